Context: an optimization exercise on an open-source flow, tuned for small area, a short achievable clock period and few clock cycles. The choices shown serve that exercise and are no tape-out recipe.
In this exercise RTL edits were held to simulation tests only and were not proved equivalent to the original.
The runs stand in the order in which they began. Some may have run side by side, so a run need not build on the results above it, and the first need not be the original design.
The series may have gaps, and a smaller design here may also do less where the tests do not look.
Power and IR drop assume default switching activity.

**flow/run.sh**
```bash
#!/bin/bash
# synth_recipe.tcl (not shown) runs the flow's synth.tcl, then flattens the netlist and writes it again
# the make line also repeats each setting of config.mk as NAME=value (left out here)
make -C /OpenROAD-flow-scripts/flow DESIGN_CONFIG=/design/flow/config.mk WORK_HOME=/design/flow/orfs CLKGATE_MAP_FILE= SYNTH_SCRIPT=/design/flow/synth_recipe.tcl finish
```
**flow/config.mk**
```make
export PLATFORM = sky130hd
export DESIGN_NAME = ppm_sync
export DESIGN_NICKNAME = ppm_sync
export VERILOG_FILES = /design/flow/design.v
export SDC_FILE = /design/flow/constraint.sdc
export NUM_CORES = 4
export LEC_CHECK = 0
export CAP_MARGIN = 20
export CORE_MARGIN = 2
export CORE_UTILIZATION = 40
export SLEW_MARGIN = 30
```
**flow/constraint.sdc**
```tcl
create_clock -name core_clock -period 12.0 [get_ports {clk}]
set_input_delay 2.4000 -clock core_clock [delete_from_list [all_inputs] [get_ports {clk}]]
set_output_delay 2.4000 -clock core_clock [all_outputs]
set_load 0.01 [all_outputs]
```
**flow/design.v**
```verilog
module ppm_sync (
    input  wire        clk,
    input  wire        rst,
    input  wire [31:0] t0,
    input  wire        edge_valid,
    input  wire [31:0] edge_ts,
    output wire        edge_ready,
    input  wire        cmd_valid,
    input  wire [35:0] cmd,
    output wire        cmd_ready,
    output reg         rsp_valid,
    output reg  [31:0] rsp,
    output reg         commit,
    output wire [7:0]  axis1,
    output wire [7:0]  axis2,
    output wire [7:0]  axis3,
    output wire [7:0]  axis4,
    output reg  [1:0]  btn,
    output reg  [6:0]  stat
);
    localparam [3:0] OP_NOP    = 4'h0;
    localparam [3:0] OP_EDGE   = 4'h1;
    localparam [3:0] OP_POLL   = 4'h2;
    localparam [3:0] OP_INSYNC = 4'h3;
    localparam [3:0] OP_SIGP   = 4'h4;
    localparam [3:0] OP_MAPCH  = 4'h5;
    localparam [3:0] OP_RDSLOT = 4'h6;
    localparam [3:0] OP_RDMIN  = 4'h7;
    localparam [3:0] OP_RDMAX  = 4'h8;
    localparam [3:0] OP_RDAXIS = 4'h9;
    localparam [3:0] OP_RDBTN  = 4'hA;
    localparam [3:0] OP_RDSTAT = 4'hB;
    localparam [3:0] OP_RDRAW  = 4'hC;
    localparam [3:0] OP_RDTS   = 4'hD;
    localparam [31:0] PAUSE_MIN    = 32'd5000;
    localparam [31:0] PAUSE_MAX    = 32'd20000;
    localparam [31:0] STALE_LIMIT  = 32'd250000;
    localparam [31:0] CAL_CENTER   = 32'd1500;
    localparam [31:0] CAL_WINDOW   = 32'd30000000;
    localparam [31:0] BTN_THRESH   = 32'd1500;
    localparam [7:0]  NEUTRAL      = 8'd128;
    localparam [1:0] CAL_CALIBRATING = 2'd1;
    localparam [1:0] CAL_CALIBRATED  = 2'd2;
    localparam [2:0] K_IMM  = 3'd0;    
    localparam [2:0] K_POLL = 3'd1;    
    localparam [2:0] K_MAP  = 3'd2;    
    localparam [2:0] K_AX   = 3'd3;    
    localparam [2:0] K_RD   = 3'd4;    
    localparam DEPTH = 4;
    reg [31:0] frame    [0:6];
    reg [2:0]  idx;
    reg [31:0] t_last;
    reg        sync_trusted;
    reg        frame_done;
    reg [31:0] cmin     [1:6];
    reg [31:0] cmax     [1:6];
    reg [1:0]  cal_state;
    reg [31:0] cal_start;
    reg [31:0] last_raw [1:4];
    reg [7:0]  axis     [1:4];      
    reg [1:0]  button;
    assign axis1 = axis[1];
    assign axis2 = axis[2];
    assign axis3 = axis[3];
    assign axis4 = axis[4];
    reg        eb_v;
    reg [31:0] eb_ts;
    reg        cb_v;
    reg [35:0] cb;
    reg        cfirst;      
    wire sel_c = cb_v && (!eb_v || cfirst);
    wire sel_e = eb_v && !sel_c;
    wire [3:0]  op  = cb[35:32];
    wire [31:0] arg = cb[31:0];
    wire c_edge = (op == OP_EDGE);
    wire c_poll = (op == OP_POLL);
    wire is_edge = sel_e || (sel_c && c_edge);
    wire [31:0] x = sel_c ? arg : eb_ts;
    reg [2:0]  f_kind [0:DEPTH-1];
    reg [8:0]  f_data [0:DEPTH-1];
    reg [6:0]  f_stat [0:DEPTH-1];
    reg [1:0]  f_btn  [0:DEPTH-1];
    reg [DEPTH-1:0] f_v;
    reg [1:0]  rp, wp;
    reg [4:1]  hdone;       
    reg [31:0] rdata;
    reg        rd_busy;
    wire [4:1]  ubusy;
    wire [31:0] ures;       
    wire [2:0] h_kind = f_kind[rp];
    wire [8:0] h_data = f_data[rp];
    wire       h_v    = f_v[rp];
    wire [4:1] h_upd  = h_data[7:4];
    wire [4:1] h_mch  = 4'b0001 << h_data[1:0];
    reg  h_ready;
    always @(*) begin
        case (h_kind)
            K_POLL:  h_ready = ((h_upd & ~hdone) & ubusy) == 4'd0;
            K_MAP:   h_ready = (h_mch & ubusy) == 4'd0;
            default: h_ready = 1'b1;
        endcase
    end
    wire pop = h_v && h_ready;
    reg [4:1] need;
    integer j;
    always @(*) begin
        need = 4'd0;
        for (j = 0; j < DEPTH; j = j + 1) begin
            if (f_v[j] && f_kind[j] == K_POLL)
                need = need | (f_data[j][7:4] & ~((j == rp) ? hdone : 4'd0));
            if (f_v[j] && f_kind[j] == K_MAP)
                need = need | (4'b0001 << f_data[j][1:0]);
        end
    end
    wire [31:0] diff    = x - t_last;
    wire [2:0]  next_k  = (idx == 3'd6) ? 3'd0 : idx + 3'd1;
    wire        edge_fc = (next_k == 3'd6);
    wire        edge_rs = !sync_trusted && (diff > PAUSE_MIN) && (diff < PAUSE_MAX);
    wire [4:1]  k_oh    = {next_k == 3'd4, next_k == 3'd3, next_k == 3'd2, next_k == 3'd1};
    wire        present  = diff <= STALE_LIMIT;
    wire        in_sync  = frame[0] >= PAUSE_MIN;
    wire        cal1     = (cal_state == CAL_CALIBRATING);
    wire        cal2     = (cal_state == CAL_CALIBRATED);
    wire        cal_exp  = cal1 && ((arg - cal_start) >= CAL_WINDOW);
    wire        p_insync = present && in_sync;
    wire        p_sample = p_insync && cal1 && frame_done;
    wire        p_fwd    = p_insync && cal2;
    reg  [6:1]  lo_upd, hi_upd;
    reg  [32:0] tl, th;
    integer c;
    always @(*) begin
        for (c = 1; c <= 6; c = c + 1) begin
            tl = {1'b0, cmin[c]} + {1'b1, ~frame[c]};    
            th = {1'b0, frame[c]} + {1'b1, ~cmax[c]};    
            lo_upd[c] = tl < 33'd200;
            hi_upd[c] = th < 33'd200;
        end
    end
    reg  [4:1]  fwd_c;
    reg  [32:0] fd33;
    reg  [31:0] fx;
    always @(*) begin
        for (c = 1; c <= 4; c = c + 1) begin
            fd33 = {1'b0, frame[c]} - {1'b0, last_raw[c]};
            fx   = fd33[32] ? ~fd33[31:0] : fd33[31:0];
            fwd_c[c] = (fx[31:5] != 27'd0) || (fd33[32] ? (fx[4:0] >= 5'd20) : (fx[4:0] > 5'd20));
        end
    end
    wire [4:1] upd = p_fwd ? fwd_c : 4'd0;
    wire [1:0] btn_new = {!(frame[6] > BTN_THRESH), !(frame[5] > BTN_THRESH)};
    wire arg_slot = arg <= 32'd6;
    wire arg_chan = (arg >= 32'd1) && (arg <= 32'd6);
    wire arg_axis = (arg >= 32'd1) && (arg <= 32'd4);
    wire [2:0] a3 = arg[2:0];
    reg [31:0] rd_val;
    always @(*) begin
        case (op)
            OP_RDSLOT: rd_val = arg_slot ? frame[a3] : 32'd0;
            OP_RDMIN:  rd_val = arg_chan ? cmin[a3] : 32'd0;
            OP_RDMAX:  rd_val = arg_chan ? cmax[a3] : 32'd0;
            OP_RDRAW:  rd_val = arg_axis ? last_raw[a3] : 32'd0;
            default:   rd_val = (arg == 32'd0) ? t_last :
                                (arg == 32'd1) ? cal_start : 32'd0;
        endcase
    end
    wire c_rd32 = (op == OP_RDSLOT) || (op == OP_RDMIN) || (op == OP_RDMAX) ||
                  (op == OP_RDRAW) || (op == OP_RDTS);
    wire [6:0] stat_now = {idx, cal_state, frame_done, sync_trusted};
    reg  [2:0] r_kind;
    reg  [8:0] r_data;
    reg  [6:0] r_stat;
    reg  [1:0] r_btn;
    always @(*) begin
        r_kind = K_IMM;
        r_data = 9'd0;
        r_stat = stat_now;
        r_btn  = button;
        case (op)
            OP_EDGE: begin
                r_data = {7'd0, edge_rs, edge_fc};
                r_stat = {edge_rs ? 3'd0 : next_k, cal_state,
                          !edge_rs && (edge_fc || frame_done), edge_rs || sync_trusted};
            end
            OP_POLL: begin
                r_kind = K_POLL;
                r_data = {cal_exp, upd, p_fwd, p_sample, p_insync, present};
                r_stat = {idx, cal_exp ? CAL_CALIBRATED : cal_state, 1'b0,
                          sync_trusted && !(present && !in_sync)};
                r_btn  = p_fwd ? btn_new : button;
            end
            OP_INSYNC: r_data = {8'd0, in_sync};
            OP_SIGP:   r_data = {8'd0, present};
            OP_MAPCH: begin
                if (arg_axis) begin
                    r_kind = K_MAP;
                    r_data = {7'd0, a3[1:0] - 2'd1};
                end else if (arg == 32'd5 || arg == 32'd6) begin
                    r_data = {8'd0, frame[a3] > BTN_THRESH};
                end
            end
            OP_RDAXIS: begin
                if (arg_axis) begin
                    r_kind = K_AX;
                    r_data = {7'd0, a3[1:0] - 2'd1};
                end
            end
            OP_RDBTN:  r_data = {7'd0, button};
            OP_RDSTAT: r_data = {2'd0, stat_now};
            OP_RDSLOT, OP_RDMIN, OP_RDMAX, OP_RDRAW, OP_RDTS: r_kind = K_RD;
            default: ;
        endcase
    end
    wire f_full   = &f_v;
    wire haz_edge = is_edge && ((k_oh & need) != 4'd0);
    wire haz_poll = sel_c && c_poll && cal1 && frame_done && (need != 4'd0);
    wire haz_rd   = sel_c && c_rd32 && rd_busy;
    wire haz_full = sel_c && f_full && !pop;
    wire go       = (sel_e || sel_c) && !(haz_edge || haz_poll || haz_rd || haz_full);
    wire go_c     = go && sel_c;
    wire go_e     = go && sel_e;
    wire do_edge  = go && is_edge;
    wire do_poll  = go_c && c_poll;
    assign edge_ready = !eb_v || go_e;
    assign cmd_ready  = !cb_v || go_c;
    wire take_e = !rst && edge_valid && edge_ready;
    wire take_c = !rst && cmd_valid && cmd_ready;
    wire [4:1] u_trig = (do_edge ? k_oh : 4'd0) | ((do_poll && p_sample) ? 4'b1111 : 4'd0);
    integer i;
    always @(posedge clk) begin
        if (rst) begin
            eb_v   <= 1'b0;
            cb_v   <= 1'b0;
            cfirst <= 1'b0;
        end else begin
            if (take_e) begin
                eb_v   <= 1'b1;
                eb_ts  <= edge_ts;
                cfirst <= cb_v && !go_c;
            end else if (go_e) begin
                eb_v   <= 1'b0;
            end
            if (take_c) begin
                cb_v <= 1'b1;
                cb   <= cmd;
                if (!take_e) cfirst <= 1'b0;
            end else if (go_c) begin
                cb_v <= 1'b0;
            end
        end
    end
    always @(posedge clk) begin
        if (rst) begin
            for (i = 0; i <= 6; i = i + 1) frame[i] <= 32'd0;
            idx          <= 3'd0;
            t_last       <= t0;
            sync_trusted <= 1'b0;
            frame_done   <= 1'b0;
            for (i = 1; i <= 6; i = i + 1) begin
                cmin[i] <= CAL_CENTER;
                cmax[i] <= CAL_CENTER;
            end
            cal_state    <= CAL_CALIBRATING;
            cal_start    <= t0;
            for (i = 1; i <= 4; i = i + 1) last_raw[i] <= 32'd0;
            button       <= 2'b00;
        end else begin
            if (do_edge) begin
                t_last <= x;
                idx    <= edge_rs ? 3'd0 : next_k;
                for (i = 0; i <= 6; i = i + 1)
                    if (next_k == i || (i == 0 && edge_rs)) frame[i] <= diff;
                if (edge_rs) begin
                    sync_trusted <= 1'b1;
                    frame_done   <= 1'b0;
                end else if (edge_fc) begin
                    frame_done   <= 1'b1;
                end
            end
            if (do_poll) begin
                frame_done <= 1'b0;
                if (present && !in_sync) sync_trusted <= 1'b0;
                if (p_sample) begin
                    for (i = 1; i <= 6; i = i + 1) begin
                        if (lo_upd[i]) cmin[i] <= frame[i];
                        if (hi_upd[i]) cmax[i] <= frame[i];
                    end
                end
                if (cal_exp) cal_state <= CAL_CALIBRATED;
                if (p_fwd) begin
                    button <= btn_new;
                    for (i = 1; i <= 4; i = i + 1)
                        if (fwd_c[i]) last_raw[i] <= frame[i];
                end
            end
        end
    end
    reg [31:0] h_val;
    always @(*) begin
        case (h_kind)
            K_MAP:   h_val = {24'd0, ures[8*h_data[1:0] +: 8]};
            K_AX:    h_val = {24'd0, axis[h_data[1:0] + 3'd1]};
            K_RD:    h_val = rdata;
            default: h_val = {23'd0, h_data};
        endcase
    end
    always @(posedge clk) begin
        if (rst) begin
            f_v       <= {DEPTH{1'b0}};
            rp        <= 2'd0;
            wp        <= 2'd0;
            hdone     <= 4'd0;
            rd_busy   <= 1'b0;
            rsp_valid <= 1'b0;
            commit    <= 1'b0;
            for (i = 1; i <= 4; i = i + 1) axis[i] <= NEUTRAL;
        end else begin
            if (h_v && h_kind == K_POLL) begin
                for (i = 1; i <= 4; i = i + 1)
                    if (h_upd[i] && !hdone[i] && !ubusy[i]) begin
                        axis[i]  <= ures[8*i-1 -: 8];
                        hdone[i] <= 1'b1;
                    end
            end
            rsp_valid <= pop;
            commit    <= pop && h_kind == K_POLL;
            if (pop) begin
                rsp   <= h_val;
                stat  <= f_stat[rp];
                btn   <= f_btn[rp];
                f_v[rp] <= 1'b0;
                rp    <= rp + 2'd1;
                hdone <= 4'd0;
                if (h_kind == K_RD) rd_busy <= 1'b0;
            end
            if (go_c) begin
                f_kind[wp] <= r_kind;
                f_data[wp] <= r_data;
                f_stat[wp] <= r_stat;
                f_btn[wp]  <= r_btn;
                f_v[wp]    <= 1'b1;
                wp         <= wp + 2'd1;
                if (r_kind == K_RD) begin
                    rdata   <= rd_val;
                    rd_busy <= 1'b1;
                end
            end
        end
    end
    genvar g;
    generate
        for (g = 1; g <= 4; g = g + 1) begin : mapper
            reg        setup;
            reg [1:0]  cnt;
            reg [33:0] r;        
            reg [6:0]  s;        
            reg [31:0] w;        
            reg        busy;
            reg [7:0]  res;
            assign ubusy[g] = busy;
            assign ures[8*g-1 -: 8] = res;
            wire [31:0] p  = frame[g];
            wire [31:0] lo = cmin[g];
            wire [31:0] hi = cmax[g];
            wire degen = hi <= lo;
            wire low   = p <= lo;
            wire high  = p >= hi;
            wire [40:0] n = {p, 9'd0} - {8'd0, p, 1'd0} - {lo, 9'd0} + {9'd0, lo} + {9'd0, hi};
            wire [32:0] dv = {w, 1'b0};
            wire        ge_a = r >= {1'b0, dv};
            wire [33:0] ra   = ge_a ? r - {1'b0, dv} : r;
            wire [33:0] r1   = {ra[32:0], s[6]};
            wire [6:0]  s1   = {s[5:0], ge_a};
            wire        ge_b = r1 >= {1'b0, dv};
            wire [33:0] rb   = ge_b ? r1 - {1'b0, dv} : r1;
            wire [33:0] r2   = {rb[32:0], s1[6]};
            wire [6:0]  s2   = {s1[5:0], ge_b};
            always @(posedge clk) begin
                if (rst) begin
                    busy <= 1'b0;
                    res  <= NEUTRAL;
                    setup     <= 1'b0;
                end else if (u_trig[g]) begin
                    busy <= 1'b1;
                    setup     <= 1'b1;
                end else if (setup) begin
                    setup <= 1'b0;
                    cnt   <= 2'd0;
                    r     <= n[40:7];
                    s     <= n[6:0];
                    w     <= hi - lo;
                    if (degen) begin
                        res  <= NEUTRAL;
                        busy <= 1'b0;
                    end else if (low) begin
                        res  <= 8'd0;
                        busy <= 1'b0;
                    end else if (high) begin
                        res  <= 8'd255;
                        busy <= 1'b0;
                    end
                end else if (busy) begin
                    r   <= r2;
                    s   <= s2;
                    cnt <= cnt + 2'd1;
                    if (cnt == 2'd3) begin
                        res  <= {s1, ge_b};
                        busy <= 1'b0;
                    end
                end
            end
        end
    endgenerate
endmodule
```
==> flow_metrics.py, run 1 <==
metrics = {
    "sta": {
        "hold_viol_final": 0,
        "finalSetupTns_ns": 0,
        "finalClockSkew_ns": 0.110,
        "post-route-min-period_ns": 8.12,
        "max-slew-margin-rel": 0.184,
        "clock.fmax_mhz": 123,
        "min_period_over_period": 0.677,
        "finalSetupViolCount": 0,
        "holdWs_ns": 0.456,
        "slew_violations": 0,
        "worstMarginPinSlew_ns": 1.21,
        "rsz0062_at_grt": "false",
    },
    "floorplan": {
        "rows": 210,
        "die_width_um": 578,
        "core_um2": 328000,
        "initial_utilization": 0.403,
        "die_area_um2": 335000,
        "die_h_um": 578,
        "pin_count": 181,
    },
    "routing": {
        "drt_iter0_drc": 15900,
        "vias": 125000,
        "wl_per_cell_um": 29.5,
        "routed_wl_um": 596000,
        "drt-vias-per-instance": 6.16,
        "drt_first_pass_iters": 9,
        "drcViolationCount": 0,
        "ant_nets": 0,
    },
    "setup_path": {
        "critPathRequiredTime_ns": 12.81,
        "r2r_end": "cmax[2][4]$_SDFFE_PP1P_",
        "worst_setup_path_start_kind": "flop",
        "crit_type": "flop to flop",
        "r2r_cells": 19,
        "critPathBufInv": 3,
        "worstSetupStartpoint": "eb_v$_SDFFE_PP0P_",
        "cp_data_arrival_time_ns": 8.94,
        "crit_family": "compound AO/OA/AOI/OAI gates",
        "crit_chain": "inv_1 > o21ai_4 > buf_4 > nor2_1 > a21oi_1 > ha_2 > inv_1 > fa_1 > a211oi_1 > o21ai_0 > a21oi_1 > xnor2_2 > a211oi_1 > a311oi_2 > a2111oi_4 > nand4_4 > or4_1 > nand4b_4 > mux2i_1",
        "cp_max_fo": 32,
        "r2r_setup_slack_ns": 3.88,
        "end_kind": "flop",
        "crit_slowest_cell": "nand4b_4",
        "slowest_delay_ns": 0.81,
        "r2r-start": "eb_v$_SDFFE_PP0P_",
        "critical_path.endpoint": "cmax[2][4]$_SDFFE_PP1P_",
        "path_depth": 19,
    },
    "global_route": {
        "grt_pass1_vias": 114000,
        "grt_pass1_wl_um": 836000,
        "grt_usage": 0.344,
        "overflow": 0,
        "grt_start_max_net_pins": 145,
        "antenna_found_initial": 40,
    },
    "synth": {
        "yosysSeqAreaShare": 0.261,
        "ys_types": 112,
        "syn_area_um2": 132000,
        "yosysTopAreaCell": "edfxtp_1",
        "yosysWarnings": 110,
        "synth_top_area_frac": 0.134,
        "synthTopCellsByArea": "edfxtp_1, ha_1, dfxtp_1",
        "synth-edff-count": 589,
        "async_flop_share": 0,
        "synth-seq-cells": 1426,
        "synth_flop_cell": "dfxtp_1",
        "postSynthCellCount": 15600,
        "syn-num-nets": 17500,
        "avgSynthCellArea_um2": 8.45,
    },
    "final_layout": {
        "final_common_cell": "nand2_1",
        "stdcell_count": 20200,
        "drive_gt1_frac": 0.0656,
        "regArea_um2": 34500,
        "final_cell_mix": "nand2_1, ha_1, a21oi_1",
        "synthToLayoutAreaGrowth_pct": 10.8,
        "multi_input_area_um2": 90900,
        "utilization": 0.446,
        "n_fill_cell": 32600,
        "final_nets": 17600,
    },
    "pwr": {
        "seq_power_share": 0.334,
        "power_frac_clock": 0.376,
        "finalPower_w": 0.0158,
        "p_comb_frac": 0.290,
        "switching_share": 0.349,
        "p_leak_nw": 60.9,
        "peakVddDrop_mv": 0.110,
        "power.density_nw_per_um2": 108,
        "p_switching_w": 0.00550,
        "intPower_w": 0.0103,
    },
    "cts": {
        "htreeDepth": 4,
        "clock-sinks": 1426,
        "clk_pin_slew_ns": 0.07,
        "cts.path.max_buffers": 4,
        "cts_tree": "built",
        "clk_latency_ns": 0.95,
        "cts_buffers": 182,
        "cts_root_buf": "clkbuf_16",
        "cts.repair.resized": 0,
        "cts-hold-fix-buffers": 0,
        "cts_setup_buffers": 0,
    },
    "job": {
        "drv_cap": 0,
    },
    "placed_design": {
        "placed_cells": 19900,
        "io_buffers": 180,
        "hpwlAfterDp_um": 474000,
        "gp_congestion": 1.09,
    },
    "min_path": {
        "hp-class": "flop to flop",
    },
    "status": {
        "status": "complete, no violations",
    },
}
metrics by stage:
step	setup WS, ns	cell area, µm²
final	3.88	146000
after global placement	4.31	140000
after detailed placement	4.14	140000
after floorplan	3.65	132000
after global routing	3.68	146000
after CTS	4.07	146000
registers in the layout, summed over array words and instances, names as in the netlist, 36 cells and up, named ones only:
register,count
f_data,36
cmax,192
mapper.w,128
mapper.r,136
cb,36
frame,224
last_raw,128
cmin,192
routing by layer:
| layer | routed length (µm) | up-vias | track usage |
|---|---|---|---|
| met4 | 45800 | 20 | 0.220 |
| li1 | - | 56800 | - |
| met3 | 60200 | 1410 | 0.0794 |
| met1 | 250000 | 60200 | 0.464 |
| met2 | 240000 | 6306 | 0.491 |
| met5 | 171 | - | 0.000851 |
cells in the mapped netlist, types with 91 or more instances:
cell,instances
fa_1,358
nor3_1,250
dfxtp_1,837
o21bai_1,127
a211oi_1,180
nand3_1,243
o21a_1,161
o21ai_0,775
xor2_1,252
nor2b_1,167
nand2_1,1808
nor4_1,121
a21o_1,430
nand2b_1,175
edfxtp_1,589
a221oi_1,101
o211ai_1,91
mux2_2,150
and2_1,105
mux2i_1,745
a22oi_1,125
inv_1,1303
nand4_1,192
a21oi_1,1314
and3_1,103
nor2_1,1089
a31oi_1,142
ha_1,1391
xnor2_1,424
clkbuf_1,448
kinds of logic (layout without fill, tap and decap cells):
logic type               count (synthesis)  after routing  synth area share
AND/OR/NAND/NOR                       4660           4660             0.166
AO/OA/AOI/OAI                         4290           4290             0.212
buffers and inverters                 1883           2131            0.0552
adder cells (fa/ha/maj)               1749           1749             0.186
flip-flops                            1426           1426             0.261
multiplexers                           932            932            0.0756
XOR/XNOR                               676            676            0.0449
other                                    0             29                 0
worst reg2reg max path, delay by kind of cell, from the launching register on:
kind	cells	cell delay, ns
compound gates	8	3.18
xor+xnor	1	0.33
mux	1	0.47
buf+inv	3	0.54
flops	1	0.34
fa+ha+maj	2	0.67
simple gates	4	2.45
how the worst min path moves through the flow:
stage / endpoint / slack [ns] / start / depth (start not counted)
6_report: cmax[5][31]$_SDFFE_PP0P_ / 0.46 / cmax[5][31]$_SDFFE_PP0P_ / 2
5_1_grt: cmax[6][17]$_SDFFE_PP0P_ / 0.47 / cmax[6][17]$_SDFFE_PP0P_ / 2
4_1_cts: cmax[5][31]$_SDFFE_PP0P_ / 0.46 / cmax[5][31]$_SDFFE_PP0P_ / 2
3_5_place_dp: cmax[5][9]$_SDFFE_PP0P_ / 0.45 / cmax[5][9]$_SDFFE_PP0P_ / 2
3_3_place_gp: cmax[5][11]$_SDFFE_PP0P_ / 0.44 / cmax[5][11]$_SDFFE_PP0P_ / 2
2_1_floorplan: cmax[5][11]$_SDFFE_PP0P_ / 0.43 / cmax[5][11]$_SDFFE_PP0P_ / 2
cell type report:
type,instances,share of cell area
clock inverters,96,0.00834
clock buffers,241,0.0347
inverters,1307,0.0336
multi-input cells,12300,0.621
diodes,29,0.000496
repair buffers,487,0.0287
flip-flops and latches,1426,0.236
well taps,4346,0.0372
power by group through the flow:
stage / clock, W / sequential [W] / combinational (W)
after floorplan: 0 / 0.00533 / 0.00294
after global placement: 0 / 0.00536 / 0.00439
after detailed placement: 0 / 0.00536 / 0.00440
after CTS: 0.00596 / 0.00526 / 0.00443
after global routing: 0.00614 / 0.00526 / 0.00489
final: 0.00592 / 0.00526 / 0.00457
Testbench counts, summed over its fixed seeds: cycles 22,116.
==> inputs of run 2 (changes only) <==
==> flow/design.v (replaced) <==
module ppm_sync (
    input  wire        clk,
    input  wire        rst,
    input  wire [31:0] t0,
    input  wire        edge_valid,
    input  wire [31:0] edge_ts,
    output wire        edge_ready,
    input  wire        cmd_valid,
    input  wire [35:0] cmd,
    output wire        cmd_ready,
    output reg         rsp_valid,
    output reg  [31:0] rsp,
    output reg         commit,
    output wire [7:0]  axis1,
    output wire [7:0]  axis2,
    output wire [7:0]  axis3,
    output wire [7:0]  axis4,
    output reg  [1:0]  btn,
    output reg  [6:0]  stat
);
    localparam [3:0] OP_NOP    = 4'h0;
    localparam [3:0] OP_EDGE   = 4'h1;
    localparam [3:0] OP_POLL   = 4'h2;
    localparam [3:0] OP_INSYNC = 4'h3;
    localparam [3:0] OP_SIGP   = 4'h4;
    localparam [3:0] OP_MAPCH  = 4'h5;
    localparam [3:0] OP_RDSLOT = 4'h6;
    localparam [3:0] OP_RDMIN  = 4'h7;
    localparam [3:0] OP_RDMAX  = 4'h8;
    localparam [3:0] OP_RDAXIS = 4'h9;
    localparam [3:0] OP_RDBTN  = 4'hA;
    localparam [3:0] OP_RDSTAT = 4'hB;
    localparam [3:0] OP_RDRAW  = 4'hC;
    localparam [3:0] OP_RDTS   = 4'hD;
    localparam [31:0] PAUSE_MIN    = 32'd5000;
    localparam [31:0] PAUSE_MAX    = 32'd20000;
    localparam [31:0] STALE_LIMIT  = 32'd250000;
    localparam [31:0] CAL_CENTER   = 32'd1500;
    localparam [31:0] CAL_WINDOW   = 32'd30000000;
    localparam [31:0] BTN_THRESH   = 32'd1500;
    localparam [7:0]  NEUTRAL      = 8'd128;
    localparam [1:0] CAL_CALIBRATING = 2'd1;
    localparam [1:0] CAL_CALIBRATED  = 2'd2;
    localparam [2:0] K_IMM  = 3'd0;    
    localparam [2:0] K_POLL = 3'd1;    
    localparam [2:0] K_MAP  = 3'd2;    
    localparam [2:0] K_AX   = 3'd3;    
    localparam [2:0] K_RD   = 3'd4;    
    localparam DEPTH = 8;
    integer i, j;
    function automatic sum_zero;
        input [32:0] a, b;
        input integer k, m;
        input c;
        integer n;
        begin
            sum_zero = ((a[k] ^ b[k]) == c);
            for (n = k + 1; n <= m; n = n + 1)
                sum_zero = sum_zero && ((a[n] ^ b[n]) == (a[n-1] | b[n-1]));
        end
    endfunction
    function automatic sum_ones;
        input [32:0] a, b;
        input integer k, m;
        input c;
        integer n;
        begin
            sum_ones = ((a[k] ^ b[k]) != c);
            for (n = k + 1; n <= m; n = n + 1)
                sum_ones = sum_ones && ((a[n] ^ b[n]) != (a[n-1] & b[n-1]));
        end
    endfunction
    reg [31:0] frame    [0:6];
    reg [2:0]  idx;
    reg [31:0] t_last;
    reg        sync_trusted;
    reg        frame_done;
    reg [31:0] cmin     [1:6];
    reg [31:0] cmax     [1:6];
    reg [1:0]  cal_state;
    reg [31:0] cal_start;
    reg [31:0] last_raw [1:4];
    reg [7:0]  axis     [1:4];      
    reg [1:0]  button;
    assign axis1 = axis[1];
    assign axis2 = axis[2];
    assign axis3 = axis[3];
    assign axis4 = axis[4];
    reg [4:1]  dirty;        
    reg [63:0] mres;         
    reg [4:1]  gen;          
    reg [4:1]  fl;           
    reg        cal_busy;     
    reg [6:1]  cal_oh;       
    reg        w2v;          
    reg [6:1]  w2_oh;        
    reg        w2_lo, w2_hi; 
    reg        eb_v;
    reg [31:0] eb_ts;
    reg [1:0]  eprec;       
    reg [1:0]  ccnt;        
    reg [35:0] cb, cb1;     
    wire sel_e = eb_v && (eprec == 2'd0);
    wire sel_c = (ccnt != 2'd0) && !sel_e;
    reg        ev;           
    reg        e_port;       
    reg [3:0]  op;
    reg [31:0] arg;          
    reg [31:0] diff;         
    reg        e_axis;       
    reg        e_slot;       
    reg        e_chan;       
    reg        e_btnch;      
    reg        e_a0, e_a1;   
    reg        e_calx;       
    reg        e_pres;       
    reg        e_rsr;        
    reg [6:0]  e_aoh;        
    wire c_edge = (op == OP_EDGE);
    wire c_poll = (op == OP_POLL);
    wire c_mapx = (op == OP_MAPCH);
    wire c_rd32 = (op == OP_RDSLOT) || (op == OP_RDMIN) || (op == OP_RDMAX) ||
                  (op == OP_RDRAW) || (op == OP_RDTS);
    wire [2:0] a3 = arg[2:0];
    wire [1:0] a_ch = a3[1:0] - 2'd1;    
    reg [2:0]  f_kind [0:DEPTH-1];
    reg [8:0]  f_data [0:DEPTH-1];
    reg [6:0]  f_stat [0:DEPTH-1];
    reg [5:0]  f_aux  [0:DEPTH-1];    
    reg [DEPTH-1:0] f_v;
    reg [2:0]  rp, wp;
    reg [31:0] rdata;
    reg        rd_busy;
    reg  [7:0] infl;        
    wire [2:0] h_kind = f_kind[rp];
    wire [8:0] h_data = f_data[rp];
    wire [5:0] h_aux  = f_aux[rp];
    wire       h_v    = f_v[rp];
    wire [4:1] h_upd  = h_data[7:4];
    wire [4:1] h_mch  = 4'b0001 << h_data[1:0];
    wire [3:0] h_gen  = h_aux[3:0];
    reg  [4:1]  h_busy;
    reg  [31:0] h_res;
    always @(*) begin
        for (j = 1; j <= 4; j = j + 1) begin
            h_busy[j] = infl[2*(j-1) + h_gen[j-1]];
            h_res[8*j-1 -: 8] = mres[16*(j-1) + 8*h_gen[j-1] +: 8];
        end
    end
    reg  h_ready;
    always @(*) begin
        case (h_kind)
            K_POLL:  h_ready = (h_upd & h_busy) == 4'd0;
            K_MAP:   h_ready = (h_mch & h_busy) == 4'd0;
            default: h_ready = 1'b1;
        endcase
    end
    wire pop = h_v && h_ready;
    reg [7:0] need;
    reg [4:1] used;
    always @(*) begin
        need = 8'd0;
        for (j = 0; j < DEPTH; j = j + 1) begin
            used = 4'd0;
            if (f_v[j] && f_kind[j] == K_POLL) used = f_data[j][7:4];
            if (f_v[j] && f_kind[j] == K_MAP)  used = 4'b0001 << f_data[j][1:0];
            for (i = 1; i <= 4; i = i + 1)
                if (used[i]) need[2*(i-1) + f_aux[j][i-1]] = 1'b1;
        end
    end
    wire [2:0]  next_k  = (idx == 3'd6) ? 3'd0 : idx + 3'd1;
    wire        edge_fc = (next_k == 3'd6);
    wire        edge_rs = !sync_trusted && e_rsr;
    wire [4:1]  k_oh    = {next_k == 3'd4, next_k == 3'd3, next_k == 3'd2, next_k == 3'd1};
    wire        present  = e_pres;
    wire        in_sync  = frame[0] >= PAUSE_MIN;
    wire        cal1     = (cal_state == CAL_CALIBRATING);
    wire        cal2     = (cal_state == CAL_CALIBRATED);
    wire        cal_exp  = cal1 && e_calx;
    wire        p_insync = present && in_sync;
    wire        p_sample = p_insync && cal1 && frame_done;
    wire        p_fwd    = p_insync && cal2;
    wire [4:1]  upd      = p_fwd ? fl : 4'd0;
    wire [1:0] btn_new = {!(frame[6] > BTN_THRESH), !(frame[5] > BTN_THRESH)};
    wire [6:0]  s_oh  = cal_busy ? {cal_oh, 1'b0} : e_aoh;
    reg  [31:0] s_fr, s_mn, s_mx, s_lr;
    always @(*) begin
        s_fr = 32'd0;
        s_mn = 32'd0;
        s_mx = 32'd0;
        s_lr = 32'd0;
        for (i = 0; i <= 6; i = i + 1)
            if (s_oh[i]) s_fr = s_fr | frame[i];
        for (i = 1; i <= 6; i = i + 1)
            if (s_oh[i]) begin
                s_mn = s_mn | cmin[i];
                s_mx = s_mx | cmax[i];
            end
        for (i = 1; i <= 4; i = i + 1)
            if (s_oh[i]) s_lr = s_lr | last_raw[i];
    end
    wire [8:0]  tl_lo  = {1'b0, s_mn[7:0]} + {1'b0, ~s_fr[7:0]};
    wire [8:0]  th_lo  = {1'b0, s_fr[7:0]} + {1'b0, ~s_mx[7:0]};
    wire        lo_upd = sum_zero({1'b0, s_mn}, {1'b1, ~s_fr}, 8, 32, tl_lo[8]) && (tl_lo[7:0] < 8'd200);
    wire        hi_upd = sum_zero({1'b0, s_fr}, {1'b1, ~s_mx}, 8, 32, th_lo[8]) && (th_lo[7:0] < 8'd200);
    reg [31:0] rd_val;
    always @(*) begin
        case (op)
            OP_RDSLOT: rd_val = e_slot ? s_fr : 32'd0;
            OP_RDMIN:  rd_val = e_chan ? s_mn : 32'd0;
            OP_RDMAX:  rd_val = e_chan ? s_mx : 32'd0;
            OP_RDRAW:  rd_val = e_axis ? s_lr : 32'd0;
            default:   rd_val = e_a0 ? t_last : e_a1 ? cal_start : 32'd0;
        endcase
    end
    reg [4:1]  cur_busy;
    reg [31:0] cur_res;
    reg [4:1]  blocked;     
    always @(*) begin
        for (i = 1; i <= 4; i = i + 1) begin
            cur_busy[i] = infl[2*(i-1) + gen[i]];
            cur_res[8*i-1 -: 8] = mres[16*(i-1) + 8*gen[i] +: 8];
            blocked[i]  = need[2*(i-1) + !gen[i]] || infl[2*(i-1) + !gen[i]];
        end
    end
    wire [6:0] stat_now = {idx, cal_state, frame_done, sync_trusted};
    reg  [2:0] r_kind;
    reg  [8:0] r_data;
    reg  [6:0] r_stat;
    reg  [1:0] r_btn;
    always @(*) begin
        r_kind = K_IMM;
        r_data = 9'd0;
        r_stat = stat_now;
        r_btn  = button;
        case (op)
            OP_EDGE: begin
                r_data = {7'd0, edge_rs, edge_fc};
                r_stat = {edge_rs ? 3'd0 : next_k, cal_state,
                          !edge_rs && (edge_fc || frame_done), edge_rs || sync_trusted};
            end
            OP_POLL: begin
                r_kind = K_POLL;
                r_data = {cal_exp, upd, p_fwd, p_sample, p_insync, present};
                r_stat = {idx, cal_exp ? CAL_CALIBRATED : cal_state, 1'b0,
                          sync_trusted && !(present && !in_sync)};
                r_btn  = p_fwd ? btn_new : button;
            end
            OP_INSYNC: r_data = {8'd0, in_sync};
            OP_SIGP:   r_data = {8'd0, present};
            OP_MAPCH: begin
                if (e_axis && (cur_busy & e_aoh[4:1]) != 4'd0) begin
                    r_kind = K_MAP;
                    r_data = {7'd0, a3[1:0] - 2'd1};
                end else if (e_axis) begin
                    r_data = {1'b0, cur_res[8*a_ch +: 8]};
                end else if (e_btnch) begin
                    r_data = {8'd0, (a3[0] ? frame[5] : frame[6]) > BTN_THRESH};
                end
            end
            OP_RDAXIS: begin
                if (e_axis) begin
                    r_kind = K_AX;
                    r_data = {7'd0, a3[1:0] - 2'd1};
                end
            end
            OP_RDBTN:  r_data = {7'd0, button};
            OP_RDSTAT: r_data = {2'd0, stat_now};
            OP_RDSLOT, OP_RDMIN, OP_RDMAX, OP_RDRAW, OP_RDTS: r_kind = K_RD;
            default: ;
        endcase
    end
    wire f_full = &f_v;
    reg [4:1] walk_left;
    always @(*) begin
        walk_left[1] = cal_busy && cal_oh[1];
        for (i = 2; i <= 4; i = i + 1)
            walk_left[i] = walk_left[i-1] || (cal_busy && cal_oh[i]);
        walk_left = walk_left | (w2v ? w2_oh[4:1] : 4'd0);
    end
    reg [6:0] walk_slot;    
    always @(*) begin
        walk_slot[0] = 1'b0;
        walk_slot[1] = cal_busy && cal_oh[1];
        for (i = 2; i <= 6; i = i + 1)
            walk_slot[i] = walk_slot[i-1] || (cal_busy && cal_oh[i]);
    end
    wire [6:0] k_oh7 = 7'b1 << next_k;
    wire haz_edge = c_edge && ((k_oh7 & walk_slot) != 7'd0);
    wire haz_cmd  = !e_port && (cal_busy || w2v) &&
                    (c_rd32 || (c_poll && (frame_done || !cal1)));
    wire haz_poll = !e_port && c_poll && cal2 && (dirty != 4'd0);
    wire haz_map  = !e_port && c_mapx && e_axis && (((dirty | walk_left) & e_aoh[4:1]) != 4'd0);
    wire haz_rd   = !e_port && c_rd32 && rd_busy;
    wire haz_full = !e_port && f_full && !pop;
    wire go       = ev && !(haz_edge || haz_cmd || haz_poll || haz_map || haz_rd || haz_full);
    wire go_c     = go && !e_port;
    wire do_edge  = go && c_edge;
    wire do_poll  = go_c && c_poll;
    assign edge_ready = !eb_v;
    assign cmd_ready  = !ccnt[1];
    wire take_e = !rst && edge_valid && edge_ready;
    wire take_c = !rst && cmd_valid && cmd_ready;
    wire        e_load = (!ev || go) && (sel_e || sel_c);
    wire        ld_c   = e_load && sel_c;
    wire        ld_e   = e_load && sel_e;
    wire [35:0] n_cmd  = sel_c ? cb : {OP_EDGE, eb_ts};
    wire [31:0] n_arg  = n_cmd[31:0];
    wire [31:0] tl_eff = (ev && c_edge) ? arg : t_last;
    wire [15:0] d_lo15 = {1'b0, n_arg[14:0]} + {1'b0, ~tl_eff[14:0]} + 16'd1;
    wire [18:0] d_lo18 = {1'b0, n_arg[17:0]} + {1'b0, ~tl_eff[17:0]} + 19'd1;
    wire [25:0] c_lo25 = {1'b0, n_arg[24:0]} + {1'b0, ~cal_start[24:0]} + 26'd1;
    always @(posedge clk) begin
        if (edge_ready) eb_ts <= edge_ts;
        if (ld_c)
            cb <= ccnt[1] ? cb1 : cmd;
        else if (ccnt == 2'd0)
            cb <= cmd;
        if (ccnt == 2'd1 && !ld_c) cb1 <= cmd;
        if (e_load) begin
            e_port  <= !sel_c;
            op      <= n_cmd[35:32];
            arg     <= n_arg;
            diff    <= n_arg - tl_eff;
            e_axis  <= (n_arg >= 32'd1) && (n_arg <= 32'd4);
            e_slot  <= n_arg <= 32'd6;
            e_chan  <= (n_arg >= 32'd1) && (n_arg <= 32'd6);
            e_btnch <= (n_arg == 32'd5) || (n_arg == 32'd6);
            e_a0    <= n_arg == 32'd0;
            e_a1    <= n_arg == 32'd1;
            e_calx  <= !(sum_zero({1'b0, n_arg}, {1'b0, ~cal_start}, 25, 31, c_lo25[25]) &&
                         (c_lo25[24:0] < CAL_WINDOW[24:0]));
            e_pres  <= sum_zero({1'b0, n_arg}, {1'b0, ~tl_eff}, 18, 31, d_lo18[18]) &&
                       (d_lo18[17:0] <= STALE_LIMIT[17:0]);
            e_rsr   <= sum_zero({1'b0, n_arg}, {1'b0, ~tl_eff}, 15, 31, d_lo15[15]) &&
                       (d_lo15[14:0] > PAUSE_MIN[14:0]) && (d_lo15[14:0] < PAUSE_MAX[14:0]);
            e_aoh   <= 7'b1 << n_arg[2:0];
        end
        if (rst) begin
            eb_v  <= 1'b0;
            eprec <= 2'd0;
            ccnt  <= 2'd0;
            ev    <= 1'b0;
        end else begin
            ccnt <= ccnt + {1'b0, take_c} - {1'b0, ld_c};
            if (take_e) begin
                eb_v  <= 1'b1;
                eprec <= ccnt - {1'b0, ld_c};
            end else begin
                if (ld_e) eb_v <= 1'b0;
                if (ld_c && eprec != 2'd0) eprec <= eprec - 2'd1;
            end
            if (e_load)  ev <= 1'b1;
            else if (go) ev <= 1'b0;
        end
    end
    always @(posedge clk) begin
        if (rst) begin
            for (i = 0; i <= 6; i = i + 1) frame[i] <= 32'd0;
            idx          <= 3'd0;
            t_last       <= t0;
            sync_trusted <= 1'b0;
            frame_done   <= 1'b0;
            for (i = 1; i <= 6; i = i + 1) begin
                cmin[i] <= CAL_CENTER;
                cmax[i] <= CAL_CENTER;
            end
            cal_state    <= CAL_CALIBRATING;
            cal_start    <= t0;
            for (i = 1; i <= 4; i = i + 1) last_raw[i] <= 32'd0;
            button       <= 2'b00;
            cal_busy     <= 1'b0;
            cal_oh       <= 6'd1;
            w2v          <= 1'b0;
        end else begin
            if (do_edge) begin
                t_last <= arg;
                idx    <= edge_rs ? 3'd0 : next_k;
                for (i = 0; i <= 6; i = i + 1)
                    if (k_oh7[i] || (i == 0 && edge_rs)) frame[i] <= diff;
                if (edge_rs) begin
                    sync_trusted <= 1'b1;
                    frame_done   <= 1'b0;
                end else if (edge_fc) begin
                    frame_done   <= 1'b1;
                end
            end
            if (do_poll) begin
                frame_done <= 1'b0;
                if (present && !in_sync) sync_trusted <= 1'b0;
                if (p_sample) begin
                    cal_busy <= 1'b1;
                    cal_oh   <= 6'd1;
                end
                if (cal_exp) cal_state <= CAL_CALIBRATED;
                if (p_fwd) begin
                    button <= btn_new;
                    for (i = 1; i <= 4; i = i + 1)
                        if (fl[i]) last_raw[i] <= frame[i];
                end
            end
            w2v   <= cal_busy;
            w2_oh <= cal_oh;
            w2_lo <= lo_upd;
            w2_hi <= hi_upd;
            if (cal_busy) begin
                cal_oh <= {cal_oh[5:1], 1'b0};
                if (cal_oh[6]) cal_busy <= 1'b0;
            end
            if (w2v)
                for (i = 1; i <= 6; i = i + 1)
                    if (w2_oh[i]) begin
                        if (w2_lo) cmin[i] <= frame[i];
                        if (w2_hi) cmax[i] <= frame[i];
                    end
        end
    end
    reg [31:0] h_val;
    always @(*) begin
        case (h_kind)
            K_MAP:   h_val = {24'd0, h_res[8*h_data[1:0] +: 8]};
            K_AX:    h_val = {24'd0, axis[h_data[1:0] + 3'd1]};
            K_RD:    h_val = rdata;
            default: h_val = {23'd0, h_data};
        endcase
    end
    always @(posedge clk) begin
        if (rst) begin
            f_v       <= {DEPTH{1'b0}};
            rp        <= 3'd0;
            wp        <= 3'd0;
            rd_busy   <= 1'b0;
            rsp_valid <= 1'b0;
            commit    <= 1'b0;
            btn       <= 2'b00;
            for (i = 1; i <= 4; i = i + 1) axis[i] <= NEUTRAL;
        end else begin
            rsp_valid <= pop;
            commit    <= pop && h_kind == K_POLL;
            if (pop) begin
                rsp     <= h_val;
                stat    <= f_stat[rp];
                f_v[rp] <= 1'b0;
                rp      <= rp + 3'd1;
                if (h_kind == K_RD) rd_busy <= 1'b0;
                if (h_kind == K_POLL) begin
                    btn <= h_aux[5:4];
                    for (i = 1; i <= 4; i = i + 1)
                        if (h_upd[i]) axis[i] <= h_res[8*i-1 -: 8];
                end
            end
            if (go_c) begin
                f_kind[wp] <= r_kind;
                f_data[wp] <= r_data;
                f_stat[wp] <= r_stat;
                f_aux[wp]  <= {r_btn, gen};
                f_v[wp]    <= 1'b1;
                wp         <= wp + 3'd1;
                if (r_kind == K_RD) begin
                    rdata   <= rd_val;
                    rd_busy <= 1'b1;
                end
            end
        end
    end
    reg        u_busy [1:4];
    reg        u_gen  [1:4];
    reg [2:0]  u_cnt  [1:4];
    reg [33:0] u_r    [1:4];    
    reg [6:0]  u_s    [1:4];    
    reg [31:0] u_w    [1:4];    
    reg        av;
    reg [4:1]  ac;              
    reg        ag;
    reg [32:0] ad;              
    reg [32:0] aw;              
    always @(*) begin
        infl = 8'd0;
        for (i = 1; i <= 4; i = i + 1)
            if ((av && ac[i]) || u_busy[i]) begin
                if (av && ac[i])  infl[2*(i-1) + ag] = 1'b1;
                if (u_busy[i])    infl[2*(i-1) + u_gen[i]] = 1'b1;
            end
    end
    reg [4:1] u_soon;
    always @(*) begin
        for (i = 1; i <= 4; i = i + 1)
            u_soon[i] = !u_busy[i] || (u_cnt[i] >= 3'd5);
    end
    wire [4:1] w2_chg = (w2v && (w2_lo || w2_hi)) ? w2_oh[4:1] : 4'd0;
    wire [4:1] trig = (do_edge ? k_oh : 4'd0) | w2_chg;
    reg  [4:1] ic;              
    wire       iv     = (ic & dirty) != 4'd0;
    wire [4:1] ic_oh  = iv ? ic : 4'd0;
    wire [4:1] nxt    = (dirty | ((ev && c_edge) ? k_oh : 4'd0) | w2_chg) &
                        ~blocked & u_soon & ~ic_oh & ~(av ? ac : 4'd0);
    wire [4:1] nxt_oh = nxt[1] ? 4'b0001 : nxt[2] ? 4'b0010 : nxt[3] ? 4'b0100 :
                        nxt[4] ? 4'b1000 : 4'b0000;
    reg [31:0] m_p, m_lo, m_hi, m_lr;
    always @(*) begin
        m_p = 32'd0; m_lo = 32'd0; m_hi = 32'd0; m_lr = 32'd0;
        for (i = 1; i <= 4; i = i + 1)
            if (ic[i]) begin
                m_p  = m_p  | frame[i];
                m_lo = m_lo | cmin[i];
                m_hi = m_hi | cmax[i];
                m_lr = m_lr | last_raw[i];
            end
    end
    wire [32:0] m_d  = {1'b0, m_p} - {1'b0, m_lo};
    wire [32:0] m_w  = {1'b0, m_hi} - {1'b0, m_lo};
    wire [5:0]  f_lo  = {1'b0, m_p[4:0]} + {1'b0, ~m_lr[4:0]} + 6'd1;
    wire        f_pos = sum_zero({1'b0, m_p}, {1'b1, ~m_lr}, 5, 32, f_lo[5]) && (f_lo[4:0] <= 5'd20);
    wire        f_neg = sum_ones({1'b0, m_p}, {1'b1, ~m_lr}, 5, 32, f_lo[5]) && (f_lo[4:0] >= 5'd12);
    wire        m_fl  = !(f_pos || f_neg);
    wire b_degen = aw[32] || (aw[31:0] == 32'd0);
    wire b_low   = ad[32] || (ad[31:0] == 32'd0);
    wire b_high  = ad[31:0] >= aw[31:0];
    wire b_div   = !b_degen && !b_low && !b_high;
    wire [7:0]  b_fixed = b_degen ? NEUTRAL : (b_low ? 8'd0 : 8'd255);
    wire [40:0] b_n = {ad[31:0], 9'd0} - {8'd0, ad[31:0], 1'd0} + {9'd0, aw[31:0]};
    reg ag_n;
    always @(*) begin
        ag_n = 1'b0;
        for (i = 1; i <= 4; i = i + 1)
            if (ic[i]) ag_n = !gen[i];
    end
    always @(posedge clk) begin
        ac <= ic;
        ag <= ag_n;
        ad <= m_d;
        aw <= m_w;
    end
    reg [34:0] u_t  [1:4];
    reg [4:1]  u_ge;
    reg [4:1]  u_load;
    always @(*) begin
        for (i = 1; i <= 4; i = i + 1) begin
            u_t[i]    = {1'b0, u_r[i]} - {2'b0, u_w[i], 1'b0};
            u_ge[i]   = !u_t[i][34];
            u_load[i] = av && b_div && ac[i];
        end
    end
    always @(posedge clk) begin
        for (i = 1; i <= 4; i = i + 1) begin
            if (u_load[i]) begin
                u_r[i]   <= b_n[40:7];
                u_s[i]   <= b_n[6:0];
                u_w[i]   <= aw[31:0];
                u_gen[i] <= ag;
                u_cnt[i] <= 3'd0;
            end else begin
                u_r[i]   <= {(u_ge[i] ? u_t[i][32:0] : u_r[i][32:0]), u_s[i][6]};
                u_s[i]   <= {u_s[i][5:0], u_ge[i]};
                u_cnt[i] <= u_cnt[i] + 3'd1;
            end
        end
    end
    always @(posedge clk) begin
        if (rst) begin
            dirty <= 4'd0;
            fl    <= 4'd0;
            mres  <= {8{NEUTRAL}};
            gen   <= 4'd0;
            ic    <= 4'd0;
            av    <= 1'b0;
            for (i = 1; i <= 4; i = i + 1) u_busy[i] <= 1'b0;
        end else begin
            dirty <= (dirty & ~ic_oh) | trig;
            ic    <= nxt_oh;
            av    <= iv;
            for (i = 1; i <= 4; i = i + 1) begin
                if (ic_oh[i]) begin
                    gen[i] <= !gen[i];
                    fl[i]  <= m_fl;
                end
                if (av && !b_div && ac[i])
                    mres[16*(i-1) + 8*ag +: 8] <= b_fixed;
                if (u_busy[i] && u_cnt[i] == 3'd7) begin
                    u_busy[i] <= 1'b0;
                    mres[16*(i-1) + 8*u_gen[i] +: 8] <= {u_s[i], u_ge[i]};
                end
                if (u_load[i]) u_busy[i] <= 1'b1;
            end
            if (do_poll && p_fwd)
                fl <= 4'd0;        
        end
    end
endmodule
==> flow/flow/run.sh (new file) <==
#!/bin/bash
set -euo pipefail
export SETUP_SLACK_MARGIN=8.0
bash standard.sh > standard.log 2>&1
==> flow/standard.sh (new file) <==
#!/bin/bash
# synth_recipe.tcl (not shown) runs the flow's synth.tcl, then flattens the netlist and writes it again
# the make line also repeats each setting of config.mk as NAME=value (left out here)
make -C /OpenROAD-flow-scripts/flow DESIGN_CONFIG=/design/flow/config.mk WORK_HOME=/design/flow/orfs CLKGATE_MAP_FILE= SYNTH_SCRIPT=/design/flow/synth_recipe.tcl "${@:-finish}"
removed: flow/run.sh
==> run 2 against run 1 <==
The layout now fails its checks (max-capacitance violations, max-slew violations). Synthesized area fell by 28%. Register-to-register slack improved by 3.4 ns. Largest power group is now combinational logic. Sequential share of layout area is 12 points higher. Critical path depth shrank 6. Critical endpoint is now w2_hi$_DFFE_PN_.
==> flow_metrics.py, run 2 <==
metrics = {
    "setup_path": {
        "end_kind": "flop",
        "cp_data_arrival_time_ns": 5.49,
        "r2r_cells": 13,
        "r2r_setup_slack_ns": 7.27,
        "worst_setup_path_start_kind": "flop",
        "cp_max_fo": 8,
        "r2r-start": "cal_busy$_SDFF_PP0_",
        "critPathRequiredTime_ns": 12.76,
        "worstSetupStartpoint": "cal_busy$_SDFF_PP0_",
        "r2r_end": "w2_hi$_DFFE_PN_",
        "crit_type": "flop to flop",
    },
    "synth": {
        "synth.most_common_cell": "nand2_1",
        "async_flop_share": 0,
        "ys_types": 94,
        "synthTopCellsByCount": "nand2_1, a21oi_1, dfxtp_1",
        "synth_flop_cell": "dfxtp_1",
        "syn_area_um2": 94500,
        "synth-seq-cells": 1809,
        "yosysTopAreaCell": "dfxtp_1",
        "syn-num-nets": 10900,
        "yosysWarnings": 21,
        "yosysSeqAreaShare": 0.454,
        "synth_top_area_frac": 0.243,
        "avgSynthCellArea_um2": 9.25,
        "postSynthCellCount": 10200,
        "synthTopCellsByArea": "dfxtp_1, edfxtp_1, nand2_1",
        "synth-edff-count": 664,
    },
    "placed_design": {
        "hpwlAfterDp_um": 246000,
        "gp_congestion": 0.970,
        "io_buffers": 180,
    },
    "final_layout": {
        "final_cell_mix": "nand2_1, dfxtp_1, a21oi_1",
        "multi_input_area_um2": 54000,
        "n_fill_cell": 20800,
        "reg_top3": "frame (224), cmax (192), cmin (192)",
        "final_common_cell": "nand2_1",
        "regArea_um2": 43000,
        "final_nets": 11200,
        "synthToLayoutAreaGrowth_pct": 26.3,
        "largest_reg_flops": 224,
        "drive_gt1_frac": 0.207,
        "max_flop_register": "frame",
    },
    "routing": {
        "vias": 89300,
        "drt_iter0_drc": 13200,
        "wl_per_cell_um": 30.9,
        "drcViolationCount": 0,
        "drt_first_pass_iters": 10,
        "drt-vias-per-instance": 6.41,
        "ant_nets": 0,
        "routed_wl_um": 431000,
    },
    "cts": {
        "cts-hold-fix-buffers": 0,
        "clk_pin_slew_ns": 0.07,
        "clk_latency_ns": 0.89,
        "cts_buffers": 197,
        "cts_root_buf": "clkbuf_16",
        "htreeDepth": 4,
        "clock-sinks": 1809,
        "cts.path.max_buffers": 3,
        "cts_tree": "built",
    },
    "min_path": {
        "hp-class": "flop to flop",
        "min_to": "u_r[1][1]$_DFF_P_",
        "min_path_cells": 2,
        "hp-start": "u_r[1][0]$_DFF_P_",
    },
    "pwr": {
        "p_leak_nw": 45.3,
        "peakVddDrop_mv": 0.222,
        "seq_power_share": 0.300,
        "switching_share": 0.421,
        "intPower_w": 0.0163,
        "power_frac_clock": 0.227,
        "power.density_nw_per_um2": 236,
        "p_comb_frac": 0.473,
        "p_switching_w": 0.0118,
    },
    "floorplan": {
        "die_area_um2": 240000,
        "die_h_um": 490,
        "core_um2": 235000,
        "initial_utilization": 0.402,
        "pin_count": 181,
        "die_width_um": 490,
        "rows": 178,
    },
    "sta": {
        "min_period_over_period": 0.394,
        "finalSetupTns_ns": 0,
        "hold_viol_final": 0,
        "max-slew-margin-rel": -0.212,
        "holdWs_ns": 0.433,
        "rsz0062_at_grt": "true",
        "worstMarginPinSlew_ns": 1.82,
        "finalSetupViolCount": 0,
        "clock.fmax_mhz": 211,
        "slew_violations": 35,
        "finalClockSkew_ns": 0.0545,
        "post-route-min-period_ns": 4.73,
    },
    "global_route": {
        "overflow": 0,
        "grt_start_max_net_pins": 204,
        "grt_usage": 0.307,
        "antenna_found_initial": 23,
        "grt_pass1_wl_um": 551000,
        "grt_pass1_vias": 80700,
    },
    "status": {
        "violations": "max-capacitance violations, max-slew violations",
        "status": "failed layout checks",
    },
    "job": {
        "drv_cap": 3,
    },
}
## run 2: layout make-up
type                       instances  area share
timing repair buffer             750      0.0799
sequential                      1809       0.360
clock buffer                     263      0.0452
multi-input combinational       7304       0.452
timing repair inverter             4    0.000294
inverter                         539      0.0176
clock inverter                   103      0.0110
tap                             3150      0.0330
antenna                           14    0.000294
## run 2: worst max path at each step
| stage | endpoint | slack (ns) |
|---|---|---|
| 6_report | w2_hi$_DFFE_PN_ | 7.27 |
| 5_1_grt | w2_hi$_DFFE_PN_ | 7.36 |
| 4_1_cts | e_calx$_DFFE_PP_ | 7.58 |
| 3_5_place_dp | op[1]$_SDFFCE_PN0P_ | 6.03 |
| 3_3_place_gp | op[0]$_SDFFCE_PN1P_ | 6.14 |
| 2_1_floorplan | arg[0]$_DFFE_PP_ | 7.73 |
## run 2: metal layers
layer,part of all wire,GRT usage,vias to the layer above
met5,0.0013,0,-
met4,0.081,0.178,34
met3,0.14,0.0920,1949
met2,0.41,0.462,6518
met1,0.36,0.388,43100
li1,-,-,37700
## run 2: what timing repair did
| item | CTS | global route |
|---|---|---|
| gates resized for setup | 566 | 1387 |
| setup buffers | 152 | 185 |
| pin swaps | 84 | 643 |
| setup endpoints to repair | 1515 | 1108 |
| gates cloned | 32 | 108 |
## run 2: kinds of logic after synthesis
group / share of synthesized area
buffers and inverters: 0.0481
adders and majority gates: 0.0729
xor gates and xnor gates: 0.0337
muxes: 0.0514
AOI/OAI and AO/OA: 0.195
DFF: 0.454
and+or+nand+nor: 0.146
## run 2: power groups by stage
stage	clock, W	sequential, W	combinational (W)
finish	0.00639	0.00845	0.0133
global route	0.00666	0.00848	0.0140
CTS	0.00641	0.00828	0.0114
detailed placement	0	0.00841	0.0102
global placement	0	0.00839	0.0101
floorplan	0	0.00792	0.00714
## run 2: critical path: stages (launching register included)
cell	delay (ns)
dfxtp_4	0.36
buf_12	0.14
mux2_8	0.45
buf_4	0.18
buf_4	0.20
a22oi_1	0.25
nand3_2	0.16
ha_1	0.35
xnor2_1	0.25
nor4_4	0.44
nand3_2	0.26
or4_4	0.57
a2111oi_4	0.71
buf_4	0.25
## run 2: through the flow
| step | setup slack [ns] | cells | area [µm²] | power [W] | utilization |
|---|---|---|---|---|---|
| global placement | 6.14 | 13100 | 99400 | 0.0184 | 0.423 |
| CTS | 7.58 | 13600 | 110000 | 0.0261 | 0.468 |
| finish | 7.27 | 13900 | 119000 | 0.0281 | 0.508 |
| floorplan | 7.73 | 10200 | 95000 | 0.0151 | - |
| detailed placement | 6.03 | 13100 | 99500 | 0.0186 | 0.424 |
| global route | 7.36 | 13900 | 119000 | 0.0292 | 0.508 |
Testbench counts for the RTL of run 2, summed over its fixed seeds: cycles 21,435.
==> inputs of run 3 (changes only) <==
--- a/flow/design.v
+++ b/flow/design.v
@@ -306,10 +306,16 @@
     wire        ld_e   = e_load && sel_e;
     wire [35:0] n_cmd  = sel_c ? cb : {OP_EDGE, eb_ts};
     wire [31:0] n_arg  = n_cmd[31:0];
-    wire [31:0] tl_eff = (ev && c_edge) ? arg : t_last;
-    wire [15:0] d_lo15 = {1'b0, n_arg[14:0]} + {1'b0, ~tl_eff[14:0]} + 16'd1;
-    wire [18:0] d_lo18 = {1'b0, n_arg[17:0]} + {1'b0, ~tl_eff[17:0]} + 19'd1;
-    wire [25:0] c_lo25 = {1'b0, n_arg[24:0]} + {1'b0, ~cal_start[24:0]} + 26'd1;
+    reg  [31:0] tl_pend;
+    wire [31:0] ca     = cb[31:0];
+    wire [15:0] d_lo15 = {1'b0, ca[14:0]} + {1'b0, ~tl_pend[14:0]} + 16'd1;
+    wire [15:0] e_lo15 = {1'b0, eb_ts[14:0]} + {1'b0, ~tl_pend[14:0]} + 16'd1;
+    wire [18:0] d_lo18 = {1'b0, ca[17:0]} + {1'b0, ~tl_pend[17:0]} + 19'd1;
+    wire [25:0] c_lo25 = {1'b0, ca[24:0]} + {1'b0, ~cal_start[24:0]} + 26'd1;
+    wire        rs_c   = sum_zero({1'b0, ca}, {1'b0, ~tl_pend}, 15, 31, d_lo15[15]) &&
+                         (d_lo15[14:0] > PAUSE_MIN[14:0]) && (d_lo15[14:0] < PAUSE_MAX[14:0]);
+    wire        rs_e   = sum_zero({1'b0, eb_ts}, {1'b0, ~tl_pend}, 15, 31, e_lo15[15]) &&
+                         (e_lo15[14:0] > PAUSE_MIN[14:0]) && (e_lo15[14:0] < PAUSE_MAX[14:0]);
     always @(posedge clk) begin
         if (edge_ready) eb_ts <= edge_ts;
         if (ld_c)
@@ -321,27 +327,28 @@
             e_port  <= !sel_c;
             op      <= n_cmd[35:32];
             arg     <= n_arg;
-            diff    <= n_arg - tl_eff;
-            e_axis  <= (n_arg >= 32'd1) && (n_arg <= 32'd4);
-            e_slot  <= n_arg <= 32'd6;
-            e_chan  <= (n_arg >= 32'd1) && (n_arg <= 32'd6);
-            e_btnch <= (n_arg == 32'd5) || (n_arg == 32'd6);
-            e_a0    <= n_arg == 32'd0;
-            e_a1    <= n_arg == 32'd1;
-            e_calx  <= !(sum_zero({1'b0, n_arg}, {1'b0, ~cal_start}, 25, 31, c_lo25[25]) &&
+            diff    <= n_arg - tl_pend;
+            e_axis  <= (ca >= 32'd1) && (ca <= 32'd4);
+            e_slot  <= ca <= 32'd6;
+            e_chan  <= (ca >= 32'd1) && (ca <= 32'd6);
+            e_btnch <= (ca == 32'd5) || (ca == 32'd6);
+            e_a0    <= ca == 32'd0;
+            e_a1    <= ca == 32'd1;
+            e_calx  <= !(sum_zero({1'b0, ca}, {1'b0, ~cal_start}, 25, 31, c_lo25[25]) &&
                          (c_lo25[24:0] < CAL_WINDOW[24:0]));
-            e_pres  <= sum_zero({1'b0, n_arg}, {1'b0, ~tl_eff}, 18, 31, d_lo18[18]) &&
+            e_pres  <= sum_zero({1'b0, ca}, {1'b0, ~tl_pend}, 18, 31, d_lo18[18]) &&
                        (d_lo18[17:0] <= STALE_LIMIT[17:0]);
-            e_rsr   <= sum_zero({1'b0, n_arg}, {1'b0, ~tl_eff}, 15, 31, d_lo15[15]) &&
-                       (d_lo15[14:0] > PAUSE_MIN[14:0]) && (d_lo15[14:0] < PAUSE_MAX[14:0]);
-            e_aoh   <= 7'b1 << n_arg[2:0];
+            e_rsr   <= sel_c ? rs_c : rs_e;
+            e_aoh   <= 7'b1 << ca[2:0];
         end
         if (rst) begin
-            eb_v  <= 1'b0;
-            eprec <= 2'd0;
-            ccnt  <= 2'd0;
-            ev    <= 1'b0;
+            eb_v    <= 1'b0;
+            eprec   <= 2'd0;
+            ccnt    <= 2'd0;
+            ev      <= 1'b0;
+            tl_pend <= t0;
         end else begin
+            if (e_load && n_cmd[35:32] == OP_EDGE) tl_pend <= n_arg;
             ccnt <= ccnt + {1'b0, take_c} - {1'b0, ld_c};
             if (take_e) begin
                 eb_v  <= 1'b1;
==> flow/flow/run.sh (replaced) <==
#!/bin/bash
# Layout flow: the standard ORFS flow (standard.sh) with the same SDC,
# clock period and settings, run in two parts:
#  * synthesis to clock tree synthesis, with timing repair (repair_timing
#    after CTS) asked to leave 8 ns of setup slack at the design's 12 ns
#    period, so it also shortens paths that already meet the period;
#  * global routing to the final layout, with a smaller repair target, so
#    the repair after global routing only touches the slowest paths.
# Gate cloning is left out of timing repair: clones loaded some drivers up
# to the max-slew and max-capacitance limits.
# Each part's full output goes to a log file of its own here.
set -euo pipefail
export SKIP_GATE_CLONING=1
SETUP_SLACK_MARGIN=8.0 bash standard.sh cts > standard_cts.log 2>&1
SETUP_SLACK_MARGIN=7.0 bash standard.sh > standard_finish.log 2>&1
==> run 3 against run 2 <==
Synthesized cell count is 3.7% higher. Cell count rose by 0.83%. Critical path type unchanged. Count of clock-buffer cells in the layout is 15 higher. Synthesized area increased by 4.6%. Non-clock buffer count decreased by 270. Worst setup slack gained 0.23 ns. Worst hold slack worse by 0.0046 ns. Critical path depth is 6 lower. Die area grew 4.5%. The run now finishes clean.
==> flow_metrics.py, run 3 <==
metrics = {
    "min_path": {
        "hp-start": "u_r[3][0]$_DFF_P_",
        "hp-class": "flop to flop",
        "min_path_cells": 2,
        "min_to": "u_r[3][1]$_DFF_P_",
    },
    "cts": {
        "clk_pin_slew_ns": 0.06,
        "htreeDepth": 4,
        "cts_root_buf": "clkbuf_16",
        "clk_latency_ns": 0.94,
        "cts_tree": "built",
        "cts_buffers": 200,
        "clock-sinks": 1841,
        "cts.path.max_buffers": 3,
    },
    "setup_path": {
        "r2r_setup_slack_ns": 7.50,
        "end_kind": "flop",
        "slowest_delay_ns": 0.82,
        "r2r-start": "frame[6][23]$_SDFFE_PP0P_",
        "cp_data_arrival_time_ns": 5.05,
        "worstSetupStartpoint": "frame[6][23]$_SDFFE_PP0P_",
        "worst_setup_path_start_kind": "flop",
        "r2r_end": "f_data[5][0]$_DFFE_PP_",
        "crit_chain": "nor4_1 > nand3_1 > nor3_1 > a21oi_1 > o41ai_1 > o21ai_0 > a311o_1",
        "crit_type": "flop to flop",
        "r2r_cells": 7,
        "cp_max_fo": 8,
        "crit_slowest_cell": "nor4_1",
        "critPathRequiredTime_ns": 12.54,
    },
    "routing": {
        "wl_met1_um": 157000,
        "wl_per_cell_um": 28.5,
        "drt_first_pass_iters": 9,
        "routed_wl_um": 400000,
        "ant_nets": 0,
        "vias": 87100,
        "drt-vias-per-instance": 6.20,
        "drt_iter0_drc": 11600,
        "route.met3.wl_um": 44400,
        "wl_met2_um": 171000,
        "drcViolationCount": 0,
        "highest_layer": "met5",
    },
    "synth": {
        "synthTopCellsByCount": "nand2_1, dfxtp_1, a21oi_1",
        "synth.most_common_cell": "nand2_1",
        "synth_mux_area_frac": 0.0560,
        "synth-edff-count": 696,
        "synth-seq-cells": 1841,
        "synth_comb_area_leader": "compound AO/OA/AOI/OAI gates",
        "synth_xor_area_frac": 0.0360,
        "synthAdderAreaFrac": 0.0762,
        "synth_compound_area_frac": 0.190,
        "syn_area_um2": 98800,
        "yosysSeqAreaShare": 0.444,
        "synth-simple-area-share": 0.151,
        "yosysWarnings": 21,
        "yosysTopAreaCell": "dfxtp_1",
        "synthTopCellsByArea": "dfxtp_1, edfxtp_1, ha_1",
        "avgSynthCellArea_um2": 9.33,
        "synth_top_area_frac": 0.232,
        "syn-num-nets": 11300,
        "synth_flop_cell": "dfxtp_1",
        "async_flop_share": 0,
        "postSynthCellCount": 10600,
        "ys_types": 95,
    },
    "floorplan": {
        "core_um2": 246000,
        "initial_utilization": 0.402,
        "pin_count": 181,
        "die_area_um2": 251000,
        "rows": 182,
        "die_width_um": 501,
        "die_h_um": 501,
    },
    "placed_design": {
        "hpwlAfterDp_um": 254000,
        "io_buffers": 180,
        "dp_slack_ns": 5.71,
        "placed_cell_area_um2": 104000,
        "gp_congestion": 0.976,
    },
    "sta": {
        "slew_violations": 0,
        "finalSetupTns_ns": 0,
        "worstMarginPinSlew_ns": 1.15,
        "rsz0062_at_grt": "false",
        "post-route-min-period_ns": 4.50,
        "clock.fmax_mhz": 222,
        "hold_viol_final": 0,
        "finalSetupViolCount": 0,
        "finalClockSkew_ns": 0.0802,
        "worst_slack_ns": 7.50,
        "max-slew-margin-rel": 0.232,
        "holdWs_ns": 0.428,
        "min_period_over_period": 0.375,
    },
    "final_layout": {
        "final_common_cell": "nand2_1",
        "n_fill_cell": 22800,
        "largest_reg_flops": 224,
        "synthToLayoutAreaGrowth_pct": 15.8,
        "drive_gt1_frac": 0.119,
        "final_area_um2": 114000,
        "final_cell_mix": "nand2_1, dfxtp_1, a21oi_1",
        "multi_input_area_um2": 51600,
        "max_flop_register": "frame",
        "utilization": 0.466,
        "reg_top3": "frame (224), cmax (192), cmin (192)",
        "regArea_um2": 43900,
        "final_nets": 11300,
    },
    "global_route": {
        "grt_pass1_vias": 83600,
        "antenna_found_initial": 25,
        "grt_usage": 0.308,
        "grt_start_max_net_pins": 196,
        "overflow": 0,
        "grt_pass1_wl_um": 573000,
    },
    "job": {
        "drv_cap": 0,
    },
    "status": {
        "status": "complete, no violations",
    },
    "pwr": {
        "power.density_nw_per_um2": 241,
        "peakVddDrop_mv": 0.179,
        "p_leak_nw": 43.3,
    },
}
-- run 3: cell types whose count changed in the layout (fill, tap and decap cells not counted), moves of 46 or more --
cell | previous run | this run
buf_4 | 298 | 167
nand2_1 | 1426 | 1605
nand2_2 | 110 | 2
nand3_2 | 10 | 89
nor2_1 | 399 | 578
nand2_4 | 272 | 1
a211oi_1 | 154 | 221
ha_1 | 453 | 534
a21oi_2 | 283 | 92
mux2_2 | 58 | 141
clkbuf_16 | 260 | 202
a21oi_1 | 863 | 995
mux2_4 | 49 | 1
buf_12 | 103 | 57
-- run 3: cells by family (layout without fill, tap and decap cells) --
group                    after synthesis  in the layout
XOR/XNOR                             406            406
adder cells (fa/ha/maj)              581            581
buffers and inverters               1189           1421
other                                  0              8
multiplexers                         455            455
AND/OR/NAND/NOR                     3280           3280
AO/OA/AOI/OAI                       2840           2840
flip-flops                          1841           1841
-- run 3: stage by stage --
step,cells,power [W]
2_1_floorplan,10600,0.0157
3_3_place_gp,13500,0.0195
3_5_place_dp,13500,0.0197
4_1_cts,14000,0.0273
5_1_grt,14000,0.0288
6_report,14100,0.0276
-- run 3: timing repair --
action                      CTS  global route
hold buffers                  0             0
hold endpoints to repair      0             0
resized for setup           559             0
setup endpoints to repair  1607             0
setup buffers               167             0
-- run 3: critical path, delay by kind of cell, from the launching register on --
family / cells / cell delay [ns]
flops: 1 / 0.42
simple gates: 3 / 2.03
compound gates: 4 / 1.64
-- run 3: worst max path at each step --
stage / endpoint / slack, ns
5_1_grt: ad[31]$_DFF_P_ / 7.56
2_1_floorplan: tl_pend[0]$_DFFE_PP_ / 6.99
3_5_place_dp: frame[5][31]$_SDFFE_PP0P_ / 5.71
6_report: f_data[5][0]$_DFFE_PP_ / 7.50
4_1_cts: ad[31]$_DFF_P_ / 7.87
3_3_place_gp: frame[3][22]$_SDFFE_PP0P_ / 5.70
-- run 3: cell type report --
type / instances / share of cell area
flip-flops and latches: 1841 / 0.384
multi-input cells: 7562 / 0.451
clock inverters: 96 / 0.0126
diodes: 8 / 0.000175
inverters: 567 / 0.0190
repair buffers: 480 / 0.0486
clock buffers: 278 / 0.0489
well taps: 3220 / 0.0352
-- run 3: power by group --
part	internal, W	switching (W)
Sequential	0.00759	0.000980
Combinational	0.00454	0.00783
Clock	0.00380	0.00281
Total	0.0159	0.0116
-- run 3: per-layer routing --
metal,track usage,up-vias
li1,-,38400
met1,0.393,42000
met2,0.465,5291
met3,0.0839,1447
met4,0.183,14
met5,0,-
Testbench counts for the RTL of run 3, summed over its fixed seeds: cycles 21,435.
==> inputs of run 4 (changes only) <==
==> flow/run.sh (new file) <==
#!/bin/bash
# synth_recipe.tcl (not shown) runs the flow's synth.tcl, then flattens the netlist and writes it again
# the make line also repeats each setting of config.mk as NAME=value (left out here)
make -C /OpenROAD-flow-scripts/flow DESIGN_CONFIG=/design/flow/config.mk WORK_HOME=/design/flow/orfs CLKGATE_MAP_FILE= SYNTH_SCRIPT=/design/flow/synth_recipe.tcl finish
--- a/flow/config.mk
+++ b/flow/config.mk
@@ -8,4 +8,5 @@
 export CAP_MARGIN = 20
 export CORE_MARGIN = 2
 export CORE_UTILIZATION = 40
+export SETUP_SLACK_MARGIN = 5
 export SLEW_MARGIN = 30
removed: flow/flow/run.sh
removed: flow/standard.sh
==> run 4 against run 3 <==
Still clean on timing, DRC and antenna. Clock power about the same. Power is 4.4% lower. Register-to-register slack got worse by 1.3 ns. Combinational power down 9.7%. Flip-flop and latch count stayed put. Cell count fell by 1.1%. Die area did not move. Highest routed layer unchanged.
==> flow_metrics.py, run 4 <==
metrics = {
    "synth": {
        "yosysWarnings": 21,
        "async_flop_share": 0,
        "syn_area_um2": 98800,
        "synth-seq-cells": 1841,
        "synth_flop_cell": "dfxtp_1",
        "yosysTopAreaCell": "dfxtp_1",
        "synth.most_common_cell": "nand2_1",
        "ys_types": 95,
        "synth-edff-count": 696,
        "yosysSeqAreaShare": 0.444,
        "avgSynthCellArea_um2": 9.33,
        "postSynthCellCount": 10600,
        "synthTopCellsByArea": "dfxtp_1, edfxtp_1, ha_1",
        "synthTopCellsByCount": "nand2_1, dfxtp_1, a21oi_1",
        "syn-num-nets": 11300,
        "synth_top_area_frac": 0.232,
    },
    "floorplan": {
        "pin_count": 181,
        "core_um2": 246000,
        "die_h_um": 501,
        "rows": 182,
        "initial_utilization": 0.402,
        "die_width_um": 501,
        "die_area_um2": 251000,
    },
    "sta": {
        "min_period_over_period": 0.480,
        "holdWs_ns": 0.432,
        "post-route-min-period_ns": 5.76,
        "worstMarginPinSlew_ns": 1.14,
        "hold_viol_final": 0,
        "finalSetupViolCount": 0,
        "worst_slack_ns": 6.24,
        "finalSetupTns_ns": 0,
        "clock.fmax_mhz": 174,
        "max-slew-margin-rel": 0.240,
        "slew_violations": 0,
        "rsz0062_at_grt": "false",
        "finalClockSkew_ns": 0.0602,
    },
    "cts": {
        "clk_pin_slew_ns": 0.06,
        "cts_tree": "built",
        "htreeDepth": 4,
        "cts_buffers": 196,
        "cts-hold-fix-buffers": 0,
        "cts_setup_buffers": 0,
        "cts.repair.resized": 0,
        "clk_latency_ns": 0.91,
        "cts.path.max_buffers": 3,
        "cts_root_buf": "clkbuf_16",
        "clock-sinks": 1841,
    },
    "routing": {
        "drt_iter0_drc": 11400,
        "ant_nets": 0,
        "drcViolationCount": 0,
        "drt_first_pass_iters": 8,
        "routed_wl_um": 386000,
        "drt-vias-per-instance": 6.20,
        "vias": 86100,
        "wl_per_cell_um": 27.8,
    },
    "global_route": {
        "grt_start_max_net_pins": 170,
        "use_met2": 0.453,
        "grt_pass1_wl_um": 554000,
        "gr-usage-met1": 0.392,
        "grt_pass1_vias": 81000,
        "busiest_layer": "met2",
        "grt_usage": 0.295,
        "met3_usage": 0.0661,
        "overflow": 0,
        "antenna_found_initial": 15,
    },
    "min_path": {
        "hp-class": "flop to flop",
    },
    "final_layout": {
        "utilization": 0.451,
        "final_cell_mix": "nand2_1, dfxtp_1, a21oi_1",
        "final_common_cell": "nand2_1",
        "synthToLayoutAreaGrowth_pct": 12.1,
        "largest_reg_flops": 224,
        "reg_top3": "frame (224), cmax (192), cmin (192)",
        "final_nets": 11200,
        "n_fill_cell": 23300,
        "drive_gt1_frac": 0.0908,
        "max_flop_register": "frame",
    },
    "placed_design": {
        "dp_slack_ns": 5.89,
        "hpwlAfterDp_um": 259000,
        "io_buffers": 180,
        "gp_congestion": 0.953,
    },
    "pwr": {
        "intPower_w": 0.0153,
        "p_leak_nw": 41.7,
        "switching_share": 0.419,
        "finalPower_w": 0.0263,
        "power_frac_clock": 0.250,
        "peakVddDrop_mv": 0.186,
        "p_comb_frac": 0.424,
        "seq_power_share": 0.326,
        "p_switching_w": 0.0110,
        "power.density_nw_per_um2": 238,
    },
    "setup_path": {
        "crit_slowest_cell": "clkinv_1",
        "end_kind": "flop",
        "cp_max_fo": 56,
        "crit_chain": "inv_1 > ha_1 > a21oi_4 > buf_4 > clkinv_1 > nand2_1 > nand2_1 > ha_1 > nor2b_1 > o21a_1 > o21ai_0 > a21oi_1 > o2111ai_1 > a21boi_0 > o31ai_1 > o31ai_1 > a21o_1 > a21oi_1 > xnor2_1",
        "cp_data_arrival_time_ns": 6.41,
        "crit_type": "flop to flop",
        "critPathRequiredTime_ns": 12.65,
        "r2r_setup_slack_ns": 6.24,
        "slowest_delay_ns": 0.74,
        "worst_setup_path_start_kind": "flop",
    },
    "job": {
        "drv_cap": 0,
    },
    "status": {
        "status": "complete, no violations",
    },
}
run 4: final cells by class:
cell class / count / area [µm²] / share of cell area
clock inverters: 118 / 1540 / 0.0139
flip-flops and latches: 1841 / 43800 / 0.396
diodes: 3 / 7.51 / 0.0000678
multi-input cells: 7562 / 50800 / 0.459
inverters: 567 / 2140 / 0.0193
repair buffers: 327 / 2990 / 0.0270
well taps: 3220 / 4030 / 0.0364
clock buffers: 254 / 5440 / 0.0491
run 4: per-stage QoR:
| stage | instance area (µm²) | instances |
|---|---|---|
| after floorplan | 98800 | 10600 |
| after global placement | 104000 | 13500 |
| after detailed placement | 104000 | 13500 |
| after CTS | 111000 | 13900 |
| after global routing | 111000 | 13900 |
| final | 111000 | 13900 |
run 4: critical path: cells and delay by family (launching register included):
kind	cells	cell delay (ns)
and+or+nand+nor	3	0.48
AOI/OAI and AO/OA	10	2.63
buffers and inverters	3	1.30
adders and majority gates	2	0.62
xor gates and xnor gates	1	0.09
DFF	1	0.36
run 4: metal layers:
layer	share of wire	wire length, µm	vias up
li1	-	-	38100
met1	0.40	155000	41600
met2	0.44	168000	5180
met3	0.11	40800	1224
met4	0.057	21800	16
met5	0.00029	112	-
run 4: path summary, 6_finish.rpt:
kind,end,cells after the start,from
setup reg to reg,diff[28]$_DFFE_PP_,19,eprec[0]$_SDFFE_PP0P_
hold reg to reg,u_r[3][1]$_DFF_P_,2,u_r[3][0]$_DFF_P_
setup / recovery,diff[28]$_DFFE_PP_,19,eprec[0]$_SDFFE_PP0P_
hold / removal,u_r[3][1]$_DFF_P_,2,u_r[3][0]$_DFF_P_
run 4: cell families after synthesis:
family | synth area share
mux | 0.0560
simple gates | 0.151
buf+inv | 0.0471
fa+ha+maj | 0.0762
compound gates | 0.190
flops | 0.444
xor+xnor | 0.0360
run 4: power groups by stage:
| stage | Combinational [W] | Sequential [W] | Clock [W] |
|---|---|---|---|
| finish | 0.0112 | 0.00860 | 0.00658 |
| detailed placement | 0.0109 | 0.00869 | 0 |
| CTS | 0.0110 | 0.00856 | 0.00663 |
| global route | 0.0121 | 0.00865 | 0.00688 |
| floorplan | 0.00760 | 0.00812 | 0 |
| global placement | 0.0108 | 0.00867 | 0 |
==> inputs of run 5 (changes only) <==
==> flow/flow/run.sh (new file) <==
#!/bin/bash
# Layout flow: the standard ORFS flow (standard.sh) with the same SDC,
# clock period and settings, run in two parts:
#  * synthesis to clock tree synthesis, with timing repair (repair_timing
#    after CTS) asked to leave 8 ns of setup slack at the design's 12 ns
#    period, so it also shortens paths that already meet the period;
#  * global routing to the final layout, with a smaller repair target, so
#    the repair after global routing only touches the slowest paths.
# Gate cloning is left out of timing repair: clones loaded some drivers up
# to the max-slew and max-capacitance limits.
# Each part's full output goes to a log file of its own here.
set -euo pipefail
export SKIP_GATE_CLONING=1
SETUP_SLACK_MARGIN=8.0 bash standard.sh cts > standard_cts.log 2>&1
SETUP_SLACK_MARGIN=7.0 bash standard.sh > standard_finish.log 2>&1
==> flow/standard.sh (new file) <==
#!/bin/bash
# synth_recipe.tcl (not shown) runs the flow's synth.tcl, then flattens the netlist and writes it again
# the make line also repeats each setting of config.mk as NAME=value (left out here)
make -C /OpenROAD-flow-scripts/flow DESIGN_CONFIG=/design/flow/config.mk WORK_HOME=/design/flow/orfs CLKGATE_MAP_FILE= SYNTH_SCRIPT=/design/flow/synth_recipe.tcl "${@:-finish}"
--- a/flow/config.mk
+++ b/flow/config.mk
@@ -8,5 +8,6 @@
 export CAP_MARGIN = 20
 export CORE_MARGIN = 2
 export CORE_UTILIZATION = 40
-export SETUP_SLACK_MARGIN = 5
+export CTS_CLUSTER_DIAMETER = 60
+export CTS_CLUSTER_SIZE = 25
 export SLEW_MARGIN = 30
removed: flow/run.sh
==> run 5 against run 4 <==
Still clean on timing, DRC and antenna. Worst setup slack improved by 1.3 ns. Worst hold slack improved by 0.00051 ns. Utilization rose by 0.65 points. Power rose by 0.25%. Maximum frequency rose by 28%. Highest routed layer unchanged.
==> flow_metrics.py, run 5 <==
metrics = {
    "status": {
        "status": "complete, no violations",
    },
    "synth": {
        "avgSynthCellArea_um2": 9.33,
        "synth_top_area_frac": 0.232,
        "ys_types": 95,
        "syn_area_um2": 98800,
        "yosysWarnings": 21,
        "synth-edff-count": 696,
        "yosysSeqAreaShare": 0.444,
        "synthTopCellsByCount": "nand2_1, dfxtp_1, a21oi_1",
        "synth.most_common_cell": "nand2_1",
        "synthTopCellsByArea": "dfxtp_1, edfxtp_1, ha_1",
        "syn-num-nets": 11300,
        "async_flop_share": 0,
        "yosysTopAreaCell": "dfxtp_1",
        "synth_flop_cell": "dfxtp_1",
        "synth-seq-cells": 1841,
        "postSynthCellCount": 10600,
    },
    "setup_path": {
        "worstSetupStartpoint": "frame[5][23]$_SDFFE_PP0P_",
        "r2r_setup_slack_ns": 7.51,
        "end_kind": "flop",
        "worst_setup_path_start_kind": "flop",
        "critical_path.endpoint": "f_data[5][0]$_DFFE_PP_",
        "cp_data_arrival_time_ns": 4.99,
        "r2r-start": "frame[5][23]$_SDFFE_PP0P_",
        "crit_type": "flop to flop",
        "r2r_end": "f_data[5][0]$_DFFE_PP_",
        "r2r_cells": 7,
        "critPathRequiredTime_ns": 12.50,
        "slowest_delay_ns": 0.93,
        "cp_max_fo": 8,
        "crit_chain": "nor4_1 > nand3_1 > nor2_1 > a21oi_1 > o41ai_1 > o21ai_0 > a311o_1",
        "crit_slowest_cell": "nor4_1",
    },
    "floorplan": {
        "die_width_um": 501,
        "die_h_um": 501,
        "pin_count": 181,
        "initial_utilization": 0.402,
        "rows": 182,
        "core_um2": 246000,
        "die_area_um2": 251000,
    },
    "routing": {
        "vias": 86700,
        "wl_per_cell_um": 28.5,
        "drt_first_pass_iters": 9,
        "drt-vias-per-instance": 6.22,
        "routed_wl_um": 398000,
        "ant_nets": 0,
        "drt_iter0_drc": 11300,
        "drcViolationCount": 0,
    },
    "final_layout": {
        "stdcell_count": 13900,
        "largest_reg_flops": 224,
        "final_nets": 11300,
        "n_fill_cell": 23000,
        "synthToLayoutAreaGrowth_pct": 13.8,
        "final_common_cell": "nand2_1",
        "final_cell_mix": "nand2_1, dfxtp_1, a21oi_1",
        "final_area_um2": 112000,
        "reg_top3": "frame (224), cmax (192), cmin (192)",
        "utilization": 0.457,
        "max_flop_register": "frame",
        "drive_gt1_frac": 0.110,
    },
    "sta": {
        "min_period_over_period": 0.374,
        "finalSetupViolCount": 0,
        "worst_slack_ns": 7.51,
        "post-route-min-period_ns": 4.49,
        "slew_violations": 0,
        "clock.fmax_mhz": 223,
        "hold_viol_final": 0,
        "max-slew-margin-rel": 0.262,
        "worstMarginPinSlew_ns": 1.11,
        "rsz0062_at_grt": "false",
        "finalClockSkew_ns": 0.0555,
        "finalSetupTns_ns": 0,
    },
    "placed_design": {
        "io_buffers": 180,
        "dp_slack_ns": 5.71,
        "placed_cells": 13500,
        "placed_cell_area_um2": 104000,
        "hpwlAfterDp_um": 254000,
        "gp_congestion": 0.976,
    },
    "cts": {
        "cts-hold-fix-buffers": 0,
        "clk_latency_ns": 0.87,
        "htreeDepth": 4,
        "cts_buffers": 146,
        "cts.path.max_buffers": 3,
        "cts_root_buf": "clkbuf_16",
        "clk_pin_slew_ns": 0.09,
        "clock-sinks": 1841,
        "cts_tree": "built",
    },
    "pwr": {
        "peakVddDrop_mv": 0.180,
        "p_leak_nw": 42.4,
        "power.density_nw_per_um2": 235,
    },
    "global_route": {
        "grt_pass1_wl_um": 569000,
        "overflow": 0,
        "antenna_found_initial": 23,
        "grt_pass1_vias": 82800,
        "grt_start_max_net_pins": 100,
        "grt_usage": 0.306,
    },
    "job": {
        "drv_cap": 0,
    },
    "min_path": {
        "hp-class": "flop to flop",
    },
}
[run 5: layout make-up]
cell class | count | area (µm²) | area share
Antenna cell | 7 | 17.5 | 0.000156
Inverter | 567 | 2170 | 0.0193
Multi-Input combinational cell | 7562 | 51600 | 0.459
Timing Repair Buffer | 463 | 5290 | 0.0470
Sequential cell | 1841 | 43900 | 0.391
Clock buffer | 169 | 3990 | 0.0355
Tap cell | 3220 | 4030 | 0.0358
Clock inverter | 101 | 1370 | 0.0122
[run 5: critical path: cells and delay by family (launching register included)]
kind | cells | cell delay, ns
AND/OR/NAND/NOR | 3 | 1.98
flip-flops | 1 | 0.44
AO/OA/AOI/OAI | 4 | 1.68
[run 5: metrics by stage]
stage               power, W  hold slack [ns]
detailed placement    0.0197            0.415
floorplan             0.0157            0.329
global route          0.0276            0.470
global placement      0.0195            0.410
CTS                   0.0262            0.434
finish                0.0264            0.433
[run 5: how the worst min path moves through the flow]
stage / start / to / slack (ns) / depth (start not counted)
after floorplan: ic[1]$_SDFF_PP0_ / ac[1]$_DFF_P_ / 0.33 / 0
after global placement: u_r[2][0]$_DFF_P_ / u_r[2][1]$_DFF_P_ / 0.41 / 2
after detailed placement: u_r[2][0]$_DFF_P_ / u_r[2][1]$_DFF_P_ / 0.42 / 2
after CTS: u_r[2][0]$_DFF_P_ / u_r[2][1]$_DFF_P_ / 0.43 / 2
after global routing: u_r[3][0]$_DFF_P_ / u_r[3][1]$_DFF_P_ / 0.47 / 2
final: u_r[2][0]$_DFF_P_ / u_r[2][1]$_DFF_P_ / 0.43 / 2
[run 5: metal layers]
layer | GRT usage | wire length, µm | vias up
met5 | 0.00174 | 211 | -
met4 | 0.168 | 26300 | 24
met3 | 0.0836 | 43900 | 1383
met2 | 0.467 | 171000 | 5076
met1 | 0.391 | 156000 | 42000
li1 | - | - | 38300
[run 5: where the power goes]
group          total, W  internal (W)  switching [W]
Clock           0.00551       0.00277        0.00274
Combinational    0.0124       0.00454        0.00782
Sequential      0.00854       0.00758       0.000963
Total            0.0264        0.0149         0.0115
[run 5: repair_timing]
item | 4_1_cts | 5_1_grt
setup endpoints to repair | 1634 | 0
gates resized for setup | 439 | 0
setup buffers | 150 | 0
endpoints found under the hold margin | 0 | 0
[run 5: kinds of logic (layout without fill, tap and decap cells)]
family	after synthesis	in the layout	synth area share
compound gates	2840	2840	0.190
xor+xnor	406	406	0.0360
fa+ha+maj	581	581	0.0762
buf+inv	1189	1300	0.0471
flops	1841	1841	0.444
mux	455	455	0.0560
other cells	0	7	0
simple gates	3280	3280	0.151
==> inputs of run 6 (changes only) <==
--- a/flow/config.mk
+++ b/flow/config.mk
@@ -10,4 +10,5 @@
 export CORE_UTILIZATION = 40
 export CTS_CLUSTER_DIAMETER = 60
 export CTS_CLUSTER_SIZE = 25
+export PLACE_DENSITY = 0.7
 export SLEW_MARGIN = 30
==> run 6 against run 5 <==
Cell count decreased by 0.32%. Worst hold slack worse by 0.027 ns. Routed wire length down 3.6%. Power decreased by 2.6%. Non-clock buffer count decreased by 31. Die area unchanged. Clock skew grew 0.020 ns.
==> flow_metrics.py, run 6 <==
metrics = {
    "synth": {
        "yosysWarnings": 21,
        "synth-simple-area-share": 0.151,
        "synth_comb_area_leader": "compound AO/OA/AOI/OAI gates",
        "synth_mux_area_frac": 0.0560,
        "synth_flop_cell": "dfxtp_1",
        "synthAdderAreaFrac": 0.0762,
        "synth_compound_area_frac": 0.190,
        "synth_xor_area_frac": 0.0360,
        "synthTopCellsByArea": "dfxtp_1, edfxtp_1, ha_1",
        "syn-num-nets": 11300,
        "synth-seq-cells": 1841,
        "synth_top_area_frac": 0.232,
        "async_flop_share": 0,
        "avgSynthCellArea_um2": 9.33,
        "syn_area_um2": 98800,
        "synthTopCellsByCount": "nand2_1, dfxtp_1, a21oi_1",
        "yosysSeqAreaShare": 0.444,
        "yosysTopAreaCell": "dfxtp_1",
        "ys_types": 95,
        "synth.most_common_cell": "nand2_1",
        "synth-edff-count": 696,
        "postSynthCellCount": 10600,
    },
    "sta": {
        "hold_viol_final": 0,
        "finalSetupViolCount": 0,
        "rsz0062_at_grt": "false",
        "finalSetupTns_ns": 0,
        "finalClockSkew_ns": 0.0751,
        "clock.fmax_mhz": 233,
        "slew_violations": 0,
        "max-slew-margin-rel": 0.180,
        "post-route-min-period_ns": 4.30,
        "min_period_over_period": 0.358,
        "worstMarginPinSlew_ns": 1.23,
    },
    "final_layout": {
        "n_fill_cell": 22600,
        "utilization": 0.453,
        "reg_top3": "frame (224), cmax (192), cmin (192)",
        "max_flop_register": "frame",
        "largest_reg_flops": 224,
        "final_nets": 11200,
        "drive_gt1_frac": 0.105,
        "synthToLayoutAreaGrowth_pct": 12.7,
        "final_common_cell": "nand2_1",
        "stdcell_count": 13900,
        "final_cell_mix": "nand2_1, dfxtp_1, a21oi_1",
    },
    "pwr": {
        "finalPower_w": 0.0257,
        "p_leak_nw": 41.9,
        "power.density_nw_per_um2": 231,
        "peakVddDrop_mv": 0.194,
    },
    "global_route": {
        "grt_start_max_net_pins": 202,
        "grt_pass1_wl_um": 555000,
        "overflow": 0,
        "antenna_found_initial": 25,
        "grt_usage": 0.293,
        "grt_pass1_vias": 84000,
    },
    "setup_path": {
        "slowest_delay_ns": 0.52,
        "cp_data_arrival_time_ns": 5.00,
        "crit_chain": "buf_12 > buf_4 > mux4_2 > mux2i_1 > o221a_1 > o2111a_1 > a211oi_4 > a21oi_4 > and3b_4 > buf_4 > buf_6 > buf_4 > nand3_2 > buf_12 > buf_12 > nand2_1 > a21oi_1",
        "crit_type": "flop to flop",
        "worst_setup_path_start_kind": "flop",
        "critPathRequiredTime_ns": 12.70,
        "cp_max_fo": 14,
        "end_kind": "flop",
        "crit_slowest_cell": "mux4_2",
    },
    "placed_design": {
        "placed_cells": 13500,
        "io_buffers": 180,
        "gp_congestion": 1.04,
        "hpwlAfterDp_um": 250000,
    },
    "cts": {
        "cts_root_buf": "clkbuf_16",
        "clk_latency_ns": 0.88,
        "cts.path.max_buffers": 3,
        "clk_pin_slew_ns": 0.10,
        "clock-sinks": 1841,
        "cts_tree": "built",
        "htreeDepth": 4,
        "cts-hold-fix-buffers": 0,
        "cts_buffers": 137,
    },
    "routing": {
        "drcViolationCount": 0,
        "wl_per_cell_um": 27.6,
        "drt-vias-per-instance": 6.33,
        "drt_first_pass_iters": 11,
        "ant_nets": 0,
        "drt_iter0_drc": 12700,
        "vias": 87900,
        "routed_wl_um": 383000,
    },
    "floorplan": {
        "die_area_um2": 251000,
        "initial_utilization": 0.402,
        "die_width_um": 501,
        "pin_count": 181,
        "core_um2": 246000,
        "rows": 182,
        "die_h_um": 501,
    },
    "min_path": {
        "hp-class": "flop to flop",
    },
    "status": {
        "status": "complete, no violations",
    },
    "job": {
        "drv_cap": 0,
    },
}
[run 6: worst paths after layout]
kind	slack, ns	depth (start not counted)	start	to
worst max register to register	7.70	17	flop	last_raw[1][1]$_SDFFE_PP0P_
worst max-delay path	7.70	17	flop	last_raw[1][1]$_SDFFE_PP0P_
worst min-delay path	0.41	2	u_r[3][0]$_DFF_P_	u_r[3][1]$_DFF_P_
worst min register to register	0.41	2	u_r[3][0]$_DFF_P_	u_r[3][1]$_DFF_P_
[run 6: final cells by class]
| class | count | area [µm²] | share of cell area |
|---|---|---|---|
| Sequential cell | 1841 | 43900 | 0.394 |
| Clock inverter | 98 | 1330 | 0.0119 |
| Clock buffer | 156 | 3680 | 0.0330 |
| Timing Repair Buffer | 432 | 4660 | 0.0419 |
| Inverter | 567 | 2150 | 0.0193 |
| Tap cell | 3220 | 4030 | 0.0362 |
| Antenna cell | 9 | 22.5 | 0.000202 |
| Multi-Input combinational cell | 7562 | 51600 | 0.463 |
[run 6: timing repair]
action,CTS,global route
setup buffers,116,0
endpoints found under the setup margin,1426,0
gates resized for setup,421,0
[run 6: cells by family (layout without fill, tap and decap cells)]
family                   count (synthesis)  after routing
AND/OR/NAND/NOR                       3280           3280
AO/OA/AOI/OAI                         2840           2840
flip-flops                            1841           1841
buffers and inverters                 1189           1253
adder cells (fa/ha/maj)                581            581
multiplexers                           455            455
XOR/XNOR                               406            406
other                                    0              9
[run 6: report_power, final]
part | total (W) | internal (W) | switching, W
Clock | 0.00521 | 0.00250 | 0.00271
Combinational | 0.0120 | 0.00438 | 0.00758
Sequential | 0.00856 | 0.00758 | 0.000985
[run 6: per-layer routing]
metal,share of wire,routed length (µm),vias up,track usage
met4,0.075,28700,20,0.182
met2,0.42,161000,6077,0.438
met5,0.00043,166,-,0
met3,0.13,49500,1638,0.0922
met1,0.37,143000,42000,0.367
li1,-,-,38200,-
[run 6: critical path, delay by kind of cell, from the launching register on]
family                 cells  cell delay (ns)
flip-flops                 1             0.35
AO/OA/AOI/OAI              5             0.99
AND/OR/NAND/NOR            3             0.54
multiplexers               2             0.98
buffers and inverters      7             1.23
[run 6: per-stage QoR]
step | cell area (µm²) | hold WS, ns | setup WS (ns)
final | 111000 | 0.406 | 7.70
after global routing | 111000 | 0.426 | 7.60
after CTS | 111000 | 0.412 | 7.95
after detailed placement | 104000 | 0.409 | 6.45
after global placement | 104000 | 0.405 | 6.12
after floorplan | 99000 | 0.329 | 6.99

port drivers added, routing unchanged:
How much do the figures lean on ideal ports? The routed layouts below were timed once more, with nothing changed but the port constraints.
Step 1 assumes that a clkbuf_16 drives the clock port and a buf_2 every other input.
Step 2 adds t to the input delays and takes it off the output delays; t is the mean of the earliest and latest rising clock arrival at the registers after step 1. Input paths then give back, and output paths get back, about the clock's delay inside the block.
Three values: no drivers, after step 1, after step 2; two values: the first two.
run	t (ns)	setup WS [ns]	slew at the worst register clock pin (ns)
run 1	1.018	3.876 / 3.876 / 3.876	0.07 / 0.07
run 2	0.961	7.266 / 7.266 / 6.907	0.07 / 0.07
run 3	0.986	7.497 / 7.497 / 6.882	0.07 / 0.07
run 4	0.977	6.238 / 6.238 / 6.120	0.07 / 0.07
run 5	0.935	7.513 / 7.513 / 7.024	0.10 / 0.10
run 6	0.932	7.701 / 7.701 / 7.010	0.10 / 0.10
The setup slack of run 6, which loses most, moves by 0.000 ns with the drivers and by -0.691 ns with both steps.
